Context: an optimization exercise on an open-source flow, tuned for small area, a short achievable clock period and few clock cycles per item. The choices shown serve that exercise and are no tape-out recipe.
Function was checked by simulation only, so behaviour that the tests miss may differ from the original.
Runs are listed by start time; runs that overlapped did not see each other's results, and the first one shown may already differ from the original design.
Some runs may be left out. An edit can pass the tests and still lose a function that they never use.
Power figures rest on the tool's default switching activity, not on a simulated workload.

===== run.sh =====
#!/bin/bash
# synth_recipe.tcl (not shown) runs the flow's synth.tcl, then flattens the netlist and writes it again
# the make line also repeats each setting of config.mk as NAME=value (left out here)
make -C /OpenROAD-flow-scripts/flow DESIGN_CONFIG=/design/flow/config.mk WORK_HOME=/design/flow/orfs CLKGATE_MAP_FILE= SYNTH_SCRIPT=/design/flow/synth_recipe.tcl finish

===== config.mk =====
export PLATFORM = sky130hd
export DESIGN_NAME = mwadd
export DESIGN_NICKNAME = mwadd
export VERILOG_FILES = /design/flow/design.v
export SDC_FILE = /design/flow/constraint.sdc
export NUM_CORES = 4
export LEC_CHECK = 0
export CAP_MARGIN = 20
export CORE_MARGIN = 2
export CORE_UTILIZATION = 25
export SLEW_MARGIN = 20

===== constraint.sdc =====
create_clock -name core_clock -period 34.0 [get_ports {clk}]
set_input_delay 6.8000 -clock core_clock [delete_from_list [all_inputs] [get_ports {clk}]]
set_output_delay 6.8000 -clock core_clock [all_outputs]
set_load 0.01 [all_outputs]

===== design.v =====
module mwadd_decode #(
    parameter W  = 32,
    parameter NW = 4
) (
    input  wire [64+NW*W-1:0] bundle,
    output wire               invalid,
    output wire [1:0]         cls,       
    output wire               sgn,
    output wire [31:0]        exp,
    output wire [23:0]        prec,
    output wire [NW*W-1:0]    sig_left   
);
    localparam P  = NW * W;
    localparam LW = $clog2(W);
    wire [63:0]  hdr = bundle[63:0];
    wire [P-1:0] sig = bundle[64+P-1:64];
    assign cls  = hdr[57:56];
    assign sgn  = hdr[58];
    assign exp  = hdr[31:0];
    assign prec = hdr[55:32];
    wire prec_ok = (prec >= 24'd1) && (prec <= P);
    wire [24:0] nbits = ((prec + W - 1) >> LW) << LW;
    reg [P-1:0] allowed;
    integer i;
    always @* begin
        for (i = 0; i < P; i = i + 1)
            allowed[i] = (i < nbits) && (i >= nbits - prec);
    end
    wire top_set  = prec_ok && sig[nbits - 1];
    wire bits_ok  = (sig & ~allowed) == {P{1'b0}};
    wire fin_ok   = prec_ok && top_set && bits_ok;
    wire spec_ok  = (exp == 32'd0) && (prec == 24'd0) && (sig == {P{1'b0}}) &&
                    !(cls == 2'b11 && sgn);
    assign invalid = (hdr[63:59] != 5'd0) || ((cls == 2'b01) ? !fin_ok : !spec_ok);
    assign sig_left = sig << (P - nbits);
endmodule
module mwadd_exec #(
    parameter W  = 32,
    parameter NW = 4
) (
    input  wire [31:0]        cmd,
    input  wire [64+NW*W-1:0] x,
    input  wire [64+NW*W-1:0] y,
    output reg  [31:0]        rword,
    output reg  [64+NW*W-1:0] z
);
    localparam P  = NW * W;
    localparam BW = 64 + P;
    localparam LW = $clog2(W);
    localparam [1:0] CLS_ZERO = 2'b00, CLS_FIN = 2'b01, CLS_INF = 2'b10, CLS_NAN = 2'b11;
    localparam [2:0] RM_NEAREST = 3'd0, RM_FLOOR = 3'd1, RM_CEIL = 3'd2,
                     RM_TRUNC   = 3'd3, RM_AWAY  = 3'd4, RM_EXACT = 3'd5;
    localparam [3:0] ST_OK = 4'd0, ST_ILLEGAL = 4'd1, ST_BADPREC = 4'd2, ST_BADOPND = 4'd3,
                     ST_INEXACT = 4'd4, ST_OVERFLOW = 4'd5, ST_SUBREQ = 4'd6;
    localparam [2:0] RG_NONE = 3'd0, RG_LT_W = 3'd1, RG_EQ_W = 3'd2, RG_GT_W_LT_2W = 3'd3,
                     RG_EQ_2W = 3'd4, RG_GT_2W_LT_3W = 3'd5, RG_GE_3W = 3'd6, RG_GENERAL = 3'd7;
    wire [3:0]  opc = cmd[3:0];
    wire [2:0]  rm  = cmd[6:4];
    wire [23:0] tp  = cmd[31:8];
    wire illegal = (opc >= 4'd4) || cmd[7] || (rm >= 3'd6) ||
                   (opc[0] && rm != 3'd0) || (opc[1] && tp != 24'd0);
    wire badprec = !opc[1] && (tp < 24'd1 || tp > P);
    wire         x_inv, y_inv;
    wire [1:0]   x_cls, y_cls;
    wire         x_sgn, y_sgn;
    wire [31:0]  x_exp, y_exp;
    wire [23:0]  x_prec, y_prec;
    wire [P-1:0] x_sig, y_sig;
    mwadd_decode #(.W(W), .NW(NW)) u_dx (
        .bundle(x), .invalid(x_inv), .cls(x_cls), .sgn(x_sgn),
        .exp(x_exp), .prec(x_prec), .sig_left(x_sig));
    mwadd_decode #(.W(W), .NW(NW)) u_dy (
        .bundle(y), .invalid(y_inv), .cls(y_cls), .sgn(y_sgn),
        .exp(y_exp), .prec(y_prec), .sig_left(y_sig));
    wire [23:0] x_pp = (x_cls == CLS_FIN) ? x_prec : 24'd1;
    wire [23:0] y_pp = (y_cls == CLS_FIN) ? y_prec : 24'd1;
    wire [23:0] pt   = opc[1] ? ((x_pp > y_pp) ? x_pp : y_pp) : tp;
    wire [2:0]  mode = opc[0] ? RM_NEAREST : rm;
    wire x_fin    = (x_cls == CLS_FIN);
    wire y_fin    = (y_cls == CLS_FIN);
    wire both_fin = x_fin && y_fin;
    wire swap     = both_fin ? ($signed(y_exp) > $signed(x_exp)) : y_fin;
    wire [P-1:0] a_sig = swap ? y_sig : x_sig;
    wire [31:0]  a_exp = swap ? y_exp : x_exp;
    wire         a_sgn = swap ? y_sgn : x_sgn;
    wire [P-1:0] b_sig = swap ? x_sig : y_sig;
    wire [31:0]  b_exp = swap ? x_exp : y_exp;
    wire [32:0] d = {a_exp[31], a_exp} - {b_exp[31], b_exp};
    wire         far    = (d > P + 1);
    wire [2*P+1:0] b_wide = {1'b0, b_sig, 1'b0, {P{1'b0}}};
    wire [2*P+1:0] b_sh   = b_wide >> d[$clog2(P+2):0];
    wire [P+1:0] a_frame = {1'b0, a_sig, 1'b0};
    wire [P+1:0] b_frame = (!both_fin || far) ? {(P+2){1'b0}} : b_sh[2*P+1:P];
    wire         st_low  = both_fin && (far || (b_sh[P-1:0] != {P{1'b0}}));
    wire [P+1:0] sum   = a_frame + b_frame;
    wire         carry = sum[P+1];
    wire [P+1:0]       nrm   = carry ? sum : (sum << 1);
    wire signed [33:0] e_sum = $signed({{2{a_exp[31]}}, a_exp}) + $signed({33'd0, carry});
    reg [P-1:0]   keep_mask;    
    reg [P+1:0]   low_mask;     
    integer i;
    always @* begin
        for (i = 0; i < P; i = i + 1)
            keep_mask[i] = (i >= P - pt);
        for (i = 0; i < P + 2; i = i + 1)
            low_mask[i] = (i < P + 1 - pt);
    end
    wire [P-1:0] trunc = nrm[P+1:2] & keep_mask;
    wire         lsb   = nrm[P + 2 - pt];
    wire         rb    = nrm[P + 1 - pt];
    wire         sb    = ((nrm & low_mask) != {(P+2){1'b0}}) || st_low;
    wire         inexact = rb || sb;
    reg inc;
    always @* begin
        case (mode)
            RM_NEAREST: inc = rb && (sb || lsb);
            RM_FLOOR:   inc = inexact && a_sgn;
            RM_CEIL:    inc = inexact && !a_sgn;
            RM_AWAY:    inc = inexact;
            default:    inc = 1'b0;    
        endcase
    end
    wire [P:0]   unit    = {{P{1'b0}}, 1'b1} << (P - pt);
    wire [P:0]   rounded = {1'b0, trunc} + (inc ? unit : {(P+1){1'b0}});
    wire         ovf_sig = rounded[P];
    wire [P-1:0] r_sig   = ovf_sig ? {1'b1, {(P-1){1'b0}}} : rounded[P-1:0];
    wire signed [33:0] e_res = e_sum + $signed({33'd0, ovf_sig});
    wire exp_ovf = e_res > $signed(34'sh0_7FFF_FFFF);
    wire [1:0] ord = !inexact ? 2'b00 : ((inc == !a_sgn) ? 2'b01 : 2'b11);
    wire [24:0]  t_nbits = ((pt + W - 1) >> LW) << LW;
    wire [P-1:0] z_sig   = r_sig >> (P - t_nbits);
    reg [2:0] regime;
    always @* begin
        if (!(x_prec == y_prec && x_prec == pt)) regime = RG_GENERAL;
        else if (pt < W)                         regime = RG_LT_W;
        else if (pt == W)                        regime = RG_EQ_W;
        else if (pt < 2 * W)                     regime = RG_GT_W_LT_2W;
        else if (pt == 2 * W)                    regime = RG_EQ_2W;
        else if (pt < 3 * W)                     regime = RG_GT_2W_LT_3W;
        else                                     regime = RG_GE_3W;
    end
    always @* begin
        rword = 32'd0;
        z     = {BW{1'b0}};
        if (illegal) begin
            rword[3:0] = ST_ILLEGAL;
        end else if (badprec) begin
            rword[3:0] = ST_BADPREC;
        end else if (x_inv || y_inv) begin
            rword[3:0] = ST_BADOPND;
        end else if (x_cls == CLS_NAN || y_cls == CLS_NAN) begin
            z[57:56] = CLS_NAN;
        end else if (x_cls == CLS_INF && y_cls == CLS_INF) begin
            if (x_sgn == y_sgn) begin
                z[57:56] = CLS_INF;
                z[58]    = x_sgn;
            end else begin
                z[57:56] = CLS_NAN;
            end
        end else if (x_cls == CLS_INF) begin
            z[57:56] = CLS_INF;
            z[58]    = x_sgn;
        end else if (y_cls == CLS_INF) begin
            z[57:56] = CLS_INF;
            z[58]    = y_sgn;
        end else if (x_cls == CLS_ZERO && y_cls == CLS_ZERO) begin
            z[57:56] = CLS_ZERO;
            z[58]    = (x_sgn == y_sgn) ? x_sgn : (mode == RM_FLOOR);
        end else if (both_fin && x_sgn != y_sgn) begin
            rword[3:0] = ST_SUBREQ;
        end else if (mode == RM_EXACT && inexact) begin
            rword[3:0] = ST_INEXACT;
        end else if (exp_ovf) begin
            rword[3:0] = ST_OVERFLOW;
        end else begin
            rword[5:4]   = ord;
            rword[8:6]   = both_fin ? regime : RG_GENERAL;
            rword[9]     = rb;
            rword[10]    = sb;
            rword[11]    = inc;
            z[31:0]      = e_res[31:0];
            z[55:32]     = pt;
            z[57:56]     = CLS_FIN;
            z[58]        = a_sgn;
            z[BW-1:64]   = z_sig;
        end
    end
endmodule
module mwadd (
    input  wire         clk,
    input  wire         rst,
    input  wire         req_valid,
    output wire         req_ready,
    input  wire [31:0]  req_cmd,
    input  wire [191:0] req_x,
    input  wire [191:0] req_y,
    output wire         rsp_valid,
    input  wire         rsp_ready,
    output wire [31:0]  rsp_word,
    output wire [191:0] rsp_z
);
    localparam W  = 32;
    localparam NW = 4;
    localparam BW = 64 + NW * W;
    localparam [1:0] S_IDLE = 2'd0, S_BUSY = 2'd1, S_DONE = 2'd2;
    reg [1:0]    state;
    reg [31:0]   cmd_q;
    reg [BW-1:0] x_q, y_q;
    reg [31:0]   word_q;
    reg [BW-1:0] z_q;
    wire [31:0]   word_d;
    wire [BW-1:0] z_d;
    mwadd_exec #(.W(W), .NW(NW)) u_exec (
        .cmd(cmd_q), .x(x_q), .y(y_q), .rword(word_d), .z(z_d));
    assign req_ready = (state == S_IDLE) && !rst;
    assign rsp_valid = (state == S_DONE) && !rst;
    assign rsp_word  = word_q;
    assign rsp_z     = z_q;
    always @(posedge clk) begin
        if (rst) begin
            state <= S_IDLE;
        end else begin
            case (state)
                S_IDLE: if (req_valid) begin
                    cmd_q <= req_cmd;
                    x_q   <= req_x;
                    y_q   <= req_y;
                    state <= S_BUSY;
                end
                S_BUSY: begin
                    word_q <= word_d;
                    z_q    <= z_d;
                    state  <= S_DONE;
                end
                S_DONE: if (rsp_ready)
                    state <= S_IDLE;
                default: state <= S_IDLE;
            endcase
        end
    end
endmodule

==> results_dict.tcl, run 1 <==
set metrics [dict create \
    wl_per_cell_um 33.6 \
    slew_violations 0 \
    gp_routability_congestion 1.08 \
    fin_crit_ps 30290 \
    startpoint_type "flip-flop" \
    ys_types 123 \
    layout-drive-gt1-share_pct 8.54 \
    dieArea_um2 361000 \
    grt_pass1_vias 94900 \
    vias_per_cell 6.19 \
    row_count 219 \
    htreeDepth 3 \
    grt_pass1_wl_mm 767 \
    ctsLongestPathBuffers 3 \
    grt_max_degree 140 \
    finalClockSkew_ps 60.9 \
    hold_violations 0 \
    drv_cap 0 \
    via_count 104000 \
    crit_fanout 96 \
    nets 12700 \
    clock-sinks 616 \
    drtIter0Drc 15800 \
    place_ws_ps 4330 \
    crit_type "reg2reg" \
    setup_ws_ps 3710 \
    dr.pass1.iters 7 \
    synth_ff_type "edfxtp_1" \
    dpl_cell_area_um2 101000 \
    grt_antenna_before_repair 63 \
    cts_tree "built" \
    worst_path_max_delay_cell "nor4_1" \
    syn-cell-area_um2 89000 \
    cts.root.buffer_cell "clkbuf_16" \
    grt.total_usage_pct 29.6 \
    p_leak_nw 37.5 \
    peakVddDrop_uv 38.4 \
    core_area_um2 355000 \
    path_clk_slew_ps 70 \
    power.total_mw 3.06 \
    syn_avg_cell_area_um2 7.58 \
    antenna_left 0 \
    synth_largest_area_cell "edfxtp_1" \
    io_buffers 619 \
    die_w_um 601 \
    final_area_um2 103000 \
    crit_arrival_ps 30820 \
    cts_resized 0 \
    slew_headroom_pct 9.79 \
    tightestPinTransition_ps 1340 \
    rsz0062_at_grt "no" \
    cp.required_ps 34530 \
    fin_crit_sh_pct 89.1 \
    hold_buffers 0 \
    hpwlAfterDp_mm 455 \
    yosysTopAreaCellShare_pct 20.7 \
    max_freq_ghz 0.0330 \
    pin_count 646 \
    synth_edf_count 614 \
    die_h_um 601 \
    wl_mm 563 \
    numCtsBuffers 68 \
    end_kind "flip-flop" \
    ys_seq_elements 616 \
    fin_tns_setup_ps 0 \
    insertion_delay_ps 730 \
    synth-async-reset-ratio_pct 0 \
    slowest_delay_ps 890 \
    overflow 0 \
    ys_seq_area_share_pct 20.8 \
    initial_core_util_pct 25.1 \
    synth_top_cells_by_area "edfxtp_1, ha_1, nor2_1, nand2_1, mux2i_1" \
    cpMostUsedCell "o21ai_0" \
    hold_class "reg2reg" \
    synth_warnings 3 \
    post_cts_buffers 0 \
    setup_violations 0 \
    status "timing/DRC/antenna clean" \
    drc_errors 0 \
    power.density_nw_per_um2 29.7 \
    area_delta_synth_final_pct 15.8 \
    synthesis.instances 11700 \
]
-- layout by cell type, fill, tap and decap left out, types with 66 or more instances in the layout --
cell,instances
xnor2_1,310
o2111ai_1,66
nor3_1,338
buf_4,336
o21a_1,86
nand4_1,262
a21oi_1,860
nand3_1,407
nand2b_1,101
nor2_1,1334
o21ai_0,919
edfxtp_1,614
o211ai_1,163
mux4_2,203
xor2_1,193
ha_1,400
or3_1,66
mux2i_1,498
a21o_1,240
mux2_2,152
nor2b_1,100
o22ai_1,110
a211oi_1,177
and3_1,129
nor4_1,180
nand2_1,1328
clkbuf_16,68
a41oi_1,66
clkdlybuf4s50_1,619
inv_1,244
a31oi_1,118
and2_1,117
-- flip-flops by register name, summed over array words and instances, names as in the netlist --
name,cells
cmd_q,32
y_q,192
x_q,192
state,2
z_q,187
rsp_word,11
-- final timing paths --
path | start | end | slack [ps] | depth (start not counted)
max | x_q[33]$_DFFE_PP_ | z_q[90]$_SDFFCE_PP0P_ | 3710 | 90
min | state[0]$_SDFFE_PP0P_ | state[0]$_SDFFE_PP0P_ | 620 | 2
max reg2reg | x_q[33]$_DFFE_PP_ | z_q[90]$_SDFFCE_PP0P_ | 3710 | 90
min reg2reg | state[0]$_SDFFE_PP0P_ | state[0]$_SDFFE_PP0P_ | 620 | 2
-- cell usage after synthesis (all sizes together), types with 66 or more instances --
cell type,n
a41oi,66
a211oi,183
a31oi,119
buf,286
nand4,262
nand2b,101
nand3,409
nor4,191
inv,248
and2,118
edfxtp,614
clkbuf,620
xnor2,325
ha,408
a21oi,864
and3,129
mux4,203
nand2,1336
a21o,240
mux2i,499
o2111ai,70
nor2b,102
nor3,353
or3,66
o22ai,111
nor2,1360
mux2,154
o21ai,958
o21a,86
xor2,198
o211ai,163
-- cell type report --
cell class                 count  area, um^2
fill                       38800      252000
multi-input combinational  10000       66400
sequential                   616       18500
timing repair buffer         967        8910
tap                         4751        5940
clock buffer                  78        1740
inverter                     250         956
clock inverter                44         495
antenna                       29        72.6
-- per-layer routing --
layer | share of wire, % | up-vias | GRT usage (%)
met5 | 0.042 | - | 0
met4 | 9.0 | 34 | 21.8
met3 | 12 | 1769 | 10.4
met2 | 39 | 7345 | 41.2
met1 | 39 | 50100 | 37.3
li1 | - | 44500 | -
-- metrics by stage --
step	hold WS (ps)	util, %	cells
detailed placement	626	28.3	16600
CTS	634	29.0	16700
floorplan	606	-	11800
finish	622	29.0	16700
global route	663	29.0	16700
global placement	605	28.3	16600
-- critical path: cells and delay by family (launching register included) --
family / cells / cell delay [ps]
AOI/OAI and AO/OA: 38 / 11280
and+or+nand+nor: 31 / 9270
buffers and inverters: 9 / 3650
adders and majority gates: 7 / 2390
muxes: 4 / 2060
DFF: 1 / 570
xor gates and xnor gates: 1 / 550
-- report_power, final --
| part | switching (mW) | total [mW] | internal [mW] | leakage (nW) |
|---|---|---|---|---|
| combinational | 0.947 | 1.35 | 0.399 | 30.9 |
| clock | 0.350 | 0.772 | 0.422 | 1.08 |
| sequential | 0.0646 | 0.938 | 0.873 | 5.46 |
-- cell families (layout without fill, tap and decap cells) --
family                   count (synthesis)  count (layout)  synth area share [%]
AND/OR/NAND/NOR                       4624            4624                  24.4
AO/OA/AOI/OAI                         3546            3546                  25.7
buffers and inverters                 1156            1339                  5.45
multiplexers                           856             856                  12.7
flip-flops                             616             616                  20.8
XOR/XNOR                               523             523                  5.16
adder cells (fa/ha/maj)                411             411                  5.79
other                                    1              71               0.00422
Testbench counts, summed over its fixed seeds: cycles 96,000, items 32,000.
==> run 2: changes to the inputs <==
==> design.v (replaced) <==
module mwadd_decode (
    input  wire [191:0] bundle,
    output wire         invalid,
    output wire [1:0]   cls,       
    output wire         sgn,
    output wire [31:0]  exp,
    output wire [6:0]   pm1,       
    output wire [127:0] sig
);
    wire [63:0] hdr  = bundle[63:0];
    wire [23:0] prec = hdr[55:32];
    assign sig = bundle[191:64];
    assign cls = hdr[57:56];
    assign sgn = hdr[58];
    assign exp = hdr[31:0];
    assign pm1 = prec[6:0] - 7'd1;
    wire       prec_ok = (prec[23:8] == 16'd0) &&
                         (prec[7] ? (prec[6:0] == 7'd0) : (prec[6:0] != 7'd0));
    wire [1:0] nw      = pm1[6:5];
    wire [4:0] pad     = ~pm1[4:0];
    wire [3:0] wz;
    genvar k;
    generate
        for (k = 0; k < 4; k = k + 1) begin : g_wz
            assign wz[k] = (sig[32*k+31:32*k] == 32'd0);
        end
    endgenerate
    wire top_set = sig[{nw, 5'd31}];
    wire hi_zero = (nw == 2'd0) ? (wz[1] & wz[2] & wz[3]) :
                   (nw == 2'd1) ? (wz[2] & wz[3]) :
                   (nw == 2'd2) ? wz[3] : 1'b1;
    reg  [30:0] lowm;
    integer i;
    always @* begin
        for (i = 0; i < 31; i = i + 1)
            lowm[i] = (i < pad);
    end
    wire pad_zero = (sig[30:0] & lowm) == 31'd0;
    wire fin_ok   = prec_ok && top_set && hi_zero && pad_zero;
    wire spec_ok  = (exp == 32'd0) && (prec == 24'd0) && (&wz) && !(cls == 2'b11 && sgn);
    assign invalid = (hdr[63:59] != 5'd0) || ((cls == 2'b01) ? !fin_ok : !spec_ok);
endmodule
module mwadd_align (
    input  wire [31:0]  cmd,
    input  wire [191:0] x,
    input  wire [191:0] y,
    output reg          fix,       
    output reg  [2:0]   fst,       
    output reg  [1:0]   fcls,      
    output reg          sgn,       
    output wire [129:0] sum,       
    output wire         st_low,    
    output wire [31:0]  ea,
    output wire [6:0]   ptm1,      
    output wire [2:0]   mode,
    output reg  [2:0]   regime
);
    wire [3:0]  opc = cmd[3:0];
    wire [2:0]  rm  = cmd[6:4];
    wire [23:0] tp  = cmd[31:8];
    wire illegal = (opc >= 4'd4) || cmd[7] || (rm >= 3'd6) ||
                   (opc[0] && rm != 3'd0) || (opc[1] && tp != 24'd0);
    wire badprec = !opc[1] && (tp == 24'd0 || tp > 24'd128);
    wire         x_inv, y_inv;
    wire [1:0]   x_cls, y_cls;
    wire         x_sgn, y_sgn;
    wire [31:0]  x_exp, y_exp;
    wire [6:0]   x_pm1, y_pm1;
    wire [127:0] x_sig, y_sig;
    mwadd_decode u_dx (.bundle(x), .invalid(x_inv), .cls(x_cls), .sgn(x_sgn),
                       .exp(x_exp), .pm1(x_pm1), .sig(x_sig));
    mwadd_decode u_dy (.bundle(y), .invalid(y_inv), .cls(y_cls), .sgn(y_sgn),
                       .exp(y_exp), .pm1(y_pm1), .sig(y_sig));
    wire x_fin = (x_cls == 2'b01);
    wire y_fin = (y_cls == 2'b01);
    wire both_fin = x_fin && y_fin;
    wire [6:0] x_ppm1 = x_fin ? x_pm1 : 7'd0;
    wire [6:0] y_ppm1 = y_fin ? y_pm1 : 7'd0;
    assign ptm1 = opc[1] ? ((x_ppm1 > y_ppm1) ? x_ppm1 : y_ppm1) : (tp[6:0] - 7'd1);
    assign mode = opc[0] ? 3'd0 : rm;
    wire [32:0] dxy  = {x_exp[31], x_exp} - {y_exp[31], y_exp};
    wire        ygt  = dxy[32];
    wire        swap = both_fin ? ygt : y_fin;
    wire [32:0] dabs = ygt ? (33'd0 - dxy) : dxy;
    wire        far  = (dabs[32:8] != 25'd0) || (dabs[7:0] > 8'd129);
    wire [127:0] a_raw = swap ? y_sig : x_sig;
    wire [6:0]   a_pm1 = swap ? y_pm1 : x_pm1;
    wire [127:0] b_raw = swap ? x_sig : y_sig;
    wire [6:0]   b_pm1 = swap ? x_pm1 : y_pm1;
    assign ea = swap ? y_exp : x_exp;
    wire a_sgn = swap ? y_sgn : x_sgn;
    wire [127:0] a_left = a_raw << {~a_pm1[6:5], 5'd0};
    wire [127:0] b_left = b_raw << {~b_pm1[6:5], 5'd0};
    reg [128:0] v;
    reg         stk;
    integer k;
    always @* begin
        v   = {b_left, 1'b0};
        stk = 1'b0;
        for (k = 7; k >= 0; k = k - 1) begin
            if (dabs[k]) begin
                stk = stk | ((v & ((129'd1 << (1 << k)) - 129'd1)) != 129'd0);
                v   = v >> (1 << k);
            end
        end
    end
    wire [128:0] b_frame = (!both_fin || far) ? 129'd0 : v;
    assign st_low = both_fin && (far || stk);
    assign sum = {1'b0, a_left, 1'b0} + {1'b0, b_frame};
    always @* begin
        fix  = 1'b1;
        fst  = 3'd0;
        fcls = 2'b00;
        sgn  = 1'b0;
        if (illegal) begin
            fst = 3'd1;
        end else if (badprec) begin
            fst = 3'd2;
        end else if (x_inv || y_inv) begin
            fst = 3'd3;
        end else if (x_cls == 2'b11 || y_cls == 2'b11) begin
            fcls = 2'b11;
        end else if (x_cls == 2'b10 && y_cls == 2'b10) begin
            fcls = (x_sgn == y_sgn) ? 2'b10 : 2'b11;
            sgn  = (x_sgn == y_sgn) && x_sgn;
        end else if (x_cls == 2'b10) begin
            fcls = 2'b10;
            sgn  = x_sgn;
        end else if (y_cls == 2'b10) begin
            fcls = 2'b10;
            sgn  = y_sgn;
        end else if (x_cls == 2'b00 && y_cls == 2'b00) begin
            sgn  = (x_sgn == y_sgn) ? x_sgn : (mode == 3'd1);
        end else if (both_fin && x_sgn != y_sgn) begin
            fst = 3'd6;
        end else begin
            fix = 1'b0;
            sgn = a_sgn;
        end
    end
    always @* begin
        if (!(both_fin && x_pm1 == y_pm1 && x_pm1 == ptm1)) regime = 3'd7;
        else if (ptm1 < 7'd31)                              regime = 3'd1;
        else if (ptm1 == 7'd31)                             regime = 3'd2;
        else if (ptm1 < 7'd63)                              regime = 3'd3;
        else if (ptm1 == 7'd63)                             regime = 3'd4;
        else if (ptm1 < 7'd95)                              regime = 3'd5;
        else                                                regime = 3'd6;
    end
endmodule
module mwadd_round (
    input  wire         fix,
    input  wire [2:0]   fst,
    input  wire [1:0]   fcls,
    input  wire         sgn,
    input  wire [129:0] sum,
    input  wire         st_low,
    input  wire [31:0]  ea,
    input  wire [6:0]   ptm1,
    input  wire [2:0]   mode,
    input  wire [2:0]   regime,
    output wire [31:0]  rword,
    output wire [191:0] z
);
    wire       carry = sum[129];
    wire [1:0] nwt   = ptm1[6:5];       
    wire [4:0] rt    = ~ptm1[4:0];      
    wire [1:0] s     = ~nwt;            
    wire [129:0] sc  = carry ? {1'b0, sum[129:1]} : sum;
    wire [129:0] yv  = sc >> {s, 5'd0};
    wire         out_c = carry & sum[0];
    wire [2:0]   wnz;
    assign wnz[0] = sc[31:0]  != 32'd0;
    assign wnz[1] = sc[63:32] != 32'd0;
    assign wnz[2] = sc[95:64] != 32'd0;
    wire out_w = (s == 2'd0) ? 1'b0 :
                 (s == 2'd1) ? wnz[0] :
                 (s == 2'd2) ? (wnz[0] | wnz[1]) : (|wnz);
    reg [31:0] lowm;    
    integer i;
    always @* begin
        for (i = 0; i < 32; i = i + 1)
            lowm[i] = (i < rt);
    end
    wire rb  = yv[rt];
    wire lsb = yv[rt + 6'd1];
    wire sb  = ((yv[31:0] & lowm) != 32'd0) || out_c || out_w || st_low;
    wire inexact = rb | sb;
    reg inc;
    always @* begin
        case (mode)
            3'd0:    inc = rb && (sb || lsb);
            3'd1:    inc = inexact && sgn;
            3'd2:    inc = inexact && !sgn;
            3'd4:    inc = inexact;
            default: inc = 1'b0;
        endcase
    end
    wire [128:0] rounded = {1'b0, yv[128:33], yv[32:1] | lowm} + {128'd0, inc};
    wire         ovf     = rounded[{nwt + 3'd1, 5'd0}];
    reg [127:0] zsig;
    always @* begin
        zsig = {rounded[127:32], rounded[31:0] & ~lowm};
        zsig[{nwt, 5'd31}] = 1'b1;
        if (nwt != 2'd3) zsig[{nwt + 2'd1, 5'd0}] = 1'b0;
    end
    wire [32:0] e1 = {ea[31], ea} + {32'd0, carry};
    wire [32:0] e2 = e1 + {32'd0, ovf};
    wire exp_ovf = !e2[32] && e2[31];
    wire [3:0] st = fix ? {1'b0, fst} :
                    (mode == 3'd5 && inexact) ? 4'd4 :
                    exp_ovf ? 4'd5 : 4'd0;
    wire ok = !fix && st == 4'd0;
    wire [1:0] ord = !inexact ? 2'b00 : ((inc == !sgn) ? 2'b01 : 2'b11);
    wire [7:0] pt  = {1'b0, ptm1} + 8'd1;
    assign rword = ok ? {20'd0, inc, sb, rb, regime, ord, 4'd0} : {28'd0, st};
    assign z = ok  ? {zsig, 5'd0, sgn, 2'b01, 16'd0, pt, e2[31:0]} :
               fix ? {133'd0, sgn, fcls, 56'd0} : 192'd0;
endmodule
module mwadd (
    input  wire         clk,
    input  wire         rst,
    input  wire         req_valid,
    output wire         req_ready,
    input  wire [31:0]  req_cmd,
    input  wire [191:0] req_x,
    input  wire [191:0] req_y,
    output wire         rsp_valid,
    input  wire         rsp_ready,
    output wire [31:0]  rsp_word,
    output wire [191:0] rsp_z
);
    reg busy;
    wire         fix_d, sgn_d, st_low_d;
    wire [2:0]   fst_d, mode_d, regime_d;
    wire [1:0]   fcls_d;
    wire [129:0] sum_d;
    wire [31:0]  ea_d;
    wire [6:0]   ptm1_d;
    mwadd_align u_align (
        .cmd(req_cmd), .x(req_x), .y(req_y),
        .fix(fix_d), .fst(fst_d), .fcls(fcls_d), .sgn(sgn_d),
        .sum(sum_d), .st_low(st_low_d), .ea(ea_d), .ptm1(ptm1_d),
        .mode(mode_d), .regime(regime_d));
    reg         fix_q, sgn_q, st_low_q;
    reg [2:0]   fst_q, mode_q, regime_q;
    reg [1:0]   fcls_q;
    reg [129:0] sum_q;
    reg [31:0]  ea_q;
    reg [6:0]   ptm1_q;
    always @(posedge clk) begin
        if (rst)
            busy <= 1'b0;
        else if (!busy)
            busy <= req_valid;
        else if (rsp_ready)
            busy <= 1'b0;
    end
    always @(posedge clk) begin
        if (!busy) begin
            fix_q    <= fix_d;
            fst_q    <= fst_d;
            fcls_q   <= fcls_d;
            sgn_q    <= sgn_d;
            sum_q    <= sum_d;
            st_low_q <= st_low_d;
            ea_q     <= ea_d;
            ptm1_q   <= ptm1_d;
            mode_q   <= mode_d;
            regime_q <= regime_d;
        end
    end
    mwadd_round u_round (
        .fix(fix_q), .fst(fst_q), .fcls(fcls_q), .sgn(sgn_q),
        .sum(sum_q), .st_low(st_low_q), .ea(ea_q), .ptm1(ptm1_q),
        .mode(mode_q), .regime(regime_q),
        .rword(rsp_word), .z(rsp_z));
    assign req_ready = !busy && !rst;
    assign rsp_valid = busy && !rst;
endmodule
==> run 2 against run 1 <==
- synthesized area down 43%
- first-iteration DRC count down 35%
- critical endpoint is now rsp_z[174]
- cell area down 40%
- highest routed layer unchanged
- synthesized cell count down 36%
- clock skew down 45 ps
==> results_dict.tcl, run 2 <==
set metrics [dict create \
    r2r_cells 3 \
    synth_largest_area_cell "edfxtp_1" \
    antenna_left 0 \
    tightestPinTransition_ps 1430 \
    reg_top3 "sum_q: 130 flops, ea_q: 32 flops, ptm1_q: 7 flops" \
    cp_num_cells 35 \
    crit_end "rsp_z[174]" \
    die_w_um 456 \
    drc_errors 0 \
    crit_type "reg2out" \
    worst_path_max_delay_cell "mux4_2" \
    synth_edf_count 183 \
    via_count 69100 \
    ctsLongestPathBuffers 2 \
    slowest_delay_ps 750 \
    yosysMostFrequentCell "nand2_1" \
    overflow 0 \
    htreeDepth 4 \
    nets 8372 \
    cp_top_family "simple AND/OR/NAND/NOR gates" \
    peakVddDrop_uv 30.6 \
    crit_path_start "sum_q[129]$_DFFE_PN_" \
    status "timing/DRC/antenna clean" \
    synth_ff_type "edfxtp_1" \
    wl_per_cell_um 42.6 \
    path_clk_slew_ps 80 \
    die_h_um 456 \
    grt_pass1_wl_mm 594 \
    drv_cap 0 \
    grt.total_usage_pct 41.3 \
    ys_seq_elements 184 \
    post_cts_buffers 0 \
    insertion_delay_ps 470 \
    max_freq_ghz 0.0484 \
    dr.pass1.iters 7 \
    cts.root.buffer_cell "clkbuf_16" \
    cts_resized 0 \
    grt_pass1_vias 63800 \
    area_delta_synth_final_pct 20.0 \
    fin_tns_setup_ps 0 \
    finalClockSkew_ps 16.1 \
    vias_per_cell 6.57 \
    synthTopCellsByCount "nand2_1, nor2_1, a21oi_1" \
    layout-drive-gt1-share_pct 9.20 \
    wl_mm 448 \
    pin_count 646 \
    syn-cell-area_um2 51100 \
    cp.required_ps 27200 \
    startpoint_type "flip-flop" \
    slew_violations 0 \
    drtIter0Drc 10200 \
    setup_violations 0 \
    ys_types 127 \
    placed_cells 10400 \
    dieArea_um2 208000 \
    grt_max_degree 160 \
    synth_warnings 4 \
    row_count 166 \
    io_buffers 603 \
    p_leak_nw 23.1 \
    synthesis.instances 7478 \
    crit_fanout 159 \
    gp_routability_congestion 1.11 \
    initial_core_util_pct 25.1 \
    fin_crit_ps 20650 \
    slew_headroom_pct 4.52 \
    hold_violations 0 \
    power.density_nw_per_um2 43.0 \
    cts_tree "built" \
    ys_seq_area_share_pct 10.8 \
    layoutNonFillerInstCount 10500 \
    fin_crit_sh_pct 60.7 \
    worstReg2RegStart "busy$_SDFF_PP0_" \
    final_cell_mix "nand2_1, nor2_1, clkdlybuf4s50_1, a21oi_1, nand3_1" \
    cpMostUsedCell "nand2_1" \
    final_common_cell "nand2_1" \
    synth_top_cells_by_area "edfxtp_1, nand2_1, mux2i_1, a21oi_1, nor2_1" \
    yosysTopAreaCellShare_pct 10.7 \
    worstPathBufferInverterCount 6 \
    max_flop_register "sum_q" \
    numCtsBuffers 17 \
    clock-sinks 184 \
    reg2reg_to "ea_q[25]$_DFFE_PN_" \
    hold_buffers 0 \
    end_kind "primary output" \
    rsz0062_at_grt "no" \
    synth-async-reset-ratio_pct 0 \
    reg2reg_slack_ps 31250 \
    syn_avg_cell_area_um2 6.84 \
    crit_arrival_ps 13850 \
    hpwlAfterDp_mm 359 \
    grt_antenna_before_repair 63 \
    core_area_um2 204000 \
    largest_reg_flops 130 \
    hold_class "reg2reg" \
]
[run 2: cell types whose count changed in the layout (fill, tap and decap cells not counted), sizes merged, moves of 158 or more]
cell / before / now
ha: 408 / 178
a21oi: 864 / 511
nor2: 1360 / 668
nand2: 1336 / 1178
edfxtp: 614 / 183
o21ai: 958 / 493
[run 2: worst min path at each step]
stage,startpoint,end,slack (ps),cells past startpoint
after floorplan,busy$_SDFF_PP0_,busy$_SDFF_PP0_,2960,4
after global placement,busy$_SDFF_PP0_,busy$_SDFF_PP0_,960,3
after detailed placement,busy$_SDFF_PP0_,sum_q[6]$_DFFE_PN_,990,1
after CTS,busy$_SDFF_PP0_,sum_q[6]$_DFFE_PN_,1010,1
after global routing,busy$_SDFF_PP0_,sum_q[28]$_DFFE_PN_,1060,1
final,busy$_SDFF_PP0_,busy$_SDFF_PP0_,980,3
[run 2: kinds of logic (layout without fill, tap and decap cells)]
kind of cell | after synthesis | after routing | share of synthesized area [%]
AOI/OAI and AO/OA | 2007 | 2007 | 25.6
xor gates and xnor gates | 333 | 333 | 5.72
adders and majority gates | 182 | 182 | 4.49
buffers and inverters | 785 | 1050 | 6.68
DFF | 184 | 184 | 10.8
muxes | 661 | 661 | 15.9
other | 1 | 80 | 0.00733
and+or+nand+nor | 3325 | 3325 | 30.8
[run 2: cell type report]
| type | instances | area, um^2 |
|---|---|---|
| clock buffer | 17 | 425 |
| fill | 22400 | 143000 |
| multi-input combinational | 6550 | 42900 |
| clock inverter | 15 | 218 |
| tap | 2688 | 3360 |
| antenna | 38 | 95.1 |
| timing repair buffer | 892 | 8370 |
| sequential | 184 | 5520 |
| inverter | 126 | 478 |
[run 2: worst min-delay path, delay by kind of cell, from the launching register on]
kind / cells / cell delay, ps
AO/OA/AOI/OAI: 1 / 130
buffers and inverters: 1 / 390
flip-flops: 1 / 340
AND/OR/NAND/NOR: 1 / 70
[run 2: per-stage QoR]
stage | hold slack, ps | power (mW) | area (um^2) | worst slack (ps) | util [%]
CTS | 1010 | 2.52 | 61100 | 13200 | 29.9
detailed placement | 992 | 2.29 | 60400 | 13720 | 29.6
global placement | 965 | 2.31 | 60400 | 13660 | 29.6
global route | 1060 | 2.67 | 61300 | 12720 | 30.1
finish | 977 | 2.64 | 61400 | 13350 | 30.1
floorplan | 2960 | 1.39 | 51300 | 18150 | -
[run 2: per-layer routing]
layer / share of wire, % / vias up / wire length (um) / track usage (%)
met5: 0.037 / - / 164 / 0
met1: 38 / 34000 / 171000 / 50.2
li1: - / 28400 / - / -
met2: 41 / 5328 / 186000 / 60.1
met3: 10 / 1380 / 46600 / 11.7
met4: 9.9 / 24 / 44300 / 34.3
[run 2: report_power, final]
| group | internal [mW] | total [mW] | switching [mW] |
|---|---|---|---|
| sequential | 0.290 | 0.360 | 0.0700 |
| combinational | 0.593 | 2.07 | 1.47 |
| clock | 0.104 | 0.215 | 0.111 |
| total | 0.987 | 2.64 | 1.65 |
Testbench counts for the RTL of run 2, summed over its fixed seeds: cycles 64,000, items 32,000.
==> run 3: changes to the inputs <==
--- a/design.v
+++ b/design.v
@@ -79,17 +79,30 @@
     assign ptm1 = opc[1] ? ((x_ppm1 > y_ppm1) ? x_ppm1 : y_ppm1) : (tp[6:0] - 7'd1);
     assign mode = opc[0] ? 3'd0 : rm;
+    reg [31:0] cg, ce;
+    integer j, lv;
+    always @* begin
+        for (j = 0; j < 32; j = j + 1) begin
+            cg[j] = (j == 31) ? (x_exp[j] & ~y_exp[j]) : (y_exp[j] & ~x_exp[j]);
+            ce[j] = ~(x_exp[j] ^ y_exp[j]);
+        end
+        for (lv = 1; lv < 32; lv = lv * 2)
+            for (j = 0; j < 32; j = j + 2 * lv) begin
+                cg[j] = cg[j + lv] | (ce[j + lv] & cg[j]);
+                ce[j] = ce[j + lv] & ce[j];
+            end
+    end
+    wire        ygt  = cg[0];
+    wire        swap = both_fin ? ygt : y_fin;
     wire [32:0] dxy  = {x_exp[31], x_exp} - {y_exp[31], y_exp};
-    wire        ygt  = dxy[32];
-    wire        swap = both_fin ? ygt : y_fin;
-    wire [32:0] dabs = ygt ? (33'd0 - dxy) : dxy;
-    wire        far  = (dabs[32:8] != 25'd0) || (dabs[7:0] > 8'd129);
-    wire [127:0] a_raw = swap ? y_sig : x_sig;
-    wire [6:0]   a_pm1 = swap ? y_pm1 : x_pm1;
-    wire [127:0] b_raw = swap ? x_sig : y_sig;
-    wire [6:0]   b_pm1 = swap ? x_pm1 : y_pm1;
+    wire [7:0]  dyx  = y_exp[7:0] - x_exp[7:0];
+    wire [7:0]  dabs = ygt ? dyx : dxy[7:0];
+    wire        far  = ygt ? !(dxy[31:8] == 24'hFFFFFF && dxy[7:0] >= 8'h7F)
+                           : (dxy[31:8] != 24'd0 || dxy[7:0] > 8'd129);
+    wire [127:0] x_left = x_sig << {~x_pm1[6:5], 5'd0};
+    wire [127:0] y_left = y_sig << {~y_pm1[6:5], 5'd0};
+    wire [127:0] a_left = swap ? y_left : x_left;
+    wire [127:0] b_left = swap ? x_left : y_left;
     assign ea = swap ? y_exp : x_exp;
     wire a_sgn = swap ? y_sgn : x_sgn;
-    wire [127:0] a_left = a_raw << {~a_pm1[6:5], 5'd0};
-    wire [127:0] b_left = b_raw << {~b_pm1[6:5], 5'd0};
     reg [128:0] v;
     reg         stk;
@@ -197,6 +210,20 @@
         endcase
     end
-    wire [128:0] rounded = {1'b0, yv[128:33], yv[32:1] | lowm} + {128'd0, inc};
-    wire         ovf     = rounded[{nwt + 3'd1, 5'd0}];
+    wire [127:0] t = {yv[128:33], yv[32:1] | lowm};
+    reg  [127:0] pa;    
+    integer k, lv2;
+    always @* begin
+        pa = t;
+        for (lv2 = 1; lv2 < 128; lv2 = lv2 * 2)
+            for (k = 2 * lv2 - 1; k < 128; k = k + 2 * lv2)
+                pa[k] = pa[k] & pa[k - lv2];
+        for (lv2 = 32; lv2 >= 1; lv2 = lv2 / 2)
+            for (k = 3 * lv2 - 1; k < 128; k = k + 2 * lv2)
+                pa[k] = pa[k] & pa[k - lv2];
+    end
+    wire [127:0] flip = {pa[126:0], 1'b1} & {128{inc}};
+    wire [127:0] rounded = t ^ flip;
+    wire allones = pa[{nwt, 5'd31}];
+    wire ovf = inc & allones;
     reg [127:0] zsig;
     always @* begin
@@ -205,7 +232,10 @@
         if (nwt != 2'd3) zsig[{nwt + 2'd1, 5'd0}] = 1'b0;
     end
-    wire [32:0] e1 = {ea[31], ea} + {32'd0, carry};
-    wire [32:0] e2 = e1 + {32'd0, ovf};
-    wire exp_ovf = !e2[32] && e2[31];
+    wire [31:0] ea1 = ea + 32'd1;
+    wire [31:0] ea2 = ea + 32'd2;
+    wire [31:0] eres = (carry & ovf) ? ea2 : (carry | ovf) ? ea1 : ea;
+    wire ea_max  = (ea == 32'h7FFF_FFFF);
+    wire ea_max1 = (ea == 32'h7FFF_FFFE);
+    wire exp_ovf = (ea_max & (carry | ovf)) | (ea_max1 & carry & ovf);
     wire [3:0] st = fix ? {1'b0, fst} :
                     (mode == 3'd5 && inexact) ? 4'd4 :
@@ -215,5 +245,5 @@
     wire [7:0] pt  = {1'b0, ptm1} + 8'd1;
     assign rword = ok ? {20'd0, inc, sb, rb, regime, ord, 4'd0} : {28'd0, st};
-    assign z = ok  ? {zsig, 5'd0, sgn, 2'b01, 16'd0, pt, e2[31:0]} :
+    assign z = ok  ? {zsig, 5'd0, sgn, 2'b01, 16'd0, pt, eres} :
                fix ? {133'd0, sgn, fcls, 56'd0} : 192'd0;
 endmodule
--- a/config.mk
+++ b/config.mk
@@ -8,4 +8,4 @@
 export CAP_MARGIN = 20
 export CORE_MARGIN = 2
-export CORE_UTILIZATION = 25
+export CORE_UTILIZATION = 50
 export SLEW_MARGIN = 20
==> run 3 against run 2 <==
- still clean
- non-clock buffer count is 176 lower
- fmax rose by 6.9%
- synthesized area is 5.2% lower
- combinational power is 31% lower
- sequential share of layout area rose by 0.97 points
- first-iteration DRC count increased by 10%
- critical path depth shrank 1
- synthesized cell count is 13% lower
- critical path type is now in2reg
- critical endpoint is now sum_q[124]$_DFFE_PN_
==> results_dict.tcl, run 3 <==
set metrics [dict create \
    insertion_delay_ps 500 \
    final_common_cell "nand2_1" \
    hold_class "reg2reg" \
    via_count 59800 \
    power.density_nw_per_um2 35.5 \
    slowest_delay_ps 1070 \
    initial_core_util_pct 50.3 \
    dr.pass1.iters 9 \
    holdPathStages 1 \
    ys_types 123 \
    cts.root.buffer_cell "clkbuf_16" \
    reg_top3 "sum_q: 130 flops, ea_q: 32 flops, ptm1_q: 7 flops" \
    cp_top_family "compound AO/OA/AOI/OAI gates" \
    grt_pass1_wl_mm 392 \
    layout-drive-gt1-share_pct 9.65 \
    synth_warnings 4 \
    crit_fanout 124 \
    synth_ff_type "edfxtp_1" \
    gp_routability_congestion 1.13 \
    grt_antenna_before_repair 40 \
    fin_crit_ps 19320 \
    overflow 0 \
    tightestPinTransition_ps 1400 \
    place_ws_ps 15160 \
    grt.total_usage_pct 54.3 \
    wl_mm 282 \
    die_w_um 315 \
    htreeDepth 4 \
    max_flop_register "sum_q" \
    finalClockSkew_ps 18.8 \
    status "timing/DRC/antenna clean" \
    cts_tree "built" \
    grt_max_degree 198 \
    synthTopCellsByCount "nand2_1, nor2_1, mux2i_1" \
    drc_errors 0 \
    fin_crit_sh_pct 56.8 \
    area_delta_synth_final_pct 14.3 \
    clock-sinks 184 \
    slew_headroom_pct 6.48 \
    antenna_left 0 \
    hold_buffers 0 \
    yosysMostFrequentCell "nand2_1" \
    slew_violations 0 \
    placed_cells 7992 \
    path_clk_slew_ps 80 \
    grt_pass1_vias 54300 \
    synth-async-reset-ratio_pct 0 \
    synth_largest_area_cell "edfxtp_1" \
    ys_seq_elements 184 \
    syn_avg_cell_area_um2 7.45 \
    drv_cap 0 \
    synth_top_cells_by_area "edfxtp_1, mux2i_1, mux4_2, nand2_1, ha_1" \
    hpwlAfterDp_mm 227 \
    cp_num_cells 34 \
    synth_edf_count 183 \
    reg2reg_slack_ps 31130 \
    end_kind "flip-flop" \
    layoutNonFillerInstCount 8058 \
    vias_per_cell 7.42 \
    post_cts_buffers 0 \
    core_area_um2 96400 \
    r2r_cells 3 \
    setup_ws_ps 14680 \
    max_freq_ghz 0.0518 \
    synthesis.instances 6508 \
    yosysTopAreaCellShare_pct 11.3 \
    cp.required_ps 34290 \
    numCtsBuffers 17 \
    final_cell_mix "nand2_1, clkdlybuf4s50_1, nor2_1, mux2i_1, a21oi_1" \
    io_buffers 603 \
    hold_violations 0 \
    pin_count 646 \
    drtIter0Drc 11200 \
    p_leak_nw 21.6 \
    syn-cell-area_um2 48500 \
    ys_seq_area_share_pct 11.4 \
    cts_resized 0 \
    dieArea_um2 99500 \
    power.total_mw 1.97 \
    ctsLongestPathBuffers 2 \
    fin_tns_setup_ps 0 \
    largest_reg_flops 130 \
    nets 7368 \
    peakVddDrop_uv 38.9 \
    setup_violations 0 \
    worst_path_max_delay_cell "mux2i_2" \
    crit_type "in2reg" \
    rsz0062_at_grt "no" \
    crit_arrival_ps 19610 \
    holdWs_ps 829 \
    wl_per_cell_um 35.0 \
    die_h_um 315 \
    row_count 114 \
    worstPathBufferInverterCount 5 \
    startpoint_type "input pin" \
]
==> run 3: cell count changes in the layout (fill, tap and decap cells not counted), sizes merged, moves of 63 or more <==
cell,previous run,this run
buf,289,113
o21ai,493,342
nand2,1178,796
nor2,668,588
mux2,116,179
nand3,482,199
mux2i,435,499
==> run 3: through the flow <==
step / util, % / area [um^2]
2_1_floorplan: - / 48700
3_3_place_gp: 56.8 / 54700
3_5_place_dp: 56.8 / 54700
4_1_cts: 57.3 / 55300
5_1_grt: 57.4 / 55400
6_report: 57.5 / 55400
==> run 3: layout make-up <==
cell class              count  area [um^2]
fillers                  8941        41000
multi-input cells        5654        40100
repair buffers            716         6920
flip-flops and latches    184         5520
well taps                1276         1600
inverters                 162          613
clock buffers              19          443
clock inverters            13          128
diodes                     34         85.1
==> run 3: where the power goes <==
part / switching, mW / internal [mW] / leakage [nW] / total [mW]
Clock: 0.101 / 0.0988 / 0.272 / 0.200
Combinational: 0.941 / 0.478 / 19.4 / 1.42
Sequential: 0.0657 / 0.284 / 1.95 / 0.349
==> run 3: routing by layer <==
layer  wire length [um]  GRT usage, %  vias to the layer above
met5                475          2.60                        -
met4              26000          39.0                       30
met3              44600          25.5                     1403
met2             112000          76.7                     5372
met1              98800          64.1                    28100
li1                   -             -                    24900
==> run 3: worst reg2reg max path: cells and delay by family, from the launching register on <==
family,cells,cell delay [ps]
DFF,1,360
buffers and inverters,3,2060
==> run 3: worst paths after layout <==
| check | from | endpoint |
|---|---|---|
| max | req_x[3] | sum_q[124]$_DFFE_PN_ |
| min | busy$_SDFF_PP0_ | sum_q[78]$_DFFE_PN_ |
| min reg2reg | busy$_SDFF_PP0_ | sum_q[78]$_DFFE_PN_ |
| max reg2reg | busy$_SDFF_PP0_ | ea_q[10]$_DFFE_PN_ |
==> run 3: logic make-up (layout without fill, tap and decap cells) <==
logic type                 Yosys count  after routing  share of synthesized area [%]
and+or+nand+nor                   2502           2502                           25.1
AOI/OAI and AO/OA                 1761           1761                           24.2
muxes                              828            828                           21.5
buffers and inverters              711            910                           6.77
xor gates and xnor gates           307            307                           5.54
adders and majority gates          214            214                           5.56
DFF                                184            184                           11.4
other                                1             76                        0.00773
Testbench counts for the RTL of run 3, summed over its fixed seeds: cycles 64,000, items 32,000.
==> run 4: changes to the inputs <==
--- a/design.v
+++ b/design.v
@@ -14,5 +14,5 @@
     assign sgn = hdr[58];
     assign exp = hdr[31:0];
-    assign pm1 = prec[6:0] - 7'd1;
+    mwadd_dec #(.N(7)) u_pm1 (.a(prec[6:0]), .y(pm1));
     wire       prec_ok = (prec[23:8] == 16'd0) &&
                          (prec[7] ? (prec[6:0] == 7'd0) : (prec[6:0] != 7'd0));
@@ -30,15 +30,87 @@
                    (nw == 2'd1) ? (wz[2] & wz[3]) :
                    (nw == 2'd2) ? wz[3] : 1'b1;
-    reg  [30:0] lowm;
-    integer i;
-    always @* begin
-        for (i = 0; i < 31; i = i + 1)
-            lowm[i] = (i < pad);
-    end
-    wire pad_zero = (sig[30:0] & lowm) == 31'd0;
+    wire [31:0] lowm;    
+    mwadd_therm u_lowm (.v(pad), .t(lowm));
+    wire pad_zero = (sig[30:0] & lowm[30:0]) == 31'd0;
     wire fin_ok   = prec_ok && top_set && hi_zero && pad_zero;
     wire spec_ok  = (exp == 32'd0) && (prec == 24'd0) && (&wz) && !(cls == 2'b11 && sgn);
     assign invalid = (hdr[63:59] != 5'd0) || ((cls == 2'b01) ? !fin_ok : !spec_ok);
 endmodule
+module mwadd_add #(parameter N = 8) (
+    input  wire [N-1:0] a,
+    input  wire [N-1:0] b,
+    input  wire         ci,
+    output wire [N-1:0] s,
+    output wire         co
+);
+    reg [N-1:0] g, p, kg, kp;
+    integer m, l;
+    always @* begin
+        g = a & b;
+        p = a ^ b;
+        kg = g;
+        kp = p;
+        kg[0] = g[0] | (p[0] & ci);
+        for (l = 0; (1 << l) < N; l = l + 1)
+            for (m = 0; m < N; m = m + 1)
+                if ((m >> l) & 1) begin
+                    kg[m] = kg[m] | (kp[m] & kg[((m >> l) << l) - 1]);
+                    kp[m] = kp[m] & kp[((m >> l) << l) - 1];
+                end
+    end
+    assign s  = p ^ {kg[N-2:0], ci};
+    assign co = kg[N-1];
+endmodule
+module mwadd_inc #(parameter N = 8) (
+    input  wire [N-1:0] a,
+    output wire [N-1:0] y
+);
+    reg [N-1:0] kp;
+    integer m, l;
+    always @* begin
+        kp = a;
+        for (l = 0; (1 << l) < N; l = l + 1)
+            for (m = 0; m < N; m = m + 1)
+                if ((m >> l) & 1)
+                    kp[m] = kp[m] & kp[((m >> l) << l) - 1];
+    end
+    assign y = a ^ {kp[N-2:0], 1'b1};
+endmodule
+module mwadd_dec #(parameter N = 8) (
+    input  wire [N-1:0] a,
+    output wire [N-1:0] y
+);
+    wire [N-1:0] t;
+    mwadd_inc #(.N(N)) u_inc (.a(~a), .y(t));
+    assign y = ~t;
+endmodule
+module mwadd_gt #(parameter N = 8) (
+    input  wire [N-1:0] a,
+    input  wire [N-1:0] b,
+    output wire         gt
+);
+    reg [N-1:0] cg, ce;
+    integer j, lv;
+    always @* begin
+        cg = a & ~b;
+        ce = ~(a ^ b);
+        for (lv = 1; lv < N; lv = lv * 2)
+            for (j = 0; j + lv < N; j = j + 2 * lv) begin
+                cg[j] = cg[j + lv] | (ce[j + lv] & cg[j]);
+                ce[j] = ce[j + lv] & ce[j];
+            end
+    end
+    assign gt = cg[0];
+endmodule
+module mwadd_therm (
+    input  wire [4:0]  v,
+    output wire [31:0] t
+);
+    wire [1:0]  t1 = {1'b0, v[0]};
+    wire [3:0]  t2 = v[1] ? {t1, 2'b11} : {2'b00, t1};
+    wire [7:0]  t3 = v[2] ? {t2, 4'hF}  : {4'h0, t2};
+    wire [15:0] t4 = v[3] ? {t3, 8'hFF} : {8'h0, t3};
+    assign      t  = v[4] ? {t4, 16'hFFFF} : {16'h0, t4};
+endmodule
 module mwadd_align (
     input  wire [31:0]  cmd,
@@ -59,7 +131,8 @@
     wire [2:0]  rm  = cmd[6:4];
     wire [23:0] tp  = cmd[31:8];
-    wire illegal = (opc >= 4'd4) || cmd[7] || (rm >= 3'd6) ||
+    wire illegal = (opc[3:2] != 2'd0) || cmd[7] || (rm[2] & rm[1]) ||
                    (opc[0] && rm != 3'd0) || (opc[1] && tp != 24'd0);
-    wire badprec = !opc[1] && (tp == 24'd0 || tp > 24'd128);
+    wire badprec = !opc[1] && ((tp[23:8] != 16'd0) || (tp[7:0] == 8'd0) ||
+                               (tp[7] && tp[6:0] != 7'd0));
     wire         x_inv, y_inv;
     wire [1:0]   x_cls, y_cls;
@@ -77,26 +150,23 @@
     wire [6:0] x_ppm1 = x_fin ? x_pm1 : 7'd0;
     wire [6:0] y_ppm1 = y_fin ? y_pm1 : 7'd0;
-    assign ptm1 = opc[1] ? ((x_ppm1 > y_ppm1) ? x_ppm1 : y_ppm1) : (tp[6:0] - 7'd1);
+    wire       xpp_gt;
+    wire [6:0] tpm1;
+    mwadd_gt  #(.N(7)) u_ppgt (.a(x_ppm1), .b(y_ppm1), .gt(xpp_gt));
+    mwadd_dec #(.N(7)) u_tpm1 (.a(tp[6:0]), .y(tpm1));
+    assign ptm1 = opc[1] ? (xpp_gt ? x_ppm1 : y_ppm1) : tpm1;
     assign mode = opc[0] ? 3'd0 : rm;
-    reg [31:0] cg, ce;
-    integer j, lv;
-    always @* begin
-        for (j = 0; j < 32; j = j + 1) begin
-            cg[j] = (j == 31) ? (x_exp[j] & ~y_exp[j]) : (y_exp[j] & ~x_exp[j]);
-            ce[j] = ~(x_exp[j] ^ y_exp[j]);
-        end
-        for (lv = 1; lv < 32; lv = lv * 2)
-            for (j = 0; j < 32; j = j + 2 * lv) begin
-                cg[j] = cg[j + lv] | (ce[j + lv] & cg[j]);
-                ce[j] = ce[j + lv] & ce[j];
-            end
-    end
-    wire        ygt  = cg[0];
+    wire        ygt;
+    mwadd_gt #(.N(32)) u_egt (.a({~y_exp[31], y_exp[30:0]}), .b({~x_exp[31], x_exp[30:0]}), .gt(ygt));
     wire        swap = both_fin ? ygt : y_fin;
-    wire [32:0] dxy  = {x_exp[31], x_exp} - {y_exp[31], y_exp};
-    wire [7:0]  dyx  = y_exp[7:0] - x_exp[7:0];
+    wire [32:0] dxy;
+    wire [7:0]  dyx;
+    wire        dxy_co, dyx_co;
+    mwadd_add #(.N(33)) u_dxy (.a({x_exp[31], x_exp}), .b(~{y_exp[31], y_exp}), .ci(1'b1),
+                               .s(dxy), .co(dxy_co));
+    mwadd_add #(.N(8))  u_dyx (.a(y_exp[7:0]), .b(~x_exp[7:0]), .ci(1'b1),
+                               .s(dyx), .co(dyx_co));
     wire [7:0]  dabs = ygt ? dyx : dxy[7:0];
-    wire        far  = ygt ? !(dxy[31:8] == 24'hFFFFFF && dxy[7:0] >= 8'h7F)
-                           : (dxy[31:8] != 24'd0 || dxy[7:0] > 8'd129);
+    wire        far  = ygt ? !((&dxy[31:8]) && (dxy[7] || (&dxy[6:0])))
+                           : ((dxy[31:8] != 24'd0) || (dxy[7] && dxy[6:1] != 6'd0));
     wire [127:0] x_left = x_sig << {~x_pm1[6:5], 5'd0};
     wire [127:0] y_left = y_sig << {~y_pm1[6:5], 5'd0};
@@ -120,5 +190,8 @@
     wire [128:0] b_frame = (!both_fin || far) ? 129'd0 : v;
     assign st_low = both_fin && (far || stk);
-    assign sum = {1'b0, a_left, 1'b0} + {1'b0, b_frame};
+    wire [127:0] s_hi;
+    wire         s_co;
+    mwadd_add #(.N(128)) u_add (.a(a_left), .b(b_frame[128:1]), .ci(1'b0), .s(s_hi), .co(s_co));
+    assign sum = {s_co, s_hi, b_frame[0]};
     always @* begin
         fix  = 1'b1;
@@ -152,12 +225,9 @@
         end
     end
+    wire p_full = &ptm1[4:0];
     always @* begin
         if (!(both_fin && x_pm1 == y_pm1 && x_pm1 == ptm1)) regime = 3'd7;
-        else if (ptm1 < 7'd31)                              regime = 3'd1;
-        else if (ptm1 == 7'd31)                             regime = 3'd2;
-        else if (ptm1 < 7'd63)                              regime = 3'd3;
-        else if (ptm1 == 7'd63)                             regime = 3'd4;
-        else if (ptm1 < 7'd95)                              regime = 3'd5;
-        else                                                regime = 3'd6;
+        else if (ptm1[6:5] == 2'd3)                         regime = 3'd6;
+        else                                                regime = {ptm1[6:5], p_full} + 3'd1;
     end
 endmodule
@@ -190,10 +260,6 @@
                  (s == 2'd1) ? wnz[0] :
                  (s == 2'd2) ? (wnz[0] | wnz[1]) : (|wnz);
-    reg [31:0] lowm;    
-    integer i;
-    always @* begin
-        for (i = 0; i < 32; i = i + 1)
-            lowm[i] = (i < rt);
-    end
+    wire [31:0] lowm;    
+    mwadd_therm u_lowm (.v(rt), .t(lowm));
     wire rb  = yv[rt];
     wire lsb = yv[rt + 6'd1];
@@ -232,9 +298,11 @@
         if (nwt != 2'd3) zsig[{nwt + 2'd1, 5'd0}] = 1'b0;
     end
-    wire [31:0] ea1 = ea + 32'd1;
-    wire [31:0] ea2 = ea + 32'd2;
-    wire [31:0] eres = (carry & ovf) ? ea2 : (carry | ovf) ? ea1 : ea;
-    wire ea_max  = (ea == 32'h7FFF_FFFF);
-    wire ea_max1 = (ea == 32'h7FFF_FFFE);
+    wire [30:0] eah1;
+    mwadd_inc #(.N(31)) u_ea (.a(ea[31:1]), .y(eah1));
+    wire        ecin = (carry & ovf) | ((carry ^ ovf) & ea[0]);
+    wire [31:0] eres = {ecin ? eah1 : ea[31:1], ea[0] ^ carry ^ ovf};
+    wire ea_hi   = !ea[31] && (&ea[30:1]);
+    wire ea_max  = ea_hi && ea[0];
+    wire ea_max1 = ea_hi && !ea[0];
     wire exp_ovf = (ea_max & (carry | ovf)) | (ea_max1 & carry & ovf);
     wire [3:0] st = fix ? {1'b0, fst} :
@@ -243,5 +311,7 @@
     wire ok = !fix && st == 4'd0;
     wire [1:0] ord = !inexact ? 2'b00 : ((inc == !sgn) ? 2'b01 : 2'b11);
-    wire [7:0] pt  = {1'b0, ptm1} + 8'd1;
+    wire [6:0] pt7;
+    mwadd_inc #(.N(7)) u_pt (.a(ptm1), .y(pt7));
+    wire [7:0] pt  = {&ptm1, pt7};
     assign rword = ok ? {20'd0, inc, sb, rb, regime, ord, 4'd0} : {28'd0, st};
     assign z = ok  ? {zsig, 5'd0, sgn, 2'b01, 16'd0, pt, eres} :
==> flow/run.sh (new file) <==
#!/bin/bash
# The standard layout (standard.sh: unchanged synthesis, floorplan, placement,
# CTS, routing) at the design's SDC, except that repair_timing is asked to keep
# 20 ns of setup slack, so it keeps shortening paths past the 34 ns constraint.
# make's output goes to flow_make.log; each ORFS step logs under orfs/logs/.
set -euo pipefail
bash standard.sh SETUP_SLACK_MARGIN=20 finish > flow_make.log 2>&1
==> standard.sh (new file) <==
#!/bin/bash
# synth_recipe.tcl (not shown) runs the flow's synth.tcl, then flattens the netlist and writes it again
# the make line also repeats each setting of config.mk as NAME=value (left out here)
make -C /OpenROAD-flow-scripts/flow DESIGN_CONFIG=/design/flow/config.mk WORK_HOME=/design/flow/orfs CLKGATE_MAP_FILE= SYNTH_SCRIPT=/design/flow/synth_recipe.tcl "${@:-finish}"
--- a/config.mk
+++ b/config.mk
@@ -8,4 +8,4 @@
 export CAP_MARGIN = 20
 export CORE_MARGIN = 2
-export CORE_UTILIZATION = 50
+export CORE_UTILIZATION = 35
 export SLEW_MARGIN = 20
removed: run.sh
==> run 4 against run 3 <==
- non-clock buffer count is 303 higher
- worst setup slack better by 4600 ps
- sequential share of layout area is 0.72 points lower
- critical endpoint is now sum_q[92]$_DFFE_PN_
==> results_dict.tcl, run 4 <==
set metrics [dict create \
    status "timing/DRC/antenna clean" \
    fin_crit_sh_pct 43.3 \
    core_area_um2 124000 \
    cp_top_family "compound AO/OA/AOI/OAI gates" \
    ys_seq_elements 184 \
    drtIter0Drc 8332 \
    grt_max_degree 117 \
    startpoint_type "input pin" \
    fin_tns_setup_ps 0 \
    slowest_delay_ps 430 \
    tightestPinTransition_ps 1350 \
    synthesis.instances 5993 \
    gp_routability_congestion 1.10 \
    layout-drive-gt1-share_pct 19.9 \
    hold_class "reg2reg" \
    drv_cap 0 \
    synth_warnings 10 \
    grt.total_usage_pct 46.6 \
    cp.required_ps 34220 \
    die_h_um 358 \
    yosysMostFrequentCell "nand2_1" \
    dpl_cell_area_um2 51500 \
    largest_reg_flops 130 \
    grt_antenna_before_repair 59 \
    htreeDepth 4 \
    place_ws_ps 16280 \
    worst_path_max_delay_cell "or3b_4" \
    worstPathBufferInverterCount 8 \
    path_clk_slew_ps 80 \
    hpwlAfterDp_mm 238 \
    overflow 0 \
    via_count 56300 \
    dieArea_um2 128000 \
    clock-sinks 184 \
    cp_num_cells 38 \
    fin_util_pct 48.2 \
    holdPathStages 1 \
    grt_pass1_wl_mm 420 \
    power.density_nw_per_um2 37.2 \
    io_buffers 603 \
    insertion_delay_ps 510 \
    worstReg2RegStart "busy$_SDFF_PP0_" \
    crit_end "sum_q[92]$_DFFE_PN_" \
    wl_mm 308 \
    final_common_cell "nand2_1" \
    max_flop_register "sum_q" \
    pin_count 646 \
    r2r_cells 3 \
    fin_crit_ps 14720 \
    cts.root.buffer_cell "clkbuf_16" \
    hold_violations 0 \
    ys_types 111 \
    reg2reg_to "ea_q[27]$_DFFE_PN_" \
    crit_arrival_ps 14950 \
    p_leak_nw 23.3 \
    rsz0062_at_grt "yes" \
    synth-async-reset-ratio_pct 0 \
    vias_per_cell 6.79 \
    final_cell_mix "nand2_1, nor2_1, clkdlybuf4s50_1, mux2i_1, a21oi_1" \
    final_area_um2 59800 \
    finalClockSkew_ps 24.2 \
    setup_ws_ps 19280 \
    slew_headroom_pct 7.58 \
    crit_type "in2reg" \
    syn_avg_cell_area_um2 7.30 \
    synth_ff_type "edfxtp_1" \
    cts_tree "built" \
    antenna_left 0 \
    yosysTopAreaCellShare_pct 12.6 \
    synthTopCellsByCount "nand2_1, nor2_1, mux2i_1" \
    max_freq_ghz 0.0679 \
    numCtsBuffers 17 \
    synth_top_cells_by_area "edfxtp_1, mux2i_1, nand2_1, ha_1, mux4_2" \
    ys_seq_area_share_pct 12.6 \
    wl_per_cell_um 37.1 \
    crit_fanout 32 \
    synth_edf_count 183 \
    die_w_um 358 \
    nets 7255 \
    reg_top3 "sum_q: 130 flops, ea_q: 32 flops, ptm1_q: 7 flops" \
    synth_largest_area_cell "edfxtp_1" \
    slew_violations 0 \
    reg2reg_slack_ps 31150 \
    drc_errors 0 \
    dr.pass1.iters 6 \
    setup_violations 0 \
    crit_path_start "req_x[33]" \
    grt_pass1_vias 51500 \
    ctsLongestPathBuffers 2 \
    syn-cell-area_um2 43800 \
    peakVddDrop_uv 28.8 \
    end_kind "flip-flop" \
    row_count 129 \
    area_delta_synth_final_pct 36.5 \
    initial_core_util_pct 35.3 \
]
## run 4: cell count changes after synthesis, sizes merged, moves of 43 or more
cell | previous run | this run
a22oi | 80 | 33
a21o | 138 | 74
mux2 | 179 | 80
nand3 | 199 | 242
a21oi | 484 | 371
## run 4: report_power, final
group / switching [mW] / leakage (nW) / internal (mW) / total [mW]
registers: 0.0596 / 1.94 / 0.284 / 0.344
logic: 1.08 / 21.1 / 0.594 / 1.68
clock network: 0.104 / 0.282 / 0.0981 / 0.202
total: 1.25 / 23.3 / 0.976 / 2.22
## run 4: cells by family (layout without fill, tap and decap cells)
family / after synthesis / in the layout / share of synthesized area [%]
and+or+nand+nor: 2441 / 2442 / 26.4
AOI/OAI and AO/OA: 1490 / 1490 / 22.2
muxes: 716 / 717 / 20.0
buffers and inverters: 665 / 1233 / 6.63
xor gates and xnor gates: 252 / 252 / 5.04
adders and majority gates: 244 / 244 / 7.24
DFF: 184 / 184 / 12.6
other: 1 / 89 / 0.00857
## run 4: worst min-delay path by stage
stage,startpoint,end,slack (ps)
3_3_place_gp,busy$_SDFF_PP0_,sum_q[90]$_DFFE_PN_,790
4_1_cts,busy$_SDFF_PP0_,sum_q[116]$_DFFE_PN_,820
2_1_floorplan,busy$_SDFF_PP0_,busy$_SDFF_PP0_,2960
5_1_grt,busy$_SDFF_PP0_,sum_q[117]$_DFFE_PN_,840
3_5_place_dp,busy$_SDFF_PP0_,sum_q[92]$_DFFE_PN_,800
6_report,busy$_SDFF_PP0_,sum_q[89]$_DFFE_PN_,800
## run 4: final cells by class
cell class	count	area, um^2
fillers	12300	64200
multi-input cells	5187	39600
repair buffers	1019	11200
flip-flops and latches	184	5520
well taps	1637	2050
inverters	183	704
clock buffers	17	425
clock inverters	14	156
diodes	47	118
## run 4: repair_timing
action / in CTS / in global routing
hold buffers: 0 / 0
gates resized for setup: 912 / 125
pin swaps: 151 / 92
setup endpoints to repair: 311 / 111
setup buffers: 158 / 53
cloned: 49 / 0
## run 4: through the flow
stage | hold slack (ps) | instances | total power, mW
2_1_floorplan | 2960 | 6034 | 1.13
3_3_place_gp | 789 | 7945 | 1.68
3_5_place_dp | 798 | 7947 | 1.68
4_1_cts | 816 | 8185 | 2.10
5_1_grt | 845 | 8266 | 2.26
6_report | 803 | 8288 | 2.22
## run 4: metal layers
| metal | routed length [um] | part of all wire [%] | track usage [%] |
|---|---|---|---|
| met2 | 123000 | 40 | 65.6 |
| met5 | 152 | 0.049 | 0 |
| met4 | 26800 | 8.7 | 33.4 |
| met1 | 118000 | 38 | 58.7 |
| met3 | 39500 | 13 | 16.7 |
Testbench counts for the RTL of run 4, summed over its fixed seeds: cycles 64,000, items 32,000.
==> run 5: changes to the inputs <==
--- a/design.v
+++ b/design.v
@@ -6,4 +6,5 @@
     output wire [31:0]  exp,
     output wire [6:0]   pm1,       
+    output wire [1:0]   nwo,       
     output wire [127:0] sig
 );
@@ -17,6 +18,8 @@
     wire       prec_ok = (prec[23:8] == 16'd0) &&
                          (prec[7] ? (prec[6:0] == 7'd0) : (prec[6:0] != 7'd0));
-    wire [1:0] nw      = pm1[6:5];
+    wire       plz     = (prec[4:0] == 5'd0);
+    wire [1:0] nw      = {prec[6] ^ (plz & ~prec[5]), prec[5] ^ plz};
     wire [4:0] pad     = ~pm1[4:0];
+    assign nwo = nw;
     wire [3:0] wz;
     genvar k;
@@ -113,4 +116,14 @@
     assign      t  = v[4] ? {t4, 16'hFFFF} : {16'h0, t4};
 endmodule
+module mwadd_isinc #(parameter N = 8) (
+    input  wire [N-1:0] a,
+    input  wire [N-1:0] b,
+    output wire         eq
+);
+    wire [N-1:0] nb = ~b;
+    wire [N-1:0] p  = a ^ nb;
+    wire [N-1:0] o  = a | nb;
+    assign eq = !p[0] && (p[N-1:1] == o[N-2:0]);
+endmodule
 module mwadd_align (
     input  wire [31:0]  cmd,
@@ -140,9 +153,10 @@
     wire [31:0]  x_exp, y_exp;
     wire [6:0]   x_pm1, y_pm1;
+    wire [1:0]   x_nw, y_nw;
     wire [127:0] x_sig, y_sig;
     mwadd_decode u_dx (.bundle(x), .invalid(x_inv), .cls(x_cls), .sgn(x_sgn),
-                       .exp(x_exp), .pm1(x_pm1), .sig(x_sig));
+                       .exp(x_exp), .pm1(x_pm1), .nwo(x_nw), .sig(x_sig));
     mwadd_decode u_dy (.bundle(y), .invalid(y_inv), .cls(y_cls), .sgn(y_sgn),
-                       .exp(y_exp), .pm1(y_pm1), .sig(y_sig));
+                       .exp(y_exp), .pm1(y_pm1), .nwo(y_nw), .sig(y_sig));
     wire x_fin = (x_cls == 2'b01);
     wire y_fin = (y_cls == 2'b01);
@@ -159,16 +173,19 @@
     mwadd_gt #(.N(32)) u_egt (.a({~y_exp[31], y_exp[30:0]}), .b({~x_exp[31], x_exp[30:0]}), .gt(ygt));
     wire        swap = both_fin ? ygt : y_fin;
-    wire [32:0] dxy;
-    wire [7:0]  dyx;
+    wire [7:0]  dxy, dyx;
     wire        dxy_co, dyx_co;
-    mwadd_add #(.N(33)) u_dxy (.a({x_exp[31], x_exp}), .b(~{y_exp[31], y_exp}), .ci(1'b1),
-                               .s(dxy), .co(dxy_co));
-    mwadd_add #(.N(8))  u_dyx (.a(y_exp[7:0]), .b(~x_exp[7:0]), .ci(1'b1),
-                               .s(dyx), .co(dyx_co));
-    wire [7:0]  dabs = ygt ? dyx : dxy[7:0];
-    wire        far  = ygt ? !((&dxy[31:8]) && (dxy[7] || (&dxy[6:0])))
-                           : ((dxy[31:8] != 24'd0) || (dxy[7] && dxy[6:1] != 6'd0));
-    wire [127:0] x_left = x_sig << {~x_pm1[6:5], 5'd0};
-    wire [127:0] y_left = y_sig << {~y_pm1[6:5], 5'd0};
+    mwadd_add #(.N(8)) u_dxy (.a(x_exp[7:0]), .b(~y_exp[7:0]), .ci(1'b1), .s(dxy), .co(dxy_co));
+    mwadd_add #(.N(8)) u_dyx (.a(y_exp[7:0]), .b(~x_exp[7:0]), .ci(1'b1), .s(dyx), .co(dyx_co));
+    wire [7:0]  dabs = ygt ? dyx : dxy;
+    wire [23:0] hx = x_exp[31:8], hy = y_exp[31:8];
+    wire        heq = (hx == hy);
+    wire        hxp1, hyp1;        
+    mwadd_isinc #(.N(24)) u_hxp1 (.a(hx), .b(hy), .eq(hxp1));
+    mwadd_isinc #(.N(24)) u_hyp1 (.a(hy), .b(hx), .eq(hyp1));
+    wire        fx   = !(heq | hxp1) | (dxy[7] & (dxy[6:1] != 6'd0)) | (hxp1 & dxy_co);
+    wire        fy   = !(heq | hyp1) | (dyx[7] & (dyx[6:1] != 6'd0)) | (hyp1 & dyx_co);
+    wire        far  = ygt ? fy : fx;
+    wire [127:0] x_left = x_sig << {~x_nw, 5'd0};
+    wire [127:0] y_left = y_sig << {~y_nw, 5'd0};
     wire [127:0] a_left = swap ? y_left : x_left;
     wire [127:0] b_left = swap ? x_left : y_left;
--- a/config.mk
+++ b/config.mk
@@ -8,4 +8,4 @@
 export CAP_MARGIN = 20
 export CORE_MARGIN = 2
-export CORE_UTILIZATION = 35
+export CORE_UTILIZATION = 45
 export SLEW_MARGIN = 20
==> run 5 against run 4 <==
- still clean on timing, DRC and antenna
- die area is 22% lower
- worst setup slack better by 210 ps
- first-iteration DRC count is 26% higher
- fmax is 1.5% higher
- synthesized cell count is 1.3% lower
- sequential cell count stayed put
- routed wire length is 3.1% lower
- sequential power is 1% higher
- clock power hardly changed
- worst hold slack better by 12 ps
- critical path depth is 1 higher
- count of clock-buffer cells in the layout stayed put
==> results_dict.tcl, run 5 <==
set metrics [dict create \
    area_delta_synth_final_pct 34.4 \
    hold_violations 0 \
    peakVddDrop_uv 41.6 \
    synth_ff_type "edfxtp_1" \
    grt_max_degree 116 \
    finalClockSkew_ps 14.3 \
    placed_cells 7472 \
    reg2reg_slack_ps 31180 \
    via_count 57000 \
    crit_fanout 5 \
    wl_per_cell_um 38.0 \
    drtIter0Drc 10500 \
    path_clk_slew_ps 90 \
    cp_top_family "compound AO/OA/AOI/OAI gates" \
    slowest_delay_ps 530 \
    cts_tree "built" \
    worst_path_max_delay_cell "mux2i_4" \
    hpwlAfterDp_mm 221 \
    synth_top_cells_by_area "edfxtp_1, mux2i_1, ha_1, nand2_1, nor2_1" \
    row_count 114 \
    synth-async-reset-ratio_pct 0 \
    power.density_nw_per_um2 40.0 \
    fin_crit_sh_pct 42.7 \
    reg_top3 "sum_q: 130 flops, ea_q: 32 flops, ptm1_q: 7 flops" \
    clock-sinks 184 \
    crit_arrival_ps 14780 \
    place_ws_ps 16370 \
    largest_reg_flops 130 \
    layoutNonFillerInstCount 7853 \
    initial_core_util_pct 45.2 \
    grt.total_usage_pct 58.0 \
    final_common_cell "nand2_1" \
    ctsLongestPathBuffers 2 \
    numCtsBuffers 17 \
    insertion_delay_ps 500 \
    reg2reg_to "ea_q[12]$_DFFE_PN_" \
    fin_util_pct 60.7 \
    max_flop_register "sum_q" \
    slew_headroom_pct 12.1 \
    cts.root.buffer_cell "clkbuf_16" \
    pin_count 646 \
    antenna_left 0 \
    fin_crit_ps 14510 \
    nets 7182 \
    dieArea_um2 99200 \
    min_to "sum_q[116]$_DFFE_PN_" \
    grt_use_met1_pct 67.4 \
    setup_violations 0 \
    busiest_layer "met2" \
    ys_types 93 \
    overflow 0 \
    dr.pass1.iters 14 \
    fin_tns_setup_ps 0 \
    io_buffers 603 \
    syn-cell-area_um2 43500 \
    synth_largest_area_cell "edfxtp_1" \
    hold_class "reg2reg" \
    grt_pass1_vias 51600 \
    startpoint_type "input pin" \
    fillCellCount 8777 \
    syn_avg_cell_area_um2 7.36 \
    use_met2_pct 75.9 \
    final_cell_mix "nand2_1, nor2_1, clkdlybuf4s50_1, mux2i_1, a21oi_1" \
    use_met3_pct 33.2 \
    grt_antenna_before_repair 67 \
    wl_mm 298 \
    holdPathStages 1 \
    die_h_um 315 \
    slew_violations 0 \
    ys_seq_elements 184 \
    hold_start "busy$_SDFF_PP0_" \
    synth_edf_count 183 \
    grt_pass1_wl_mm 407 \
    crit_type "in2reg" \
    drv_cap 0 \
    setup_ws_ps 19490 \
    p_leak_nw 22.9 \
    ys_seq_area_share_pct 12.7 \
    end_kind "flip-flop" \
    rsz0062_at_grt "yes" \
    drc_errors 0 \
    synth_warnings 9 \
    cp.required_ps 34270 \
    worstReg2RegStart "busy$_SDFF_PP0_" \
    status "timing/DRC/antenna clean" \
    max_freq_ghz 0.0689 \
    htreeDepth 4 \
    synthesis.instances 5913 \
    worstPathBufferInverterCount 9 \
    gp_routability_congestion 1.15 \
    synthTopCellsByCount "nand2_1, nor2_1, mux2i_1" \
    layout-drive-gt1-share_pct 20.2 \
    tightestPinTransition_ps 1310 \
    vias_per_cell 7.26 \
    yosysTopAreaCellShare_pct 12.6 \
    r2r_cells 3 \
    die_w_um 315 \
    core_area_um2 96300 \
]
-- run 5: cells by family (layout without fill, tap and decap cells) --
logic type               Yosys count  in the layout  synth area share (%)
AND/OR/NAND/NOR                 2296           2300                  24.8
AO/OA/AOI/OAI                   1439           1441                  21.2
multiplexers                     785            785                  21.3
buffers and inverters            669           1228                  6.52
XOR/XNOR                         283            284                  5.70
adder cells (fa/ha/maj)          256            256                  7.80
flip-flops                       184            184                  12.7
other                              1             99               0.00862
-- run 5: how the worst max path moves through the flow --
stage | start | to | slack [ps] | depth (start not counted)
final | req_x[6] | sum_q[111]$_DFFE_PN_ | 19490 | 39
after global routing | req_x[6] | sum_q[111]$_DFFE_PN_ | 19270 | 39
after CTS | req_x[16] | sum_q[126]$_DFFE_PN_ | 19890 | 39
after detailed placement | req_x[30] | sum_q[123]$_DFFE_PN_ | 16370 | 36
after global placement | req_x[20] | sum_q[123]$_DFFE_PN_ | 16470 | 37
after floorplan | req_x[16] | sum_q[123]$_DFFE_PN_ | 20020 | 36
-- run 5: stage by stage --
| step | instance area, um^2 | hold slack [ps] | power, mW |
|---|---|---|---|
| CTS | 57200 | 822 | 2.14 |
| detailed placement | 50500 | 817 | 1.67 |
| floorplan | 43900 | 2960 | 1.13 |
| global route | 58400 | 855 | 2.34 |
| global placement | 50500 | 801 | 1.67 |
| finish | 58500 | 815 | 2.34 |
-- run 5: power breakdown --
group	total, mW	switching (mW)	internal (mW)	leakage (nW)
registers	0.349	0.0646	0.284	1.94
logic	1.79	1.14	0.647	20.7
clock network	0.202	0.105	0.0977	0.282
total	2.34	1.31	1.03	22.9
-- run 5: what timing repair did --
item,4_1_cts,5_1_grt
setup buffers,198,29
setup endpoints to repair,310,182
hold buffers,0,0
gates cloned,52,3
pin swaps,117,42
gates resized for setup,971,140
-- run 5: area by class of cell --
type / instances / area [um^2] / area share (%)
multi-input cells: 5108 / 38800 / 66.4
well taps: 1276 / 1600 / 2.73
clock buffers: 17 / 425 / 0.728
diodes: 57 / 143 / 0.244
flip-flops and latches: 184 / 5520 / 9.43
repair buffers: 1003 / 11000 / 18.9
clock inverters: 15 / 168 / 0.287
inverters: 193 / 748 / 1.28
-- run 5: layer usage --
| metal | routed length (um) | share of wire (%) |
|---|---|---|
| met1 | 103000 | 35 |
| met3 | 51300 | 17 |
| met5 | 500 | 0.17 |
| met4 | 31800 | 11 |
| met2 | 111000 | 37 |
Testbench counts for the RTL of run 5, summed over its fixed seeds: cycles 64,000, items 32,000.
==> run 6: changes to the inputs <==
==> flow/run.sh (replaced) <==
#!/bin/bash
# The standard layout (standard.sh: unchanged synthesis, floorplan, placement,
# CTS, routing) at the design's SDC, with two changes to how it optimises:
# - repair_timing is asked to keep 20 ns of setup slack, so it keeps shortening
#   paths past the 34 ns constraint;
# - buffer_ports still gives every input and output port its own buffer, but
#   starts from the smallest buffer cell (repair resizes it where timing needs).
# make's output goes to flow_make.log; each ORFS step logs under orfs/logs/.
set -euo pipefail
bash standard.sh SETUP_SLACK_MARGIN=20 "BUFFER_PORTS_ARGS=-buffer_cell sky130_fd_sc_hd__buf_1" finish > flow_make.log 2>&1
==> run 6 against run 5 <==
- still clean on timing, DRC and antenna
- worst hold slack got worse by 42 ps
- cell count rose by 0.84%
- utilization fell by 2.7 points
- via count rose by 1.8%
- clock skew rose by 9.6 ps
- critical endpoint is now sum_q[110]$_DFFE_PN_
- sequential share of layout area rose by 0.44 points
==> results_dict.tcl, run 6 <==
set metrics [dict create \
    status "timing/DRC/antenna clean" \
    initial_core_util_pct 45.2 \
    layout-drive-gt1-share_pct 20.3 \
    insertion_delay_ps 520 \
    multi_input_area_um2 38900 \
    synth_top_cells_by_area "edfxtp_1, mux2i_1, ha_1, nand2_1, nor2_1" \
    cts_tree "built" \
    max_flop_register "sum_q" \
    use_met2_pct 76.5 \
    cts.root.buffer_cell "clkbuf_16" \
    grt_use_met1_pct 68.8 \
    ys_types 93 \
    startpoint_type "input pin" \
    slew_violations 0 \
    slew_headroom_pct 8.30 \
    row_count 114 \
    grt.total_usage_pct 58.4 \
    finalClockSkew_ps 23.9 \
    ys_seq_elements 184 \
    fillCellCount 8974 \
    antenna_left 0 \
    synth-async-reset-ratio_pct 0 \
    grt_max_degree 126 \
    drc_errors 0 \
    reg_top3 "sum_q: 130 flops, ea_q: 32 flops, ptm1_q: 7 flops" \
    tightestPinTransition_ps 1360 \
    ys_seq_area_share_pct 12.7 \
    final_cell_mix "nand2_1, nor2_1, buf_1, mux2i_1, buf_4" \
    pin_count 646 \
    slowest_delay_ps 730 \
    crit_arrival_ps 14980 \
    syn-cell-area_um2 43500 \
    crit_path_start "req_y[30]" \
    synth_warnings 9 \
    crit_fanout 6 \
    p_leak_nw 22.0 \
    hold_start "busy$_SDFF_PP0_" \
    htreeDepth 4 \
    core_area_um2 96300 \
    fin_util_pct 58.0 \
    power.density_nw_per_um2 42.7 \
    grt_antenna_before_repair 67 \
    regArea_um2 5520 \
    fin_crit_sh_pct 43.2 \
    via_count 58000 \
    area_delta_synth_final_pct 28.3 \
    path_clk_slew_ps 100 \
    setup_violations 0 \
    numCtsBuffers 17 \
    hold_violations 0 \
    drv_cap 0 \
    synth_largest_area_cell "edfxtp_1" \
    yosysTopAreaCellShare_pct 12.6 \
    hpwlAfterDp_mm 226 \
    dieArea_um2 99200 \
    ctsLongestPathBuffers 2 \
    cp.required_ps 34280 \
    placed_cells 7504 \
    synthesis.instances 5913 \
    hold_class "reg2reg" \
    synth_ff_type "edfxtp_1" \
    fin_tns_setup_ps 0 \
    synthTopCellsByCount "nand2_1, nor2_1, mux2i_1" \
    end_kind "flip-flop" \
    worst_path_max_delay_cell "a211oi_1" \
    worstReg2RegStart "busy$_SDFF_PP0_" \
    vias_per_cell 7.33 \
    io_buffers 603 \
    drtIter0Drc 11300 \
    synth_edf_count 183 \
    clock-sinks 184 \
    max_freq_ghz 0.0680 \
    fin_crit_ps 14700 \
    wl_per_cell_um 38.7 \
    syn_avg_cell_area_um2 7.36 \
    overflow 0 \
    use_met3_pct 30.9 \
    dr.pass1.iters 13 \
    crit_type "in2reg" \
    largest_reg_flops 130 \
    power.total_mw 2.39 \
    grt_pass1_wl_mm 406 \
    die_h_um 315 \
    rsz0062_at_grt "yes" \
    busiest_layer "met2" \
    die_w_um 315 \
    holdWs_ps 773 \
    gp_routability_congestion 1.15 \
    peakVddDrop_uv 37.7 \
    grt_pass1_vias 50800 \
    layoutNonFillerInstCount 7919 \
    final_common_cell "nand2_1" \
    wl_mm 306 \
    nets 7254 \
]
-- run 6: cell counts after synthesis --
No cell type changed its count.
-- run 6: worst paths after layout --
| check | endpoint | slack [ps] | cells after the start |
|---|---|---|---|
| max | sum_q[110]$_DFFE_PN_ | 19300 | 39 |
| min | sum_q[119]$_DFFE_PN_ | 770 | 1 |
| max reg2reg | ea_q[20]$_DFFE_PN_ | 31120 | 3 |
| min reg2reg | sum_q[119]$_DFFE_PN_ | 770 | 1 |
-- run 6: through the flow --
step                      setup slack [ps]  cell area (um^2)
after floorplan                      20020             43900
after global placement               16600             46900
after detailed placement             16560             47000
after CTS                            19750             53600
after global routing                 19360             55800
final                                19300             55800
-- run 6: cell type report --
type                       instances  share of cell area, %
antenna                           51                  0.229
clock buffer                      17                  0.762
clock inverter                    15                  0.311
inverter                         193                   1.34
multi-input combinational       5107                   69.7
sequential                       184                   9.88
tap                             1276                   2.86
timing repair buffer            1076                   14.9
-- run 6: cells by family (layout without fill, tap and decap cells) --
family | Yosys count | count (layout) | synth area share [%]
and+or+nand+nor | 2296 | 2297 | 24.8
AOI/OAI and AO/OA | 1439 | 1442 | 21.2
buffers and inverters | 669 | 1301 | 6.52
xor gates and xnor gates | 283 | 283 | 5.70
DFF | 184 | 184 | 12.7
muxes | 785 | 787 | 21.3
other | 1 | 93 | 0.00862
adders and majority gates | 256 | 256 | 7.80
-- run 6: worst max-delay path: cells and delay by family --
kind / cells / cell delay (ps)
AO/OA/AOI/OAI: 14 / 3330
XOR/XNOR: 1 / 130
adder cells (fa/ha/maj): 2 / 590
buffers and inverters: 11 / 1720
multiplexers: 5 / 1170
AND/OR/NAND/NOR: 6 / 1190
-- run 6: per-layer routing --
metal,vias to the layer above,wire (um)
met5,-,903
met4,47,34000
met3,1660,53300
met2,5655,114000
met1,27400,104000
li1,23300,-
-- run 6: repair_timing --
action                                  4_1_cts  5_1_grt
endpoints found under the setup margin      307      181
setup buffers                               185       86
hold buffers                                  0        0
gates resized for setup                     701      241
pin swaps                                   102       92
gates cloned                                 50       10
-- run 6: power by group --
| part | switching [mW] | total [mW] | leakage [nW] | internal (mW) |
|---|---|---|---|---|
| sequential | 0.0660 | 0.350 | 1.94 | 0.284 |
| clock | 0.108 | 0.207 | 0.285 | 0.0987 |
| combinational | 1.18 | 1.83 | 19.8 | 0.645 |
| total | 1.36 | 2.39 | 22.0 | 1.03 |
==> run 7: changes to the inputs <==
==> flow/run.sh (replaced) <==
#!/bin/bash
# The standard layout (standard.sh: unchanged synthesis, floorplan, placement,
# CTS, routing) at the design's SDC, with two changes to how it optimises:
# - repair_timing is asked to keep 19 ns of setup slack, so it keeps shortening
#   paths past the 34 ns constraint;
# - buffer_ports still gives every input and output port its own buffer, but
#   starts from the smallest buffer cell (repair resizes it where timing needs).
# make's output goes to flow_make.log; each ORFS step logs under orfs/logs/.
set -euo pipefail
bash standard.sh SETUP_SLACK_MARGIN=19 "BUFFER_PORTS_ARGS=-buffer_cell sky130_fd_sc_hd__buf_1" finish > flow_make.log 2>&1
==> run 7 against run 6 <==
- the layout now fails its checks (capacitance limit)
- worst hold slack gained 65 ps
- via count shrank 3.8%
- count of clock-buffer cells in the layout grew 2
- fmax shrank 2.7%
- register-to-register slack gained 60 ps
- sequential power is essentially flat
- critical endpoint is now sum_q[115]$_DFFE_PN_
- die area is the same
- synthesized area is the same
- worst setup slack lost 410 ps
- clock power is essentially flat
- sequential cell count is the same
- synthesized cell count is the same
==> results_dict.tcl, run 7 <==
set metrics [dict create \
    grt_pass1_wl_mm 393 \
    slew_violations 2 \
    slowest_delay_ps 610 \
    reg_top3 "sum_q: 130 flops, ea_q: 32 flops, ptm1_q: 7 flops" \
    synthTopCellsByCount "nand2_1, nor2_1, mux2i_1" \
    max_flop_register "sum_q" \
    fin_tns_setup_ps 0 \
    yosysTopAreaCellShare_pct 12.6 \
    max_freq_ghz 0.0662 \
    initial_core_util_pct 45.2 \
    synth_largest_area_cell "edfxtp_1" \
    layout-drive-gt1-share_pct 14.1 \
    end_kind "flip-flop" \
    nets 7049 \
    holdWs_ps 837 \
    fin_crit_sh_pct 44.4 \
    crit_arrival_ps 15350 \
    synth_xor_area_share_pct 5.70 \
    crit_type "in2reg" \
    vias_per_cell 7.24 \
    syn-cell-area_um2 43500 \
    gp_routability_congestion 1.14 \
    path_clk_slew_ps 80 \
    synth_warnings 9 \
    syn_avg_cell_area_um2 7.36 \
    clock-sinks 184 \
    synth_ff_type "edfxtp_1" \
    startpoint_type "input pin" \
    synth_comb_area_leader "simple AND/OR/NAND/NOR gates" \
    antenna_left 0 \
    cp_top_family "compound AO/OA/AOI/OAI gates" \
    status "complete, but fails checks" \
    dr.pass1.iters 9 \
    ys_types 93 \
    layoutNonFillerInstCount 7711 \
    ctsLongestPathBuffers 2 \
    synth_adder_area_share_pct 7.80 \
    synth-async-reset-ratio_pct 0 \
    p_leak_nw 20.1 \
    finalClockSkew_ps 12.3 \
    slew_headroom_pct -0.882 \
    grt_max_degree 142 \
    hold_class "reg2reg" \
    worst_path_max_delay_cell "mux2i_4" \
    grt_pass1_vias 48500 \
    worstPathBufferInverterCount 6 \
    reg2reg_slack_ps 31180 \
    htreeDepth 4 \
    drtIter0Drc 10000 \
    hpwlAfterDp_mm 227 \
    grt.total_usage_pct 56.7 \
    wl_per_cell_um 38.6 \
    final_cell_mix "nand2_1, nor2_1, buf_1, mux2i_1, a21oi_1" \
    ys_seq_area_share_pct 12.7 \
    die_w_um 315 \
    placed_cells 7493 \
    die_h_um 315 \
    synthesis.instances 5913 \
    pin_count 646 \
    rsz0062_at_grt "yes" \
    area_delta_synth_final_pct 18.0 \
    cts_tree "built" \
    largest_reg_flops 130 \
    cp.required_ps 34240 \
    peakVddDrop_uv 42.4 \
    core_area_um2 96300 \
    place_ws_ps 15700 \
    synthMuxAreaShare_pct 21.3 \
    drv_cap 1 \
    insertion_delay_ps 490 \
    tightestPinTransition_ps 1500 \
    overflow 0 \
    crit_fanout 17 \
    setup_violations 0 \
    final_area_um2 51300 \
    row_count 114 \
    numCtsBuffers 17 \
    synth_compound_area_share_pct 21.2 \
    synth_top_cells_by_area "edfxtp_1, mux2i_1, ha_1, nand2_1, nor2_1" \
    io_buffers 603 \
    wl_mm 298 \
    via_count 55800 \
    cts.root.buffer_cell "clkbuf_16" \
    dpl_cell_area_um2 46800 \
    violations "capacitance limit" \
    synth-simple-area-share_pct 24.8 \
    synth_edf_count 183 \
    drc_errors 0 \
    hold_violations 0 \
    final_common_cell "nand2_1" \
    fin_crit_ps 15110 \
    grt_antenna_before_repair 55 \
    ys_seq_elements 184 \
    setup_ws_ps 18890 \
    power.density_nw_per_um2 43.3 \
    dieArea_um2 99200 \
]
==> run 7: cell counts after synthesis <==
No cell type changed its count.
==> run 7: final timing paths <==
check,startpoint,end,cells after the start
max,req_x[18],sum_q[115]$_DFFE_PN_,37
min,busy$_SDFF_PP0_,sum_q[113]$_DFFE_PN_,1
max reg2reg,busy$_SDFF_PP0_,ea_q[22]$_DFFE_PN_,3
min reg2reg,busy$_SDFF_PP0_,sum_q[113]$_DFFE_PN_,1
==> run 7: timing repair <==
action                     4_1_cts  5_1_grt
gates cloned                    18       18
hold buffers                     0        0
gates resized for setup        202      292
setup buffers                   31       67
pin swaps                       10       31
setup endpoints to repair      240      182
==> run 7: layout make-up <==
class | count | area (um^2)
Multi-Input combinational cell | 5106 | 37300
Antenna cell | 48 | 120
Tap cell | 1276 | 1600
Clock buffer | 19 | 443
Sequential cell | 184 | 5520
Clock inverter | 13 | 151
Inverter | 193 | 733
Timing Repair Buffer | 872 | 5440
Fill cell | 9449 | 45000
==> run 7: report_power, final <==
group	internal, mW	total [mW]	switching [mW]	leakage, nW
Clock	0.106	0.206	0.0993	0.290
Sequential	0.284	0.347	0.0630	1.94
Combinational	0.535	1.67	1.14	17.8
Total	0.926	2.22	1.30	20.1
==> run 7: cell families after synthesis <==
logic type,count (synthesis)
DFF,184
muxes,785
AOI/OAI and AO/OA,1439
other,1
xor gates and xnor gates,283
adders and majority gates,256
buffers and inverters,669
and+or+nand+nor,2296
==> run 7: layer usage <==
metal  wire length (um)  part of all wire [%]  global-route usage [%]
met1             104000                    35                    68.1
met2             112000                    38                    75.3
met3              50500                    17                    28.5
met4              31000                    10                    44.7
met5                590                  0.20                    2.03
==> run 7: metrics by stage <==
step	total power, mW	utilization (%)
after CTS	1.96	50.8
after detailed placement	1.67	48.6
after global placement	1.68	48.6
after global routing	2.23	53.3
final	2.22	53.3
after floorplan	1.13	-
==> run 8: changes to the inputs <==
--- a/config.mk
+++ b/config.mk
@@ -6,5 +6,5 @@
 export NUM_CORES = 4
 export LEC_CHECK = 0
-export CAP_MARGIN = 20
+export CAP_MARGIN = 30
 export CORE_MARGIN = 2
 export CORE_UTILIZATION = 45
==> run 8 against run 7 <==
- the run now finishes clean
- count of clock-buffer cells in the layout unchanged
- non-clock buffer count grew 27
- fmax increased by 0.69%
- critical path type unchanged
- critical path depth rose by 3
- worst hold slack about the same
- cell count grew 0.26%
- first-iteration DRC count is essentially flat
- total power decreased by 0.88%
- clock skew shrank 3.3 ps
==> results_dict.tcl, run 8 <==
set metrics [dict create \
    drv_cap 0 \
    status "timing/DRC/antenna clean" \
    hpwlAfterDp_mm 227 \
    synthesis.instances 5913 \
    path_clk_slew_ps 70 \
    cts_tree "built" \
    grt_antenna_before_repair 52 \
    insertion_delay_ps 510 \
    core_area_um2 96300 \
    cpMostUsedCell "buf_4" \
    vias_per_cell 7.21 \
    finalClockSkew_ps 8.97 \
    placed_cells 7506 \
    worstReg2RegStart "busy$_SDFF_PP0_" \
    tightestPinTransition_ps 1220 \
    peakVddDrop_uv 45.4 \
    power.total_mw 2.20 \
    holdPathStages 1 \
    initial_core_util_pct 45.2 \
    final_common_cell "nand2_1" \
    startpoint_type "input pin" \
    ys_seq_area_share_pct 12.7 \
    place_ws_ps 16020 \
    r2r_cells 4 \
    power_frac_seq_pct 15.8 \
    drc_errors 0 \
    crit_path_start "req_x[16]" \
    final_cell_mix "nand2_1, nor2_1, buf_1, mux2i_1, a21oi_1" \
    yosysTopAreaCellShare_pct 12.6 \
    fin_crit_sh_pct 44.1 \
    internal_power_uw 922 \
    p_clk_share_pct 9.4 \
    power.density_nw_per_um2 42.9 \
    worst_path_max_delay_cell "o31ai_2" \
    crit_type "in2reg" \
    cp_top_family "compound AO/OA/AOI/OAI gates" \
    antenna_left 0 \
    hold_buffers 0 \
    grt_max_degree 142 \
    switching_share_pct 58.1 \
    setup_ws_ps 19000 \
    synth_edf_count 183 \
    slew_violations 0 \
    htreeDepth 4 \
    multi_input_area_um2 37200 \
    rsz0062_at_grt "yes" \
    cts.root.buffer_cell "clkbuf_16" \
    fin_tns_setup_ps 0 \
    wl_mm 295 \
    dr.pass1.iters 10 \
    p_leak_nw 20.2 \
    final_area_um2 51300 \
    drtIter0Drc 9992 \
    synth_top_cells_by_area "edfxtp_1, mux2i_1, ha_1, nand2_1, nor2_1" \
    area_delta_synth_final_pct 18.0 \
    nets 7075 \
    row_count 114 \
    slew_headroom_pct 18.3 \
    layout-drive-gt1-share_pct 14.3 \
    synth_ff_type "edfxtp_1" \
    crit_arrival_ps 15290 \
    fin_util_pct 53.3 \
    end_kind "flip-flop" \
    cp.required_ps 34290 \
    hold_violations 0 \
    hold_class "reg2reg" \
    setup_violations 0 \
    synthTopCellsByCount "nand2_1, nor2_1, mux2i_1" \
    fin_crit_ps 15000 \
    max_flop_register "sum_q" \
    max_freq_ghz 0.0667 \
    pin_count 646 \
    io_buffers 603 \
    power_frac_comb_pct 74.9 \
    ys_types 93 \
    fillCellCount 9443 \
    syn_avg_cell_area_um2 7.36 \
    syn-cell-area_um2 43500 \
    worstPathBufferInverterCount 11 \
    hold_start "busy$_SDFF_PP0_" \
    crit_fanout 6 \
    ys_seq_elements 184 \
    die_h_um 315 \
    grt.total_usage_pct 56.5 \
    grt_pass1_wl_mm 392 \
    dieArea_um2 99200 \
    wl_per_cell_um 38.2 \
    cp_num_cells 40 \
    dpl_cell_area_um2 46900 \
    overflow 0 \
    regArea_um2 5520 \
    numCtsBuffers 17 \
    synth_warnings 9 \
    layoutNonFillerInstCount 7731 \
    switching_power_mw 1.28 \
    synth-async-reset-ratio_pct 0 \
    slowest_delay_ps 650 \
    ctsLongestPathBuffers 2 \
    via_count 55700 \
    largest_reg_flops 130 \
    clock-sinks 184 \
    gp_routability_congestion 1.14 \
    grt_pass1_vias 49000 \
    holdWs_ps 837 \
    reg_top3 "sum_q: 130 flops, ea_q: 32 flops, ptm1_q: 7 flops" \
    die_w_um 315 \
    synth_largest_area_cell "edfxtp_1" \
]
[run 8: final timing paths]
path | slack (ps) | endpoint
min | 840 | sum_q[116]$_DFFE_PN_
max | 19000 | sum_q[88]$_DFFE_PN_
max reg2reg | 31420 | ea_q[22]$_DFFE_PN_
min reg2reg | 840 | sum_q[116]$_DFFE_PN_
[run 8: layout make-up]
type / count / area share, %
Multi-Input combinational cell: 5105 / 72.4
Sequential cell: 184 / 10.7
Timing Repair Buffer: 899 / 11.0
Inverter: 193 / 1.43
Antenna cell: 42 / 0.205
Clock buffer: 19 / 0.863
Clock inverter: 13 / 0.295
Tap cell: 1276 / 3.11
[run 8: power by group through the flow]
stage                     Combinational [mW]  Clock, mW  Sequential, mW
final                                   1.65      0.207           0.347
after detailed placement                1.33          0           0.343
after CTS                               1.42      0.209           0.338
after global placement                  1.33          0           0.342
after global routing                    1.65      0.216           0.344
after floorplan                        0.817          0           0.311
[run 8: kinds of logic after synthesis]
group                      synth area share (%)
and+or+nand+nor                            24.8
AOI/OAI and AO/OA                          21.2
muxes                                      21.3
buffers and inverters                      6.52
xor gates and xnor gates                   5.70
adders and majority gates                  7.80
DFF                                        12.7
other                                   0.00862
[run 8: what timing repair did]
| action | CTS | global route |
|---|---|---|
| setup buffers | 38 | 74 |
| resized for setup | 219 | 257 |
| endpoints found under the hold margin | 0 | 0 |
| cloned | 18 | 13 |
| pin swaps | 17 | 37 |
| setup endpoints to repair | 240 | 127 |
[run 8: layer usage]
metal,global-route usage [%],part of all wire [%],up-vias
li1,-,-,22900
met1,67.9,35,26400
met2,74.9,38,5125
met3,26.8,16,1307
met4,47.2,11,22
met5,1.93,0.13,-
==> run 9: changes to the inputs <==
==> flow/run.sh (replaced) <==
#!/bin/bash
# The standard layout (standard.sh: unchanged synthesis, floorplan, placement,
# CTS, routing) at the design's SDC, with two changes to how it optimises:
# - repair_timing is asked to keep 18 ns of setup slack, so it keeps shortening
#   paths past the 34 ns constraint;
# - buffer_ports still gives every input and output port its own buffer, but
#   starts from the smallest buffer cell (repair resizes it where timing needs).
# make's output goes to flow_make.log; each ORFS step logs under orfs/logs/.
set -euo pipefail
bash standard.sh SETUP_SLACK_MARGIN=18 "BUFFER_PORTS_ARGS=-buffer_cell sky130_fd_sc_hd__buf_1" finish > flow_make.log 2>&1
==> run 9 against run 8 <==
- still clean
- cell count is 1.2% lower
- non-clock buffer count is 98 lower
- sequential power is 1% higher
- synthesized area stayed put
- synthesized cell count stayed put
- critical endpoint is now sum_q[123]$_DFFE_PN_
- largest cell class unchanged
==> results_dict.tcl, run 9 <==
set metrics [dict create \
    fillCellCount 9602 \
    numCtsBuffers 17 \
    via_count 55100 \
    yosysTopAreaCellShare_pct 12.6 \
    gp_routability_congestion 1.14 \
    path_clk_slew_ps 80 \
    htreeDepth 4 \
    layoutNonFillerInstCount 7637 \
    setup_violations 0 \
    clock-sinks 184 \
    worst_path_max_delay_cell "a31oi_1" \
    min_to "sum_q[124]$_DFFE_PN_" \
    status "timing/DRC/antenna clean" \
    antenna_left 0 \
    drc_errors 0 \
    synth_warnings 9 \
    largest_reg_flops 130 \
    fin_crit_ps 16090 \
    dieArea_um2 99200 \
    setup_ws_ps 17910 \
    synth-async-reset-ratio_pct 0 \
    max_freq_ghz 0.0622 \
    reg_top3 "sum_q: 130 flops, ea_q: 32 flops, ptm1_q: 7 flops" \
    worstPathBufferInverterCount 5 \
    final_common_cell "nand2_1" \
    grt_antenna_before_repair 46 \
    worstReg2RegStart "busy$_SDFF_PP0_" \
    fin_crit_sh_pct 47.3 \
    synthesis.instances 5913 \
    pin_count 646 \
    io_buffers 603 \
    layout-drive-gt1-share_pct 10.3 \
    final_cell_mix "nand2_1, nor2_1, buf_1, mux2i_1, a21oi_1" \
    drv_cap 0 \
    cts_tree "built" \
    syn_avg_cell_area_um2 7.36 \
    row_count 114 \
    slew_headroom_pct 18.4 \
    ys_seq_elements 184 \
    grt_pass1_wl_mm 383 \
    initial_core_util_pct 45.2 \
    cp_top_family "compound AO/OA/AOI/OAI gates" \
    synth_ff_type "edfxtp_1" \
    core_area_um2 96300 \
    synth_top_cells_by_area "edfxtp_1, mux2i_1, ha_1, nand2_1, nor2_1" \
    hpwlAfterDp_mm 231 \
    die_w_um 315 \
    hold_class "reg2reg" \
    peakVddDrop_uv 44.4 \
    reg2reg_slack_ps 31910 \
    holdWs_ps 854 \
    synth_edf_count 183 \
    placed_cells 7511 \
    max_flop_register "sum_q" \
    crit_arrival_ps 16320 \
    syn-cell-area_um2 43500 \
    ctsLongestPathBuffers 2 \
    cts.root.buffer_cell "clkbuf_16" \
    hold_start "busy$_SDFF_PP0_" \
    slew_violations 0 \
    area_delta_synth_final_pct 12.4 \
    ys_seq_area_share_pct 12.7 \
    end_kind "flip-flop" \
    cp.required_ps 34240 \
    die_h_um 315 \
    grt.total_usage_pct 55.0 \
    rsz0062_at_grt "no" \
    overflow 0 \
    fin_tns_setup_ps 0 \
    startpoint_type "input pin" \
    hold_violations 0 \
    final_area_um2 48900 \
    power.density_nw_per_um2 41.8 \
    crit_path_start "req_y[32]" \
    insertion_delay_ps 500 \
    ys_types 93 \
    vias_per_cell 7.22 \
    dr.pass1.iters 9 \
    nets 6977 \
    crit_fanout 76 \
    wl_per_cell_um 37.6 \
    r2r_cells 4 \
    holdPathStages 1 \
    drtIter0Drc 10000 \
    crit_type "in2reg" \
    tightestPinTransition_ps 1210 \
    synth_largest_area_cell "edfxtp_1" \
    slowest_delay_ps 760 \
    grt_pass1_vias 48200 \
    reg2reg_to "ea_q[12]$_DFFE_PN_" \
    synthTopCellsByCount "nand2_1, nor2_1, mux2i_1" \
    cpMostUsedCell "a21oi_1" \
    p_leak_nw 19.3 \
    grt_max_degree 142 \
    place_ws_ps 16030 \
    wl_mm 287 \
    finalClockSkew_ps 16.2 \
    dpl_cell_area_um2 46900 \
]
-- run 9: what timing repair did --
| item | 4_1_cts | 5_1_grt |
|---|---|---|
| cloned | 6 | 7 |
| setup endpoints to repair | 82 | 197 |
| resized for setup | 68 | 95 |
| hold buffers | 0 | 0 |
| setup buffers | 6 | 23 |
| pin swaps | 5 | 7 |
-- run 9: logic make-up after synthesis --
kind of cell               count (synthesis)  share of synthesized area, %
and+or+nand+nor                         2296                          24.8
AOI/OAI and AO/OA                       1439                          21.2
muxes                                    785                          21.3
buffers and inverters                    669                          6.52
xor gates and xnor gates                 283                          5.70
adders and majority gates                256                          7.80
DFF                                      184                          12.7
other                                      1                       0.00862
-- run 9: how the worst max path moves through the flow --
stage	to	slack (ps)	cells after the start
4_1_cts	sum_q[102]$_DFFE_PN_	18030	38
3_5_place_dp	sum_q[123]$_DFFE_PN_	16030	39
6_report	sum_q[123]$_DFFE_PN_	17910	35
2_1_floorplan	sum_q[123]$_DFFE_PN_	18920	37
3_3_place_gp	sum_q[123]$_DFFE_PN_	16230	39
5_1_grt	sum_q[77]$_DFFE_PN_	17890	36
-- run 9: cell type report --
| type | instances | area, um^2 | share of cell area (%) |
|---|---|---|---|
| multi-input combinational | 5105 | 36100 | 73.8 |
| sequential | 184 | 5520 | 11.3 |
| timing repair buffer | 801 | 4290 | 8.76 |
| tap | 1276 | 1600 | 3.26 |
| inverter | 193 | 729 | 1.49 |
| clock buffer | 18 | 429 | 0.877 |
| clock inverter | 14 | 165 | 0.338 |
| antenna | 46 | 115 | 0.235 |
-- run 9: where the power goes --
part	internal, mW	switching (mW)	total [mW]
logic	0.455	1.03	1.49
clock network	0.104	0.101	0.205
registers	0.284	0.0678	0.352
total	0.844	1.20	2.05
-- run 9: per-layer routing --
metal / wire length, um / global-route usage, %
met3: 43300 / 19.9
met5: 310 / 1.26
met1: 102000 / 67.6
met4: 31400 / 48.3
met2: 111000 / 74.8
-- run 9: per-stage QoR --
stage	power [mW]	util, %
floorplan	1.13	-
global placement	1.68	48.7
detailed placement	1.68	48.7
CTS	1.90	49.8
global route	2.06	50.8
finish	2.05	50.8
==> run 10: changes to the inputs <==
==> flow/run.sh (replaced) <==
#!/bin/bash
# The standard layout (standard.sh: unchanged synthesis, floorplan, placement,
# CTS, routing) at the design's SDC, with two changes to how it optimises:
# - repair_timing is asked to keep 19 ns of setup slack, so it keeps shortening
#   paths past the 34 ns constraint;
# - buffer_ports still gives every input and output port its own buffer, but
#   starts from the smallest buffer cell (repair resizes it where timing needs).
# make's output goes to flow_make.log; each ORFS step logs under orfs/logs/.
set -euo pipefail
bash standard.sh SETUP_SLACK_MARGIN=19 "BUFFER_PORTS_ARGS=-buffer_cell sky130_fd_sc_hd__buf_1" finish > flow_make.log 2>&1
--- a/config.mk
+++ b/config.mk
@@ -8,4 +8,4 @@
 export CAP_MARGIN = 30
 export CORE_MARGIN = 2
-export CORE_UTILIZATION = 45
+export CORE_UTILIZATION = 50
 export SLEW_MARGIN = 20
==> run 10 against run 9 <==
- still clean on timing, DRC and antenna
- sequential power about the same
- routed wire length is 2.0% lower
- cell count about the same
- utilization grew 9.0 points
- clock power increased by 2%
- synthesized area is the same
- sequential cell count unchanged
- cell area grew 5.8%
- critical path depth grew 4
- critical path type unchanged
==> results_dict.tcl, run 10 <==
set metrics [dict create \
    status "timing/DRC/antenna clean" \
    syn-cell-area_um2 43500 \
    hold_class "reg2reg" \
    numCtsBuffers 17 \
    pin_count 646 \
    wl_per_cell_um 36.9 \
    io_buffers 603 \
    cpMostUsedCell "inv_1" \
    antenna_left 0 \
    reg2reg_slack_ps 31430 \
    finalClockSkew_ps 27.0 \
    overflow 0 \
    synthTopCellsByCount "nand2_1, nor2_1, mux2i_1" \
    htreeDepth 4 \
    peakVddDrop_uv 44.4 \
    reg2reg_to "ea_q[11]$_DFFE_PN_" \
    slew_headroom_pct 17.7 \
    clock-sinks 184 \
    end_kind "flip-flop" \
    crit_arrival_ps 15330 \
    drtIter0Drc 11300 \
    tightestPinTransition_ps 1230 \
    max_freq_ghz 0.0663 \
    path_clk_slew_ps 90 \
    startpoint_type "input pin" \
    place_ws_ps 15250 \
    dr.pass1.iters 12 \
    crit_end "sum_q[94]$_DFFE_PN_" \
    synth-async-reset-ratio_pct 0 \
    crit_type "in2reg" \
    fin_util_pct 59.8 \
    max_flop_register "sum_q" \
    grt_pass1_vias 49700 \
    fin_crit_sh_pct 44.3 \
    row_count 108 \
    drv_cap 0 \
    cp.required_ps 34250 \
    die_h_um 299 \
    ys_seq_elements 184 \
    synthesis.instances 5913 \
    holdWs_ps 813 \
    synth_edf_count 183 \
    layoutNonFillerInstCount 7640 \
    power.total_mw 2.18 \
    hpwlAfterDp_mm 216 \
    drc_errors 0 \
    r2r_cells 4 \
    fin_crit_ps 15080 \
    setup_ws_ps 18920 \
    dieArea_um2 89400 \
    core_area_um2 86500 \
    fin_tns_setup_ps 0 \
    ys_types 93 \
    wl_mm 282 \
    rsz0062_at_grt "yes" \
    dpl_cell_area_um2 46600 \
    reg_top3 "sum_q: 130 flops, ea_q: 32 flops, ptm1_q: 7 flops" \
    slowest_delay_ps 770 \
    nets 7100 \
    worst_path_max_delay_cell "nor2_1" \
    via_count 57100 \
    yosysTopAreaCellShare_pct 12.6 \
    layout-drive-gt1-share_pct 14.8 \
    insertion_delay_ps 510 \
    initial_core_util_pct 50.3 \
    syn_avg_cell_area_um2 7.36 \
    worstReg2RegStart "busy$_SDFF_PP0_" \
    synth_warnings 9 \
    setup_violations 0 \
    final_common_cell "nand2_1" \
    final_cell_mix "nand2_1, nor2_1, buf_1, mux2i_1, a21oi_1" \
    ctsLongestPathBuffers 2 \
    power.density_nw_per_um2 42.1 \
    area_delta_synth_final_pct 18.9 \
    final_area_um2 51800 \
    vias_per_cell 7.47 \
    p_leak_nw 20.5 \
    hold_buffers 0 \
    gp_routability_congestion 1.16 \
    grt_max_degree 126 \
    crit_path_start "req_x[32]" \
    die_w_um 299 \
    slew_violations 0 \
    crit_fanout 48 \
    grt_antenna_before_repair 44 \
    hold_violations 0 \
    grt_pass1_wl_mm 379 \
    largest_reg_flops 130 \
    cts_tree "built" \
    synth_ff_type "edfxtp_1" \
    placed_cells 7379 \
    synth_largest_area_cell "edfxtp_1" \
    synth_top_cells_by_area "edfxtp_1, mux2i_1, ha_1, nand2_1, nor2_1" \
    cts.root.buffer_cell "clkbuf_16" \
    grt.total_usage_pct 59.3 \
    ys_seq_area_share_pct 12.7 \
]
run 10: cell counts after synthesis:
No cell type changed its count.
run 10: repair_timing:
action	CTS	global route
endpoints found under the setup margin	272	210
hold endpoints to repair	0	0
gates cloned	21	17
setup buffers	41	91
resized for setup	210	313
pin swaps	19	42
run 10: how the worst min path moves through the flow:
stage	startpoint	to	slack [ps]	cells after the start
after floorplan	busy$_SDFF_PP0_	busy$_SDFF_PP0_	2960	4
after global placement	busy$_SDFF_PP0_	sum_q[112]$_DFFE_PN_	800	1
after detailed placement	busy$_SDFF_PP0_	sum_q[89]$_DFFE_PN_	820	1
after CTS	busy$_SDFF_PP0_	sum_q[93]$_DFFE_PN_	820	1
after global routing	busy$_SDFF_PP0_	sum_q[83]$_DFFE_PN_	850	1
final	busy$_SDFF_PP0_	sum_q[83]$_DFFE_PN_	810	1
run 10: power by group:
part | internal [mW] | leakage, nW | total (mW) | switching (mW)
clock | 0.104 | 0.286 | 0.209 | 0.105
sequential | 0.284 | 1.94 | 0.351 | 0.0668
combinational | 0.542 | 18.2 | 1.62 | 1.08
total | 0.930 | 20.5 | 2.18 | 1.25
run 10: layout make-up:
cell class | count | area (um^2)
flip-flops and latches | 184 | 5520
well taps | 1155 | 1450
repair buffers | 923 | 6020
fillers | 7946 | 34700
clock inverters | 15 | 155
multi-input cells | 5106 | 37300
inverters | 193 | 729
clock buffers | 17 | 425
diodes | 47 | 118
run 10: routing by layer:
metal / track usage, % / share of wire, % / wire, um
met4: 50.3 / 11 / 32300
met2: 79.3 / 37 / 106000
met1: 69.8 / 33 / 94300
met5: 0.370 / 0.29 / 807
met3: 29.6 / 17 / 48600
run 10: logic make-up (layout without fill, tap and decap cells):
logic type | Yosys count | in the layout | share of synthesized area, %
mux | 785 | 785 | 21.3
fa+ha+maj | 256 | 256 | 7.80
other cells | 1 | 89 | 0.00862
compound gates | 1439 | 1441 | 21.2
buf+inv | 669 | 1148 | 6.52
xor+xnor | 283 | 285 | 5.70
flops | 184 | 184 | 12.7
simple gates | 2296 | 2297 | 24.8
run 10: critical path: cells and delay by family:
family	cells	cell delay [ps]
adder cells (fa/ha/maj)	5	1540
multiplexers	4	840
XOR/XNOR	1	350
AND/OR/NAND/NOR	8	1750
buffers and inverters	9	1280
AO/OA/AOI/OAI	12	2730
==> run 11: changes to the inputs <==
--- a/config.mk
+++ b/config.mk
@@ -8,4 +8,4 @@
 export CAP_MARGIN = 30
 export CORE_MARGIN = 2
-export CORE_UTILIZATION = 50
+export CORE_UTILIZATION = 40
 export SLEW_MARGIN = 20
==> run 11 against run 10 <==
- highest routed layer unchanged
- largest power group unchanged
- fmax increased by 0.95%
- still clean
- combinational power decreased by 3%
- sequential share of layout area increased by 0.069 points
- critical path depth decreased by 2
- routed wire length increased by 8.3%
- die area increased by 25%
- via count decreased by 2.7%
- count of clock-buffer cells in the layout unchanged
==> results_dict.tcl, run 11 <==
set metrics [dict create \
    fin_util_pct 47.8 \
    tightestPinTransition_ps 1180 \
    synth-async-reset-ratio_pct 0 \
    path_clk_slew_ps 80 \
    rsz0062_at_grt "yes" \
    end_kind "flip-flop" \
    synth_largest_area_cell "edfxtp_1" \
    synth_edf_count 183 \
    synth_ff_type "edfxtp_1" \
    initial_core_util_pct 40.5 \
    fin_tns_setup_ps 0 \
    layout-drive-gt1-share_pct 13.9 \
    topRoutingLayerUsed "met5" \
    ctsLongestPathBuffers 2 \
    worst_path_max_delay_cell "o31ai_2" \
    wl_per_cell_um 38.8 \
    grt_pass1_wl_mm 405 \
    drtIter0Drc 9342 \
    area_delta_synth_final_pct 18.2 \
    status "timing/DRC/antenna clean" \
    ys_types 93 \
    cp.required_ps 34320 \
    wl_mm 305 \
    slowest_delay_ps 500 \
    htreeDepth 4 \
    regArea_um2 5520 \
    numCtsBuffers 17 \
    synthTopCellsByCount "nand2_1, nor2_1, mux2i_1" \
    grt_antenna_before_repair 64 \
    via_count 55600 \
    yosysTopAreaCellShare_pct 12.6 \
    max_freq_ghz 0.0670 \
    vias_per_cell 7.06 \
    io_buffers 603 \
    final_cell_mix "nand2_1, nor2_1, buf_1, mux2i_1, a21oi_1" \
    dr.pass1.iters 8 \
    reg2reg_slack_ps 31690 \
    syn-cell-area_um2 43500 \
    drc_errors 0 \
    crit_arrival_ps 15250 \
    insertion_delay_ps 520 \
    power.density_nw_per_um2 41.7 \
    grt_max_degree 126 \
    crit_fanout 18 \
    multi_input_area_um2 37000 \
    cts_tree "built" \
    met1_length_mm 112 \
    ys_seq_area_share_pct 12.7 \
    drv_cap 0 \
    gp_routability_congestion 1.16 \
    die_h_um 334 \
    synth_top_cells_by_area "edfxtp_1, mux2i_1, ha_1, nand2_1, nor2_1" \
    fin_crit_ps 14930 \
    max_flop_register "sum_q" \
    syn_avg_cell_area_um2 7.36 \
    reg_top3 "sum_q: 130 flops, ea_q: 32 flops, ptm1_q: 7 flops" \
    cts.root.buffer_cell "clkbuf_16" \
    hold_violations 0 \
    wl_met2_mm 118 \
    final_common_cell "nand2_1" \
    slew_violations 0 \
    hpwlAfterDp_mm 240 \
    cpMostUsedCell "buf_4" \
    antenna_left 0 \
    nets 7084 \
    peakVddDrop_uv 24.4 \
    synth_warnings 9 \
    fillCellCount 11000 \
    pin_count 646 \
    met3_length_mm 45.6 \
    dieArea_um2 111000 \
    row_count 120 \
    ys_seq_elements 184 \
    largest_reg_flops 130 \
    grt_pass1_vias 48600 \
    grt.total_usage_pct 51.9 \
    p_leak_nw 20.2 \
    crit_type "in2reg" \
    overflow 0 \
    hold_class "reg2reg" \
    synthesis.instances 5913 \
    clock-sinks 184 \
    die_w_um 334 \
    setup_violations 0 \
    core_area_um2 108000 \
    slew_headroom_pct 20.4 \
    fin_crit_sh_pct 43.9 \
    finalClockSkew_ps 19.2 \
    startpoint_type "input pin" \
]
run 11: report_power, final:
part	internal (mW)	switching [mW]	total, mW
combinational	0.517	1.06	1.57
sequential	0.284	0.0649	0.349
clock	0.104	0.119	0.222
run 11: timing repair:
action	CTS	global route
setup buffers	21	62
gates resized for setup	175	272
cloned	16	15
hold buffers	0	0
pin swaps	15	32
setup endpoints to repair	151	119
run 11: cell type report:
| type | instances | share of cell area [%] |
|---|---|---|
| Multi-Input combinational cell | 5106 | 72.0 |
| Antenna cell | 44 | 0.214 |
| Inverter | 193 | 1.43 |
| Clock buffer | 17 | 0.827 |
| Sequential cell | 184 | 10.7 |
| Clock inverter | 15 | 0.438 |
| Tap cell | 1403 | 3.41 |
| Timing Repair Buffer | 907 | 10.9 |
run 11: logic make-up after synthesis:
logic type                 share of synthesized area [%]
AOI/OAI and AO/OA                                   21.2
xor gates and xnor gates                            5.70
adders and majority gates                           7.80
buffers and inverters                               6.52
DFF                                                 12.7
muxes                                               21.3
other                                            0.00862
and+or+nand+nor                                     24.8
run 11: path summary, 6_finish.rpt:
path                         from              endpoint  cells past startpoint
setup / recovery        req_y[12]   sum_q[86]$_DFFE_PN_                     37
hold / removal    busy$_SDFF_PP0_  sum_q[116]$_DFFE_PN_                      1
hold reg to reg   busy$_SDFF_PP0_  sum_q[116]$_DFFE_PN_                      1
setup reg to reg  busy$_SDFF_PP0_     ea_q[6]$_DFFE_PN_                      2
run 11: routing by layer:
| layer | vias up | global-route usage, % |
|---|---|---|
| met1 | 26500 | 64.1 |
| met3 | 1218 | 21.1 |
| li1 | 22900 | - |
| met5 | - | 0 |
| met2 | 4875 | 71.6 |
| met4 | 36 | 39.3 |
run 11: critical path, delay by kind of cell:
kind	cells	cell delay, ps
buffers and inverters	8	1360
adder cells (fa/ha/maj)	3	1040
XOR/XNOR	1	240
AND/OR/NAND/NOR	4	590
multiplexers	4	1380
AO/OA/AOI/OAI	17	3780
run 11: stage by stage:
step / cells / setup slack [ps] / instance area (um^2) / hold slack (ps) / power [mW]
2_1_floorplan: 5954 / 19050 / 43700 / 2960 / 1.13
3_3_place_gp: 7655 / 15940 / 47200 / 992 / 1.67
3_5_place_dp: 7666 / 15880 / 47300 / 1000 / 1.66
4_1_cts: 7735 / 18980 / 49200 / 1020 / 1.95
5_1_grt: 7852 / 18920 / 51400 / 1040 / 2.17
6_report: 7869 / 19070 / 51400 / 979 / 2.15

-- separate check: timing with driven ports --
The results above use ideal ports. As a check the final layouts listed here were re-extracted and re-timed, cells and wires unchanged.
Step 1 assumes that a clkbuf_16 drives the clock port and a buf_2 every other input.
Step 2 moves the port delays by t, midway between the first and last clock arrival at a register: inputs arrive t later, outputs are due t later. That takes back most of the time a late clock gives input paths.
Slacks: ideal / step 1 / step 2; pairs: ideal / step 1.
run	t (ns)	slack for setup (ns)	hold slack, ns	latest minus earliest clock arrival (ns)	worst data-port slew with drivers (ns)
run 1	0.801	3.708 / 3.708 / 3.708	0.622 / 0.622 / 0.622	0.061 / 0.061	0.14
run 2	0.538	13.354 / 13.285 / 13.823	0.977 / 0.977 / 0.977	0.022 / 0.022	0.14
run 3	0.573	14.679 / 14.716 / 14.144	0.829 / 0.829 / 0.829	0.027 / 0.027	0.16
run 4	0.578	19.275 / 19.302 / 18.724	0.803 / 0.803 / 0.803	0.036 / 0.036	0.13
run 5	0.582	19.487 / 19.523 / 18.941	0.815 / 0.815 / 0.815	0.028 / 0.028	0.18
run 6	0.584	19.301 / 19.344 / 18.760	0.773 / 0.773 / 0.773	0.032 / 0.032	0.28
run 7	0.573	18.892 / 18.946 / 18.373	0.837 / 0.837 / 0.837	0.019 / 0.019	0.17
run 8	0.585	18.997 / 19.054 / 18.469	0.837 / 0.837 / 0.837	0.017 / 0.018	0.20
run 9	0.557	17.912 / 17.852 / 17.295	0.854 / 0.854 / 0.854	0.032 / 0.032	0.34
run 10	0.566	18.925 / 18.966 / 18.401	0.813 / 0.813 / 0.813	0.035 / 0.035	0.28
run 11	0.599	19.067 / 19.125 / 18.525	0.979 / 0.979 / 0.979	0.023 / 0.023	0.15
The setup slack of run 9, which loses most, moves by -0.060 ns with the drivers and by -0.617 ns with both steps.
